Context: an optimization exercise on an open-source flow, tuned for small area. The choices shown serve that exercise and are no tape-out recipe.
The RTL was checked by simulation tests, not by an equivalence proof against the original design.
The runs stand in the order in which they began. Some may have run side by side, so a run need not build on the results above it, and the first need not be the original design.
Some runs may be left out. An edit can pass the tests and still lose a function that they never use.

**design/flow/design.v**
```verilog
module risc_core (
    input  wire        clk,
    input  wire        rst,
    output wire [15:0] imem_addr,
    input  wire [31:0] imem_rdata,
    output wire [15:0] dmem_addr,
    output wire        dmem_we,
    output wire [31:0] dmem_wdata,
    input  wire [31:0] dmem_rdata,
    input  wire [31:0] in_data,
    output wire        in_pop,
    output wire        out_valid,
    output wire [31:0] out_data,
    output wire        halted,
    output wire [2:0]  trap_cause,
    output wire [31:0] trap_info,
    output wire [31:0] pc_out,
    input  wire [4:0]  dbg_addr,
    output wire [31:0] dbg_data
);
    localparam [2:0] S_CLR   = 3'd0,
                     S_FETCH = 3'd1,
                     S_DEC   = 3'd2,
                     S_ALIGN = 3'd3,
                     S_WORD  = 3'd4,
                     S_NPC   = 3'd5,
                     S_HALT  = 3'd6;
    localparam [1:0] Y_SH = 2'd0, Y_REM = 2'd1, Y_PC = 2'd2, Y_ZERO = 2'd3;
    reg [2:0]  state;
    reg [1:0]  sub;
    reg [1:0]  wi;
    reg [4:0]  ph;
    reg [16:0] pc;
    reg [2:0]  cause;
    reg [31:0] rem;
    reg [31:0] q;
    reg [4:0]  sh;
    reg        dsign, asign;
    reg        c_r, ne_r, lt_r, found_r;
    wire [31:0] ir     = imem_rdata;
    wire [6:0]  opcode = ir[6:0];
    wire [4:0]  rd     = ir[11:7];
    wire [2:0]  f3     = ir[14:12];
    wire [4:0]  rs1    = ir[19:15];
    wire [4:0]  rs2    = ir[24:20];
    wire [6:0]  f7     = ir[31:25];
    reg valid;
    reg k_alu, k_cmp, k_sh, k_mul, k_div, k_lw, k_sw, k_br, k_jal, k_jalr, k_lui;
    reg k_ebrk, k_erd, k_ewr;
    reg op_sub, op_and, op_or, op_xor;      
    reg cm_lt, cm_ge, cm_eq;                
    reg sh_l, sh_ra;                        
    reg dv_rem;                             
    wire itype = (opcode == 7'h13) || (opcode == 7'h0B);
    always @* begin
        valid = 1'b0;
        {k_alu, k_cmp, k_sh, k_mul, k_div, k_lw, k_sw, k_br, k_jal, k_jalr, k_lui} = 11'd0;
        {k_ebrk, k_erd, k_ewr} = 3'd0;
        {op_sub, op_and, op_or, op_xor} = 4'd0;
        {cm_lt, cm_ge, cm_eq} = 3'd0;
        {sh_l, sh_ra} = 2'd0;
        dv_rem = 1'b0;
        case (opcode)
            7'h33: begin
                valid = 1'b1;
                case ({f7, f3})
                    {7'h00, 3'd0}: k_alu = 1'b1;
                    {7'h00, 3'd1}: begin k_sh = 1'b1; sh_l = 1'b1; end
                    {7'h00, 3'd2}: begin k_cmp = 1'b1; cm_lt = 1'b1; end
                    {7'h00, 3'd4}: begin k_alu = 1'b1; op_xor = 1'b1; end
                    {7'h00, 3'd5}: k_sh = 1'b1;
                    {7'h00, 3'd6}: begin k_alu = 1'b1; op_or = 1'b1; end
                    {7'h00, 3'd7}: begin k_alu = 1'b1; op_and = 1'b1; end
                    {7'h20, 3'd0}: begin k_alu = 1'b1; op_sub = 1'b1; end
                    {7'h20, 3'd5}: begin k_sh = 1'b1; sh_ra = 1'b1; end
                    {7'h01, 3'd0}: k_mul = 1'b1;
                    {7'h01, 3'd4}: k_div = 1'b1;
                    {7'h01, 3'd6}: begin k_div = 1'b1; dv_rem = 1'b1; end
                    {7'h10, 3'd0}: begin k_cmp = 1'b1; cm_eq = 1'b1; end
                    {7'h10, 3'd1}: k_cmp = 1'b1;
                    {7'h10, 3'd5}: begin k_cmp = 1'b1; cm_ge = 1'b1; end
                    default:       valid = 1'b0;
                endcase
            end
            7'h13: begin
                valid = 1'b1;
                case (f3)
                    3'd0: k_alu = 1'b1;
                    3'd1: begin k_sh = 1'b1; sh_l = 1'b1; valid = (f7 == 7'h00); end
                    3'd2: begin k_cmp = 1'b1; cm_lt = 1'b1; end
                    3'd4: begin k_alu = 1'b1; op_xor = 1'b1; end
                    3'd5: begin
                        k_sh  = 1'b1;
                        sh_ra = (f7 == 7'h20);
                        valid = (f7 == 7'h00) || (f7 == 7'h20);
                    end
                    3'd6: begin k_alu = 1'b1; op_or = 1'b1; end
                    3'd7: begin k_alu = 1'b1; op_and = 1'b1; end
                    default: valid = 1'b0;
                endcase
            end
            7'h0B: begin
                valid = 1'b1;
                case (f3)
                    3'd0: begin k_alu = 1'b1; op_sub = 1'b1; end
                    3'd1: begin k_cmp = 1'b1; cm_eq = 1'b1; end
                    3'd2: k_cmp = 1'b1;
                    3'd3: begin k_cmp = 1'b1; cm_ge = 1'b1; end
                    3'd4: k_mul = 1'b1;
                    3'd5: k_div = 1'b1;
                    3'd6: begin k_div = 1'b1; dv_rem = 1'b1; end
                    default: valid = 1'b0;
                endcase
            end
            7'h03: begin valid = (f3 == 3'd2); k_lw = 1'b1; end
            7'h23: begin valid = (f3 == 3'd2); k_sw = 1'b1; end
            7'h63: begin
                valid = (f3 == 3'd0) || (f3 == 3'd1) || (f3 == 3'd4) || (f3 == 3'd5);
                k_br  = 1'b1;
            end
            7'h67: begin valid = (f3 == 3'd0); k_jalr = 1'b1; end
            7'h6F: begin valid = 1'b1; k_jal = 1'b1; end
            7'h37: begin valid = 1'b1; k_lui = 1'b1; end
            7'h73: begin
                if (ir == 32'h0000_0073) begin
                    valid = 1'b1; k_ebrk = 1'b1;
                end else if (f7 == 7'd1 && ir[24:15] == 10'd0 && f3 == 3'd0) begin
                    valid = 1'b1; k_erd = 1'b1;
                end else if (f7 == 7'd2 && ir[24:20] == 5'd0 && f3 == 3'd0 && rd == 5'd0) begin
                    valid = 1'b1; k_ewr = 1'b1;
                end
            end
            default: valid = 1'b0;
        endcase
    end
    wire [31:0] imm_i = {{20{ir[31]}}, ir[31:20]};
    wire [31:0] imm_s = {{20{ir[31]}}, ir[31:25], ir[11:7]};
    wire [31:0] imm_b = {{20{ir[31]}}, ir[31], ir[7], ir[30:25], ir[11:8]};
    wire [31:0] imm_j = {{12{ir[31]}}, ir[31:12]};
    wire [31:0] imm_u = {ir[31:12], 12'd0};
    wire [31:0] imm   = k_sw  ? imm_s :
                        k_br  ? imm_b :
                        k_jal ? imm_j :
                        k_lui ? imm_u : imm_i;
    wire        clearing = (state == S_CLR);
    reg         wen;      
    reg         wbit;
    wire [31:0] rword [0:31];
    assign rword[0] = 32'd0;
    genvar k;
    generate
        for (k = 1; k < 32; k = k + 1) begin : g_rf
            reg [31:0] r;
            wire we_k = clearing || (wen && rd == k);
            always @(posedge clk)
                r <= {we_k ? (wbit && !clearing) : r[0], r[31:1]};
            assign rword[k] = r;
        end
    endgenerate
    reg         use_rs2;
    wire [4:0]  psel = (state == S_HALT) ? dbg_addr : (use_rs2 ? rs2 : rs1);
    wire [31:0] pm   = rword[psel];
    wire [63:0] pmm  = {pm, pm} << ph;
    wire [31:0] P    = pmm[63:32];
    wire [4:0]  tsel = itype ? rs1 : rs2;
    wire [31:0] tw   = rword[tsel];
    wire        t2   = tw[0];
    reg         ei, ep, ed, eni, xinv, cin, rsel, qld, qin, y0;
    reg  [1:0]  ysel;
    wire [31:0] X = (({32{ei}} & imm) | ({32{ep}} & P) | ({32{ed}} & dmem_rdata) |
                     ({32{eni}} & in_data)) ^ {32{xinv}};
    reg  [31:0] Y;
    always @* begin
        case (ysel)
            Y_SH:    Y = {rem[30:0], y0};
            Y_REM:   Y = rem;
            Y_PC:    Y = {15'd0, pc};
            default: Y = 32'd0;
        endcase
    end
    wire [32:0] sum33 = {1'b0, X} + {1'b0, Y} + {32'd0, cin};
    wire [31:0] S     = sum33[31:0];
    wire        cout  = sum33[32];
    wire        xzero = (X == 32'd0);
    wire        s_oor = (S[31:16] != 16'd0);
    wire [5:0] rsum   = {1'b0, ph} + {1'b0, sh};
    wire [5:0] ldiff  = {1'b0, ph} - {1'b0, sh};
    wire [4:0] tidx   = !k_sh ? ph : (sh_l ? ldiff[4:0] : rsum[4:0]);
    wire       tvalid = !k_sh || (sh_l ? !ldiff[5] : !rsum[5]);
    wire       rt     = tvalid ? rem[tidx] : (sh_ra && rem[31]);
    wire a_b = itype ? t2 : rt;
    wire b_b = itype ? rt : t2;
    wire link = k_jal || k_jalr;
    wire subtract = (k_alu && op_sub) || k_cmp || k_br;
    wire pcb = (ph < 5'd17) ? pc[ph] : 1'b0;
    wire sa  = link ? pcb : a_b;
    wire sb  = link ? 1'b0 : (b_b ^ subtract);
    wire cc  = (ph == 5'd0) ? (subtract || link) : c_r;
    wire ssum  = sa ^ sb ^ cc;
    wire scar  = (sa & sb) | (cc & (sa ^ sb));
    wire alu_bit = op_and ? (a_b & b_b) :
                   op_or  ? (a_b | b_b) :
                   op_xor ? (a_b ^ b_b) : ssum;
    wire ne_c   = ((ph == 5'd0) ? 1'b0 : ne_r) | (a_b ^ b_b);
    wire lt_c   = (a_b & ~b_b) | (~(a_b ^ b_b) & ssum);
    wire cmp_res = cm_lt ? lt_r : cm_ge ? ~lt_r : cm_eq ? ~ne_r : ne_r;
    wire taken   = (f3 == 3'd0) ? ~ne_r : (f3 == 3'd1) ? ne_r :
                   (f3 == 3'd4) ? lt_r : ~lt_r;
    wire neg     = k_div && (dv_rem ? asign : (asign ^ dsign));
    wire found_c = (ph == 5'd0) ? 1'b0 : found_r;
    wire [1:0] wword = k_cmp ? 2'd1 : k_mul ? 2'd1 :
                       k_div ? (dv_rem ? 2'd1 : 2'd2) : 2'd0;
    wire [1:0] lastw = wword;
    reg [2:0] nstate;
    reg [1:0] nsub;
    reg [2:0] ncause;
    reg       pc_we, sh_we, ds_we, as_we;
    reg       r_dmem_we, r_in_pop, r_out_valid;
    always @* begin
        nstate = state; nsub = sub; ncause = cause;
        ei = 1'b0; ep = 1'b0; ed = 1'b0; eni = 1'b0; xinv = 1'b0; cin = 1'b0;
        ysel = Y_REM; y0 = 1'b0; rsel = 1'b0; qld = 1'b0; qin = 1'b0;
        use_rs2 = 1'b0;
        wen = 1'b0; wbit = 1'b0;
        pc_we = 1'b0; sh_we = 1'b0; ds_we = 1'b0; as_we = 1'b0;
        r_dmem_we = 1'b0; r_in_pop = 1'b0; r_out_valid = 1'b0;
        case (state)
            S_CLR: begin
                if (ph == 5'd31) nstate = S_FETCH;
            end
            S_FETCH: begin
                nstate = S_DEC; nsub = 2'd0;
            end
            S_DEC: begin
                nstate = S_ALIGN;
                if (!valid) begin
                    nstate = S_HALT;
                end else if (k_alu || k_cmp || k_br) begin
                    ei = itype; ep = !itype; ysel = Y_ZERO; rsel = 1'b1;
                end else if (k_sh) begin
                    if (sub == 2'd0) begin
                        ei = itype; ep = !itype; use_rs2 = 1'b1; sh_we = 1'b1;
                        nstate = S_DEC; nsub = 2'd1;
                    end else begin
                        ep = 1'b1; ysel = Y_ZERO; rsel = 1'b1;
                    end
                end else if (k_div) begin
                    if (sub == 2'd0) begin
                        ei = itype; ep = !itype; use_rs2 = 1'b1;
                        if (xzero) begin
                            nstate = S_DEC; nsub = 2'd1;
                        end else begin
                            ds_we = 1'b1;
                        end
                    end else begin
                        ysel = Y_PC; rsel = 1'b1;
                        ncause = 3'd4; nstate = S_HALT;
                    end
                end else if (k_lw || k_sw) begin
                    nstate = S_DEC; nsub = sub + 2'd1;
                    case (sub)
                        2'd0: begin ep = 1'b1; ysel = Y_ZERO; rsel = 1'b1; end
                        2'd1: begin
                            ei = 1'b1; ysel = Y_REM; rsel = 1'b1;
                            if (s_oor) begin
                                ncause = k_lw ? 3'd2 : 3'd3; nstate = S_HALT;
                            end else if (k_sw) begin
                                nstate = S_NPC;
                            end
                        end
                        2'd2: ;
                        default: begin ed = 1'b1; ysel = Y_ZERO; rsel = 1'b1; nstate = S_ALIGN; end
                    endcase
                end else if (k_jalr) begin
                    ep = 1'b1; ysel = Y_ZERO; rsel = 1'b1;
                end else if (k_lui) begin
                    ei = 1'b1; ysel = Y_ZERO; rsel = 1'b1;
                end else if (k_erd) begin
                    eni = 1'b1; ysel = Y_ZERO; rsel = 1'b1; r_in_pop = 1'b1;
                end else if (k_ewr) begin
                    r_out_valid = 1'b1; nstate = S_NPC;
                end else if (k_ebrk) begin
                    nstate = S_NPC;
                end
            end
            S_ALIGN: begin
                if (ph == 5'd31) begin
                    nstate = S_WORD;
                    if (k_mul) begin
                        ei = itype; ep = !itype; use_rs2 = 1'b1;
                        ysel = Y_ZERO; qld = 1'b1;           
                    end else if (k_div) begin
                        ep = 1'b1; xinv = P[31]; cin = P[31];
                        ysel = Y_ZERO; qld = 1'b1; as_we = 1'b1;   
                    end
                end
            end
            S_WORD: begin
                if (k_mul && wi == 2'd0) begin
                    ep = q[31]; ysel = Y_SH; rsel = 1'b1;
                end else if (k_div && wi == 2'd0) begin
                    ei = itype; ep = !itype; use_rs2 = 1'b1;
                    xinv = !dsign; cin = !dsign;
                    ysel = Y_SH; y0 = q[31]; rsel = cout; qin = cout;
                end else if (k_div && wi == 2'd1 && !dv_rem) begin
                    ysel = Y_SH; y0 = q[31];
                end
                if (wi == wword && !k_br) begin
                    wen  = 1'b1;
                    wbit = k_alu ? alu_bit :
                           k_cmp ? ((ph == 5'd0) && cmp_res) :
                           link  ? ssum :
                           (rt ^ (neg && found_c));
                end
                if (ph == 5'd31 && wi == lastw) nstate = S_NPC;
            end
            S_NPC: begin
                ysel = Y_PC; cin = 1'b1;
                if (k_br) ei = taken;
                if (k_jal) ei = 1'b1;
                if (k_jalr) begin ei = 1'b1; ysel = Y_REM; cin = 1'b0; end
                if (k_sw) begin r_dmem_we = 1'b1; use_rs2 = 1'b1; end
                pc_we = 1'b1;
                if (k_ebrk) begin
                    nstate = S_HALT;
                end else if (s_oor) begin
                    rsel = 1'b1; ncause = 3'd1; nstate = S_HALT;
                end else begin
                    nstate = S_FETCH;
                end
            end
            default: ;    
        endcase
    end
    always @(posedge clk) begin
        if (rst) begin
            state <= S_CLR;
            ph    <= 5'd0;
            pc    <= 17'd0;
            cause <= 3'd0;
            sub   <= 2'd0;
            wi    <= 2'd0;
        end else begin
            state <= nstate;
            ph    <= ph + 5'd1;
            sub   <= nsub;
            cause <= ncause;
            if (pc_we) pc <= S[16:0];
            if (state == S_WORD && ph == 5'd31) wi <= wi + 2'd1;
            else if (state != S_WORD) wi <= 2'd0;
        end
    end
    always @(posedge clk) begin
        rem <= rsel ? S : Y;
        q   <= qld ? S : {q[30:0], qin};
        if (sh_we) sh <= X[4:0];
        if (ds_we) dsign <= X[31];
        if (as_we) asign <= P[31];
        c_r     <= link ? (pcb & cc) : scar;
        found_r <= found_c | rt;
        if (state == S_WORD && wi == 2'd0) begin
            ne_r <= ne_c;
            if (ph == 5'd31) lt_r <= lt_c;
        end
    end
    assign imem_addr  = pc[15:0];
    assign dmem_addr  = rem[15:0];
    assign dmem_we    = r_dmem_we;
    assign dmem_wdata = P;
    assign in_pop     = r_in_pop;
    assign out_valid  = r_out_valid;
    assign out_data   = P;
    assign halted     = (state == S_HALT);
    assign trap_cause = cause;
    assign trap_info  = rem;
    assign pc_out     = {(cause == 3'd1) ? rem[31:17] : 15'd0, pc};
    assign dbg_data   = P;
endmodule
```
**design/flow/run.sh**
```bash
#!/bin/bash
# synth_recipe.tcl (not shown) runs the flow's synth.tcl, then flattens the netlist and writes it again
# the make line also repeats each setting of config.mk as NAME=value (left out here)
make -C /OpenROAD-flow-scripts/flow DESIGN_CONFIG=/design/flow/config.mk WORK_HOME=/design/flow/orfs CLKGATE_MAP_FILE= SYNTH_SCRIPT=/design/flow/synth_recipe.tcl finish
```
**design/flow/config.mk**
```make
export PLATFORM = sky130hd
export DESIGN_NAME = risc_core
export DESIGN_NICKNAME = risc_core
export VERILOG_FILES = /design/flow/design.v
export SDC_FILE = /design/flow/constraint.sdc
export NUM_CORES = 4
export LEC_CHECK = 0
export CAP_MARGIN = 20
export CORE_MARGIN = 2
export CORE_UTILIZATION = 40
export SLEW_MARGIN = 20
```
**design/flow/constraint.sdc**
```tcl
create_clock -name core_clock -period 13.5 [get_ports {clk}]
set_input_delay 2.7000 -clock core_clock [delete_from_list [all_inputs] [get_ports {clk}]]
set_output_delay 2.7000 -clock core_clock [all_outputs]
set_load 0.01 [all_outputs]
```
==> results.json, run 1 <==
{
  "slew_violations": 0,
  "antenna_found_initial": 10,
  "clk_path_buf_depth": 3,
  "ios": 302,
  "slew_headroom_pct": 18.4,
  "first_pass_iters": 6,
  "critical_path_arrival_ps": 10650,
  "synth-edff-count": 9,
  "fp.dieArea_sq_mm": 0.113,
  "end_kind": "output port",
  "drc": 0,
  "ys_seq_elements": 1099,
  "outcome": "finished clean",
  "grt_first_pass_wirelength_mm": 296,
  "worstMarginPinSlew_ps": 1190,
  "gp_congestion": 1.03,
  "hold_buffers": 0,
  "syn-cell-area_sq_mm": 0.0441,
  "synth-xor-area-share_pct": 1.23,
  "fmax_mhz": 74.9,
  "grt_pass1_vias": 39100,
  "yosysSeqAreaShare_pct": 50.1,
  "synthTopCellsByArea": "dfxtp_1, mux2i_1, a21oi_1, mux2_2, nand2_1",
  "path_max_fanout": 9,
  "cp_common_cell": "buf_4",
  "netlist.area_leader.share_pct": 49.5,
  "cp.required_ps": 10800,
  "fin_cells": 6681,
  "initial_core_util_pct": 40.4,
  "synth_compound_area_share_pct": 20.5,
  "ys_warn_count": 1,
  "finalSetupViolCount": 0,
  "cts_buffers": 108,
  "worstHoldPathType": "flip-flop to flip-flop",
  "synthSimpleGateAreaFrac_pct": 12.4,
  "overflow": 0,
  "drt_wl_total_mm": 214,
  "cts-root-buf": "clkbuf_16",
  "finalCritPeriodShare_pct": 98.9,
  "hold_ws_ps": 332,
  "timing_hold_violations_final": 0,
  "synthArstFlopShare_pct": 0,
  "wire_per_inst_um": 32.1,
  "grt_max_degree": 53,
  "syn_to_final_growth_pct": 30.0,
  "placed_cell_area_sq_mm": 0.0533,
  "critPathLaunchType": "primary input",
  "track_usage_pct": 36.7,
  "syn_inst": 4351,
  "fin_crit_ps": 13350,
  "synth_area_leader_cell": "dfxtp_1",
  "dieHeight_um": 336,
  "placedCellCount": 6464,
  "core-area_sq_mm": 0.109,
  "synth_ff_type": "dfxtp_1",
  "ant_nets": 0,
  "num_vias": 41200,
  "fin_skew_ps": 31.1,
  "fp-row-count": 121,
  "cp_slowest_cell": "mux2i_1",
  "cts_tree": "done",
  "viasPerCell": 6.16,
  "maxCapViolations": 0,
  "htree_levels": 3,
  "drt_iter0_markers": 5383,
  "synthMuxAreaShare_pct": 9.13,
  "cts_num_sinks": 1099,
  "fin_nets": 5261,
  "hpwlAfterDp_mm": 166,
  "synth.avg_cell_area_sq_um": 10.1,
  "die_x_um": 336,
  "yosysMostFrequentCell": "dfxtp_1",
  "final_util_pct": 52.5,
  "path_cells": "clkdlybuf4s50_1 -> or3_1 -> or4_1 -> or4_4 -> nand4b_2 -> o211ai_4 -> buf_4 -> mux2i_4 -> buf_4 -> a211oi_4 -> buf_4 -> buf_4 -> a221oi_1 -> o22a_1 -> o2111ai_1 -> nor4_2 -> a31oi_1 -> mux2i_1 -> buf_4 -> mux4_2 -> mux2i_1 -> clkdlybuf4s50_1",
  "yosys-top-cells-count": "dfxtp_1, nand2_1, a21oi_1, o21ai_0, clkbuf_1",
  "clk_latency_ps": 740,
  "synthAdderAreaFrac_pct": 1.71,
  "ys_types": 117,
  "stdcell_area_sq_mm": 0.0573,
  "slowest_delay_ps": 910,
  "drive_above_1_share_pct": 22.9,
  "path_clk_slew_ps": 60,
  "rsz0062_at_grt": "false",
  "crit_type": "primary input to output port",
  "portBuffers": 301,
  "synth_comb_area_leader": "compound AO/OA/AOI/OAI gates"
}
## cell type report
type / instances / area [sq um]
fillers: 9849 / 51800
flip-flops and latches: 1099 / 22100
multi-input cells: 2806 / 20200
repair buffers: 1032 / 9070
clock buffers: 145 / 3040
well taps: 1476 / 1850
clock inverters: 59 / 860
inverters: 53 / 199
diodes: 11 / 27.5
## repair_timing
action / 4_1_cts / 5_1_grt
resized for setup: 0 / 7
endpoints found under the setup margin: 0 / 35
setup buffers: 0 / 2
## logic make-up (layout without fill, tap and decap cells)
logic type	count (synthesis)	count (layout)
other cells	0	11
xor+xnor	61	61
compound gates	1277	1277
flops	1099	1099
buf+inv	446	1289
simple gates	1066	1066
mux	344	344
fa+ha+maj	58	58
## metrics by stage
step	worst slack [ps]	TNS [ps]
2_1_floorplan	1290	0
3_3_place_gp	-729	-25350
3_5_place_dp	-350	-9580
4_1_cts	193	0
5_1_grt	41.9	0
6_report	153	0
## per-layer routing
| layer | up-vias | part of all wire (%) | track usage (%) |
|---|---|---|---|
| met5 | - | 0.021 | 0 |
| met4 | 6 | 5.7 | 18.6 |
| met3 | 637 | 11 | 9.35 |
| met2 | 2827 | 42 | 54.5 |
| met1 | 20000 | 41 | 49.4 |
| li1 | 17700 | - | - |
## worst paths after layout
check	from	endpoint	slack, ps	cells past startpoint
max	imem_rdata[13]	dbg_data[30]	150	22
min	g_rf[31].r[5]$_DFF_P_	g_rf[31].r[4]$_DFF_P_	330	0
max reg2reg	state[0]$_SDFFE_PP0P_	rem[1]$_DFF_P_	1690	40
min reg2reg	g_rf[31].r[5]$_DFF_P_	g_rf[31].r[4]$_DFF_P_	330	0
## placed cells by master, fill, tap and decap left out, drive strengths merged, types with 35 or more instances in the layout
| cell | netlist | routed |
|---|---|---|
| a22o | 61 | 61 |
| o2111ai | 35 | 35 |
| a2111oi | 38 | 38 |
| clkbuf | 183 | 145 |
| inv | 50 | 58 |
| dfxtp | 1090 | 1090 |
| nand2 | 306 | 306 |
| nor2 | 165 | 165 |
| nand4 | 43 | 43 |
| a211oi | 49 | 49 |
| a22oi | 145 | 145 |
| nor3 | 77 | 77 |
| o21ai | 236 | 236 |
| nor4 | 57 | 57 |
| mux2 | 139 | 139 |
| clkdlybuf4s50 | 0 | 300 |
| xnor2 | 46 | 46 |
| a21oi | 257 | 257 |
| and2 | 47 | 47 |
| nand3 | 176 | 176 |
| o22ai | 35 | 35 |
| mux2i | 181 | 181 |
| a221oi | 37 | 37 |
| buf | 210 | 732 |
| and3 | 52 | 52 |
| ha | 54 | 54 |
| a31oi | 47 | 47 |
| clkinv | 3 | 35 |
| a32oi | 46 | 46 |
## worst max-delay path, delay by kind of cell
family,cells,cell delay (ps)
buffers and inverters,7,2260
multiplexers,4,1870
AND/OR/NAND/NOR,5,1820
AO/OA/AOI/OAI,6,1970
## state kept, by name (all words and copies together) (netlist names)
signal / count
g_rf.r: 992
q: 32
rem: 32
pc: 17
ph: 5
sh: 5
cause: 3
state: 3
sub: 2
wi: 2
asign: 1
c_r: 1
dsign: 1
found_r: 1
lt_r: 1
ne_r: 1
Power of run 1 is not shown: the default activity estimate is doubtful for this run.
==> run 2, diff against run 1 <==
--- a/design/flow/design.v
+++ b/design/flow/design.v
@@ -1,3 +1,35 @@
+module risc_port_mux (
+    input  wire [991:0] rf,
+    input  wire [4:0]   sel,
+    output wire [31:0]  m
+);
+    wire [31:0] oh = 32'd1 << sel;
+    genvar j, k;
+    generate
+        for (j = 0; j < 32; j = j + 1) begin : g_bit
+            wire [30:0] col;
+            for (k = 1; k < 32; k = k + 1) begin : g_reg
+                assign col[k-1] = rf[32*k-32+j];
+            end
+            risc_port_slice u_slice (.d(col), .oh(oh[31:1]), .y(m[j]));
+        end
+    endgenerate
+endmodule
+module risc_port_slice (
+    input  wire [30:0] d,
+    input  wire [30:0] oh,
+    output wire        y
+);
+    assign y = |(d & oh);
+endmodule
+module risc_port_rot (
+    input  wire [31:0] m,
+    input  wire [4:0]  ph,
+    output wire [31:0] p
+);
+    wire [63:0] mm = {m, m} << ph;
+    assign p = mm[63:32];
+endmodule
 module risc_core (
     input  wire        clk,
     input  wire        rst,
@@ -24,7 +56,8 @@
                      S_ALIGN = 3'd3,
                      S_WORD  = 3'd4,
                      S_NPC   = 3'd5,
-                     S_HALT  = 3'd6;
+                     S_HALT  = 3'd6,
+                     S_PRE   = 3'd7;
     localparam [1:0] Y_SH = 2'd0, Y_REM = 2'd1, Y_PC = 2'd2, Y_ZERO = 2'd3;
     reg [2:0]  state;
     reg [1:0]  sub;
@@ -35,6 +68,7 @@
     reg [31:0] rem;
     reg [31:0] q;
     reg [4:0]  sh;
+    reg [4:0]  psel_r;    
     reg        dsign, asign;
     reg        c_r, ne_r, lt_r, found_r;
     wire [31:0] ir     = imem_rdata;
@@ -146,6 +180,7 @@
     reg         wen;      
     reg         wbit;
     wire [31:0] rword [0:31];
+    wire [991:0] rf_flat;
     assign rword[0] = 32'd0;
     genvar k;
     generate
@@ -155,16 +190,15 @@
             always @(posedge clk)
                 r <= {we_k ? (wbit && !clearing) : r[0], r[31:1]};
             assign rword[k] = r;
+            assign rf_flat[32*k-32 +: 32] = r;
         end
     endgenerate
-    reg         use_rs2;
-    wire [4:0]  psel = (state == S_HALT) ? dbg_addr : (use_rs2 ? rs2 : rs1);
-    wire [31:0] pm   = rword[psel];
-    wire [63:0] pmm  = {pm, pm} << ph;
-    wire [31:0] P    = pmm[63:32];
-    wire [4:0]  tsel = itype ? rs1 : rs2;
-    wire [31:0] tw   = rword[tsel];
-    wire        t2   = tw[0];
+    wire [4:0]  psel = (state == S_HALT) ? dbg_addr : psel_r;
+    wire [31:0] P;
+    wire [31:0] pm;
+    risc_port_mux u_pmux (.rf(rf_flat), .sel(psel), .m(pm));
+    risc_port_rot u_prot (.m(pm), .ph(ph), .p(P));
+    wire        t2   = pm[0];
     reg         ei, ep, ed, eni, xinv, cin, rsel, qld, qin, y0;
     reg  [1:0]  ysel;
     wire [31:0] X = (({32{ei}} & imm) | ({32{ep}} & P) | ({32{ed}} & dmem_rdata) |
@@ -220,7 +254,6 @@
         nstate = state; nsub = sub; ncause = cause;
         ei = 1'b0; ep = 1'b0; ed = 1'b0; eni = 1'b0; xinv = 1'b0; cin = 1'b0;
         ysel = Y_REM; y0 = 1'b0; rsel = 1'b0; qld = 1'b0; qin = 1'b0;
-        use_rs2 = 1'b0;
         wen = 1'b0; wbit = 1'b0;
         pc_we = 1'b0; sh_we = 1'b0; ds_we = 1'b0; as_we = 1'b0;
         r_dmem_we = 1'b0; r_in_pop = 1'b0; r_out_valid = 1'b0;
@@ -228,7 +261,8 @@
             S_CLR: begin
                 if (ph == 5'd31) nstate = S_FETCH;
             end
-            S_FETCH: begin
+            S_FETCH: nstate = S_PRE;
+            S_PRE: begin
                 nstate = S_DEC; nsub = 2'd0;
             end
             S_DEC: begin
@@ -239,14 +273,14 @@
                     ei = itype; ep = !itype; ysel = Y_ZERO; rsel = 1'b1;
                 end else if (k_sh) begin
                     if (sub == 2'd0) begin
-                        ei = itype; ep = !itype; use_rs2 = 1'b1; sh_we = 1'b1;
+                        ei = itype; ep = !itype; sh_we = 1'b1;
                         nstate = S_DEC; nsub = 2'd1;
                     end else begin
                         ep = 1'b1; ysel = Y_ZERO; rsel = 1'b1;
                     end
                 end else if (k_div) begin
                     if (sub == 2'd0) begin
-                        ei = itype; ep = !itype; use_rs2 = 1'b1;
+                        ei = itype; ep = !itype;
                         if (xzero) begin
                             nstate = S_DEC; nsub = 2'd1;
                         end else begin
@@ -287,7 +321,7 @@
                 if (ph == 5'd31) begin
                     nstate = S_WORD;
                     if (k_mul) begin
-                        ei = itype; ep = !itype; use_rs2 = 1'b1;
+                        ei = itype; ep = !itype;
                         ysel = Y_ZERO; qld = 1'b1;           
                     end else if (k_div) begin
                         ep = 1'b1; xinv = P[31]; cin = P[31];
@@ -299,7 +333,7 @@
                 if (k_mul && wi == 2'd0) begin
                     ep = q[31]; ysel = Y_SH; rsel = 1'b1;
                 end else if (k_div && wi == 2'd0) begin
-                    ei = itype; ep = !itype; use_rs2 = 1'b1;
+                    ei = itype; ep = !itype;
                     xinv = !dsign; cin = !dsign;
                     ysel = Y_SH; y0 = q[31]; rsel = cout; qin = cout;
                 end else if (k_div && wi == 2'd1 && !dv_rem) begin
@@ -319,7 +353,7 @@
                 if (k_br) ei = taken;
                 if (k_jal) ei = 1'b1;
                 if (k_jalr) begin ei = 1'b1; ysel = Y_REM; cin = 1'b0; end
-                if (k_sw) begin r_dmem_we = 1'b1; use_rs2 = 1'b1; end
+                if (k_sw) r_dmem_we = 1'b1;
                 pc_we = 1'b1;
                 if (k_ebrk) begin
                     nstate = S_HALT;
@@ -332,6 +366,16 @@
             default: ;    
         endcase
     end
+    wire [4:0] ph_n = ph + 5'd1;
+    wire [1:0] wi_n = (state == S_WORD && ph == 5'd31) ? wi + 2'd1 :
+                      (state != S_WORD) ? 2'd0 : wi;
+    wire rs2_n = (state == S_PRE && (k_sh || k_div)) ||
+                 (k_mul && ph_n == 5'd31 && (state == S_DEC || state == S_ALIGN)) ||
+                 (k_div && ((state == S_ALIGN && ph == 5'd31) ||
+                            (state == S_WORD && wi == 2'd0 && ph != 5'd31))) ||
+                 (k_sw && state == S_DEC && sub == 2'd1) ||
+                 ((k_alu || k_cmp || k_br) && !itype &&
+                  ((state == S_ALIGN && ph == 5'd31) || state == S_WORD));
     always @(posedge clk) begin
         if (rst) begin
             state <= S_CLR;
@@ -352,6 +396,7 @@
     end
     always @(posedge clk) begin
         rem <= rsel ? S : Y;
+        psel_r <= rs2_n ? rs2 : rs1;
         q   <= qld ? S : {q[30:0], qin};
         if (sh_we) sh <= X[4:0];
         if (ds_we) dsign <= X[31];
--- a/design/flow/config.mk
+++ b/design/flow/config.mk
@@ -7,5 +7,10 @@
 export LEC_CHECK = 0
 export CAP_MARGIN = 20
 export CORE_MARGIN = 2
-export CORE_UTILIZATION = 40
+export CORE_UTILIZATION = 45
+export CTS_BUF_LIST = sky130_fd_sc_hd__clkbuf_8
+export CTS_CLUSTER_DIAMETER = 60
+export CTS_CLUSTER_SIZE = 16
+export GPL_TIMING_DRIVEN = 0
 export SLEW_MARGIN = 20
+export SYNTH_HIERARCHICAL = 1
==> results.json, run 2 <==
{
  "outcome": "finished clean",
  "slowest_delay_ps": 760,
  "initial_core_util_pct": 45.3,
  "slew_violations": 0,
  "die_x_um": 305,
  "hold_buffers": 0,
  "fin_skew_ps": 88.7,
  "hpwlAfterDp_mm": 109,
  "finalCritPeriodShare_pct": 98.1,
  "synth_compound_area_share_pct": 18.5,
  "grt_first_pass_wirelength_mm": 208,
  "synthAdderAreaFrac_pct": 1.94,
  "cts_buffers": 87,
  "portBuffers": 297,
  "synth_comb_area_leader": "compound AO/OA/AOI/OAI gates",
  "fin_crit_ps": 13250,
  "viasPerCell": 6.03,
  "cts_num_sinks": 1104,
  "overflow": 0,
  "cp.required_ps": 14120,
  "fmax_mhz": 75.5,
  "htree_levels": 3,
  "synth-xor-area-share_pct": 1.40,
  "synthArstFlopShare_pct": 0,
  "syn-cell-area_sq_mm": 0.0407,
  "synthTopCellsByArea": "dfxtp_1, a22oi_1, mux2_2, mux4_2, mux2i_1",
  "rr_startpoint": "state[0]$_SDFFE_PP0P_",
  "end_kind": "flip-flop",
  "gp_congestion": 1.04,
  "holdCritStartpoint": "g_rf[22].r[29]$_DFF_P_",
  "dieHeight_um": 305,
  "worstHoldPathType": "flip-flop to flip-flop",
  "largest_reg_flops": 992,
  "regMostFlops": "g_rf.r",
  "critPathLaunchType": "primary input",
  "num_vias": 31400,
  "hold_ws_ps": 321,
  "syn_to_final_growth_pct": 17.4,
  "wire_per_inst_um": 27.2,
  "core-area_sq_mm": 0.0899,
  "crit_type": "primary input to flip-flop",
  "clk_latency_ps": 760,
  "final_util_pct": 53.1,
  "ys_seq_elements": 1104,
  "path_max_fanout": 19,
  "ios": 302,
  "clk_path_buf_depth": 3,
  "synth_ff_type": "dfxtp_1",
  "cts-root-buf": "clkbuf_8",
  "netlist.area_leader.share_pct": 53.9,
  "fin_nets": 4173,
  "timing_hold_violations_final": 0,
  "mostFrequentLayoutCell": "dfxtp_1",
  "yosys-top-cells-count": "dfxtp_1, a22oi_1, nand2_1, nor2_1, a21oi_1",
  "drt_iter0_markers": 3107,
  "critPathLaunch": "dbg_addr[4]",
  "fp-row-count": 110,
  "yosysSeqAreaShare_pct": 54.5,
  "ant_nets": 0,
  "slew_headroom_pct": 18.8,
  "syn_inst": 3590,
  "grt_max_degree": 33,
  "top_regs": "g_rf.r (992), q (32), rem (32)",
  "worstMarginPinSlew_ps": 1220,
  "critical_path_arrival_ps": 13870,
  "rsz0062_at_grt": "false",
  "track_usage_pct": 30.0,
  "synth_area_leader_cell": "dfxtp_1",
  "grt_pass1_vias": 30900,
  "final_cell_mix": "dfxtp_1, a22oi_1, clkdlybuf4s50_1",
  "ys_warn_count": 7,
  "finalSetupViolCount": 0,
  "antenna_found_initial": 5,
  "path_clk_slew_ps": 90,
  "drive_above_1_share_pct": 13.8,
  "fp.dieArea_sq_mm": 0.0929,
  "synth-edff-count": 9,
  "synth.avg_cell_area_sq_um": 11.3,
  "cts_tree": "done",
  "first_pass_iters": 10,
  "synthMuxAreaShare_pct": 8.82,
  "drt_wl_total_mm": 142,
  "yosysMostFrequentCell": "dfxtp_1",
  "ys_types": 97,
  "drc": 0,
  "cp_slowest_cell": "or4_1",
  "synthSimpleGateAreaFrac_pct": 10.8,
  "maxCapViolations": 0
}
run 2: per-layer routing:
metal | track usage [%] | part of all wire [%] | routed length (um) | vias up
met1 | 37.1 | 41 | 58000 | 15100
li1 | - | - | - | 14600
met3 | 4.72 | 6.1 | 8670 | 378
met2 | 48.3 | 45 | 64400 | 1355
met5 | 0.310 | 0 | 0 | -
met4 | 20.4 | 7.6 | 10800 | 0
run 2: logic make-up (layout without fill, tap and decap cells):
family	after synthesis	after routing
mux	249	249
buf+inv	303	749
compound gates	983	983
other cells	0	4
fa+ha+maj	60	60
simple gates	826	826
xor+xnor	65	65
flops	1104	1104
run 2: worst paths after layout:
kind,end,slack [ps],cells past startpoint
worst max-delay path,rem[4]$_DFF_P_,250,34
worst max register to register,rem[4]$_DFF_P_,1200,37
worst min-delay path,g_rf[22].r[28]$_DFF_P_,320,0
worst min register to register,g_rf[22].r[28]$_DFF_P_,320,0
run 2: repair_timing:
action	CTS	global route
setup buffers	4	0
pin swaps	1	0
endpoints found under the setup margin	38	33
hold endpoints to repair	0	0
gates resized for setup	11	8
gates cloned	0	0
run 2: metrics by stage:
| step | setup WS [ps] | TNS (ps) | instances | cell area, sq um |
|---|---|---|---|---|
| detailed placement | -2320 | -75890 | 5096 | 46200 |
| finish | 252 | 0 | 5216 | 47800 |
| floorplan | 1870 | 0 | 3590 | 40700 |
| global placement | -2900 | -99760 | 5063 | 45100 |
| global route | 43.4 | 0 | 5213 | 47800 |
| CTS | 26.3 | 0 | 5213 | 47700 |
run 2: Yosys stat by module, one instance, submodules excluded:
module | flops+latches | cells | cell area [sq um] | times used
risc_core | 1104 | 2788 | 33500 | 1
risc_port_mux | 0 | 46 | 210 | 1
risc_port_rot | 0 | 116 | 2050 | 1
risc_port_slice | 0 | 20 | 154 | 32
run 2: worst max-delay path: cells and delay by family:
family,cells,cell delay (ps)
simple gates,14,4120
fa+ha+maj,2,660
compound gates,6,1920
mux,5,2320
buf+inv,7,2060
run 2: final cells by class:
type	count	area, sq um
multi-input combinational	2183	17200
antenna	4	10.0
clock buffer	88	1210
timing repair buffer	334	3760
sequential	1104	22200
fill	8013	42100
inverter	54	203
buffer	246	1440
tap	1176	1470
clock inverter	27	309
Power of run 2 is not shown: the default activity estimate is doubtful for this run.
==> run 3, diff against run 2 <==
==> design/flow/flow/run.sh (new file) <==
#!/bin/bash
# The standard layout (standard.sh, all ORFS steps) with these changes,
# made through ORFS's own variables:
#  - the buffers Yosys/ABC inserted are removed at floorplan (repair_design
#    re-buffers what needs it);
#  - ports are buffered with sky130_fd_sc_hd__buf_1 instead of the default
#    delay buffer;
#  - CTS clusters up to 20 sinks per clkbuf_16 and inserts no dummy loads.
# The output of the whole run goes to standard.log in the work folder; ORFS
# writes each step's log under orfs/logs/.
set -euo pipefail
export REMOVE_ABC_BUFFERS=1
export BUFFER_PORTS_ARGS="-buffer_cell sky130_fd_sc_hd__buf_1"
export CTS_ARGS="-sink_clustering_enable -repair_clock_nets -dont_use_dummy_load -buf_list sky130_fd_sc_hd__clkbuf_16 -sink_clustering_size 20 -sink_clustering_max_diameter 50"
bash standard.sh > standard.log 2>&1
==> design/flow/standard.sh (new file) <==
#!/bin/bash
# synth_recipe.tcl (not shown) runs the flow's synth.tcl, then flattens the netlist and writes it again
# the make line also repeats each setting of config.mk as NAME=value (left out here)
make -C /OpenROAD-flow-scripts/flow DESIGN_CONFIG=/design/flow/config.mk WORK_HOME=/design/flow/orfs CLKGATE_MAP_FILE= SYNTH_SCRIPT=/design/flow/synth_recipe.tcl "${@:-finish}"
--- a/design/flow/config.mk
+++ b/design/flow/config.mk
@@ -8,9 +8,6 @@
 export CAP_MARGIN = 20
 export CORE_MARGIN = 2
 export CORE_UTILIZATION = 45
-export CTS_BUF_LIST = sky130_fd_sc_hd__clkbuf_8
-export CTS_CLUSTER_DIAMETER = 60
-export CTS_CLUSTER_SIZE = 16
 export GPL_TIMING_DRIVEN = 0
 export SLEW_MARGIN = 20
 export SYNTH_HIERARCHICAL = 1
removed: design/flow/run.sh
==> results.json, run 3 <==
{
  "cp_slowest_cell": "or4_1",
  "synth_area_leader_cell": "dfxtp_1",
  "drt_iter0_markers": 3487,
  "cp.required_ps": 13980,
  "ys_seq_elements": 1104,
  "outcome": "finished clean",
  "slowest_delay_ps": 770,
  "worstMarginPinSlew_ps": 1250,
  "mostFrequentLayoutCell": "dfxtp_1",
  "die_x_um": 305,
  "track_usage_pct": 27.2,
  "finalCritPeriodShare_pct": 96.9,
  "clk_latency_ps": 680,
  "core-area_sq_mm": 0.0899,
  "pre_cts_ws_ps": -19.0,
  "regMostFlops": "g_rf.r",
  "final_util_pct": 51.1,
  "fp.dieArea_sq_mm": 0.0929,
  "netlist.area_leader.share_pct": 53.9,
  "antenna_found_initial": 17,
  "crit_buf_inv": 4,
  "slew_violations": 0,
  "grt_first_pass_wirelength_mm": 192,
  "cts_num_sinks": 1104,
  "first_pass_iters": 9,
  "hpwlAfterDp_mm": 97.5,
  "maxCapViolations": 0,
  "overflow": 0,
  "finalSetupViolCount": 0,
  "fp-row-count": 110,
  "htree_levels": 3,
  "critical_path_arrival_ps": 13560,
  "critPathLaunchType": "primary input",
  "clk_path_buf_depth": 3,
  "slew_headroom_pct": 16.9,
  "wire_per_inst_um": 25.9,
  "fin_ws_ps": 415,
  "hold_buffers": 0,
  "drc": 0,
  "synth-edff-count": 9,
  "grt_max_degree": 41,
  "gp_congestion": 1.01,
  "top_regs": "g_rf.r (992), q (32), rem (32)",
  "fin_crit_ps": 13090,
  "syn_to_final_growth_pct": 12.8,
  "placed_cell_area_sq_mm": 0.0435,
  "worstHoldPathType": "flip-flop to flip-flop",
  "ant_nets": 0,
  "post_cts_resized": 0,
  "yosysSeqAreaShare_pct": 54.5,
  "initial_core_util_pct": 45.3,
  "portBuffers": 301,
  "cts-root-buf": "clkbuf_16",
  "path_max_fanout": 25,
  "critPathTopFamily": "compound AO/OA/AOI/OAI gates",
  "synthArstFlopShare_pct": 0,
  "cp_common_cell": "mux2_2",
  "drt_wl_total_mm": 129,
  "drive_above_1_share_pct": 11.5,
  "stdcell_area_sq_mm": 0.0459,
  "ios": 302,
  "syn-cell-area_sq_mm": 0.0407,
  "crit_type": "primary input to flip-flop",
  "path_clk_slew_ps": 70,
  "yosys-top-cells-count": "dfxtp_1, a22oi_1, nand2_1, nor2_1, a21oi_1",
  "num_vias": 30900,
  "synth_ff_type": "dfxtp_1",
  "viasPerCell": 6.20,
  "timing_hold_violations_final": 0,
  "synth.avg_cell_area_sq_um": 11.3,
  "yosysMostFrequentCell": "dfxtp_1",
  "largest_reg_flops": 992,
  "fin_skew_ps": 96.5,
  "cts_buffers": 94,
  "ys_types": 97,
  "fmax_mhz": 76.4,
  "synthTopCellsByArea": "dfxtp_1, a22oi_1, mux2_2, mux4_2, mux2i_1",
  "rsz0062_at_grt": "false",
  "postCtsSetupRepairBufs": 0,
  "cts_tree": "done",
  "ys_warn_count": 7,
  "final_cell_mix": "dfxtp_1, a22oi_1, buf_1",
  "grt_pass1_vias": 29500,
  "syn_inst": 3590,
  "fin_nets": 3964,
  "dieHeight_um": 305,
  "nFillCells": 7997,
  "end_kind": "flip-flop"
}
run 3: worst register-to-register path: cells and delay by family (launching register included):
kind                       cells  cell delay, ps
AOI/OAI and AO/OA             10            3940
xor gates and xnor gates       1             630
adders and majority gates      2             710
buffers and inverters          3             590
DFF                            1             700
muxes                          5            2430
and+or+nand+nor               10            3050
run 3: cell families after synthesis:
logic type | Yosys count | synth area share, %
flops | 1104 | 54.5
simple gates | 826 | 10.8
fa+ha+maj | 60 | 1.94
compound gates | 983 | 18.5
mux | 249 | 8.82
buf+inv | 303 | 4.02
xor+xnor | 65 | 1.40
run 3: worst paths after layout:
check | from | to | slack [ps] | cells after the start
max | dbg_addr[0] | rem[0]$_DFF_P_ | 410 | 30
min | g_rf[23].r[19]$_DFF_P_ | g_rf[23].r[18]$_DFF_P_ | 300 | 0
max reg2reg | state[0]$_SDFFE_PP0P_ | rem[0]$_DFF_P_ | 1270 | 31
min reg2reg | g_rf[23].r[19]$_DFF_P_ | g_rf[23].r[18]$_DFF_P_ | 300 | 0
run 3: modules after synthesis (local to each module, per instance):
module | times used | cells | flip-flops and latches | cell area, sq um
risc_core | 1 | 2788 | 1104 | 33500
risc_port_rot | 1 | 116 | 0 | 2050
risc_port_mux | 1 | 46 | 0 | 210
risc_port_slice | 32 | 20 | 0 | 154
run 3: cell type report:
cell class                      count  area [sq um]  area share [%]
Sequential cell                  1104         22200            48.3
Multi-Input combinational cell   2183         17300            37.7
Timing Repair Buffer              364          2380            5.18
Clock buffer                       94          2350            5.12
Tap cell                         1176          1470            3.20
Inverter                           54           203           0.441
Antenna cell                        5          12.5          0.0272
run 3: stage by stage:
step / hold slack, ps / setup TNS, ps / instances
after floorplan: 330 / 0 / 3341
after global placement: 332 / -318840 / 4818
after detailed placement: 335 / -52.1 / 4879
after CTS: 300 / 0 / 4973
after global routing: 314 / 0 / 4978
final: 303 / 0 / 4980
run 3: layer usage:
metal	vias to the layer above	share of wire [%]	GRT usage (%)
li1	14100	-	-
met1	15000	41	34.4
met2	1365	45	43.1
met3	351	6.5	4.55
met4	2	7.0	17.3
met5	-	0.015	0
Power of run 3 is not shown: the default activity estimate is doubtful for this run.
==> run 4, diff against run 3 <==
--- a/design/flow/design.v
+++ b/design/flow/design.v
@@ -199,7 +199,7 @@
     risc_port_mux u_pmux (.rf(rf_flat), .sel(psel), .m(pm));
     risc_port_rot u_prot (.m(pm), .ph(ph), .p(P));
     wire        t2   = pm[0];
-    reg         ei, ep, ed, eni, xinv, cin, rsel, qld, qin, y0;
+    reg         ei, ep, ed, eni, xinv, cin, rclr, qld, qin, y0;
     reg  [1:0]  ysel;
     wire [31:0] X = (({32{ei}} & imm) | ({32{ep}} & P) | ({32{ed}} & dmem_rdata) |
                      ({32{eni}} & in_data)) ^ {32{xinv}};
@@ -217,10 +217,9 @@
     wire        cout  = sum33[32];
     wire        xzero = (X == 32'd0);
     wire        s_oor = (S[31:16] != 16'd0);
-    wire [5:0] rsum   = {1'b0, ph} + {1'b0, sh};
-    wire [5:0] ldiff  = {1'b0, ph} - {1'b0, sh};
-    wire [4:0] tidx   = !k_sh ? ph : (sh_l ? ldiff[4:0] : rsum[4:0]);
-    wire       tvalid = !k_sh || (sh_l ? !ldiff[5] : !rsum[5]);
+    wire [5:0] tsum   = {1'b0, ph} + {1'b0, sh ^ {5{sh_l}}} + {5'd0, sh_l};
+    wire [4:0] tidx   = k_sh ? tsum[4:0] : ph;
+    wire       tvalid = !k_sh || (tsum[5] == sh_l);
     wire       rt     = tvalid ? rem[tidx] : (sh_ra && rem[31]);
     wire a_b = itype ? t2 : rt;
     wire b_b = itype ? rt : t2;
@@ -242,8 +241,7 @@
                    (f3 == 3'd4) ? lt_r : ~lt_r;
     wire neg     = k_div && (dv_rem ? asign : (asign ^ dsign));
     wire found_c = (ph == 5'd0) ? 1'b0 : found_r;
-    wire [1:0] wword = k_cmp ? 2'd1 : k_mul ? 2'd1 :
-                       k_div ? (dv_rem ? 2'd1 : 2'd2) : 2'd0;
+    wire [1:0] wword = k_cmp ? 2'd1 : k_mul ? 2'd1 : k_div ? 2'd2 : 2'd0;
     wire [1:0] lastw = wword;
     reg [2:0] nstate;
     reg [1:0] nsub;
@@ -253,7 +251,7 @@
     always @* begin
         nstate = state; nsub = sub; ncause = cause;
         ei = 1'b0; ep = 1'b0; ed = 1'b0; eni = 1'b0; xinv = 1'b0; cin = 1'b0;
-        ysel = Y_REM; y0 = 1'b0; rsel = 1'b0; qld = 1'b0; qin = 1'b0;
+        ysel = Y_REM; y0 = 1'b0; rclr = 1'b0; qld = 1'b0; qin = 1'b0;
         wen = 1'b0; wbit = 1'b0;
         pc_we = 1'b0; sh_we = 1'b0; ds_we = 1'b0; as_we = 1'b0;
         r_dmem_we = 1'b0; r_in_pop = 1'b0; r_out_valid = 1'b0;
@@ -270,13 +268,13 @@
                 if (!valid) begin
                     nstate = S_HALT;
                 end else if (k_alu || k_cmp || k_br) begin
-                    ei = itype; ep = !itype; ysel = Y_ZERO; rsel = 1'b1;
+                    ei = itype; ep = !itype; ysel = Y_ZERO;
                 end else if (k_sh) begin
                     if (sub == 2'd0) begin
                         ei = itype; ep = !itype; sh_we = 1'b1;
                         nstate = S_DEC; nsub = 2'd1;
                     end else begin
-                        ep = 1'b1; ysel = Y_ZERO; rsel = 1'b1;
+                        ep = 1'b1; ysel = Y_ZERO;
                     end
                 end else if (k_div) begin
                     if (sub == 2'd0) begin
@@ -287,15 +285,15 @@
                             ds_we = 1'b1;
                         end
                     end else begin
-                        ysel = Y_PC; rsel = 1'b1;
+                        ysel = Y_PC;
                         ncause = 3'd4; nstate = S_HALT;
                     end
                 end else if (k_lw || k_sw) begin
                     nstate = S_DEC; nsub = sub + 2'd1;
                     case (sub)
-                        2'd0: begin ep = 1'b1; ysel = Y_ZERO; rsel = 1'b1; end
+                        2'd0: begin ep = 1'b1; ysel = Y_ZERO; end
                         2'd1: begin
-                            ei = 1'b1; ysel = Y_REM; rsel = 1'b1;
+                            ei = 1'b1; ysel = Y_REM;
                             if (s_oor) begin
                                 ncause = k_lw ? 3'd2 : 3'd3; nstate = S_HALT;
                             end else if (k_sw) begin
@@ -303,14 +301,14 @@
                             end
                         end
                         2'd2: ;
-                        default: begin ed = 1'b1; ysel = Y_ZERO; rsel = 1'b1; nstate = S_ALIGN; end
+                        default: begin ed = 1'b1; ysel = Y_ZERO; nstate = S_ALIGN; end
                     endcase
                 end else if (k_jalr) begin
-                    ep = 1'b1; ysel = Y_ZERO; rsel = 1'b1;
+                    ep = 1'b1; ysel = Y_ZERO;
                 end else if (k_lui) begin
-                    ei = 1'b1; ysel = Y_ZERO; rsel = 1'b1;
+                    ei = 1'b1; ysel = Y_ZERO;
                 end else if (k_erd) begin
-                    eni = 1'b1; ysel = Y_ZERO; rsel = 1'b1; r_in_pop = 1'b1;
+                    eni = 1'b1; ysel = Y_ZERO; r_in_pop = 1'b1;
                 end else if (k_ewr) begin
                     r_out_valid = 1'b1; nstate = S_NPC;
                 end else if (k_ebrk) begin
@@ -322,22 +320,25 @@
                     nstate = S_WORD;
                     if (k_mul) begin
                         ei = itype; ep = !itype;
-                        ysel = Y_ZERO; qld = 1'b1;           
+                        ysel = Y_ZERO; qld = 1'b1; rclr = 1'b1;   
                     end else if (k_div) begin
                         ep = 1'b1; xinv = P[31]; cin = P[31];
-                        ysel = Y_ZERO; qld = 1'b1; as_we = 1'b1;   
+                        ysel = Y_ZERO; qld = 1'b1; rclr = 1'b1; as_we = 1'b1;   
                     end
                 end
             end
             S_WORD: begin
                 if (k_mul && wi == 2'd0) begin
-                    ep = q[31]; ysel = Y_SH; rsel = 1'b1;
+                    ep = q[31]; ysel = Y_SH;
                 end else if (k_div && wi == 2'd0) begin
                     ei = itype; ep = !itype;
-                    xinv = !dsign; cin = !dsign;
-                    ysel = Y_SH; y0 = q[31]; rsel = cout; qin = cout;
+                    xinv = dsign ^ !rem[31]; cin = dsign ^ !rem[31];
+                    ysel = Y_SH; y0 = q[31]; qin = !S[31];
                 end else if (k_div && wi == 2'd1 && !dv_rem) begin
-                    ysel = Y_SH; y0 = q[31];
+                    ysel = Y_SH; y0 = q[31];             
+                end else if (k_div && wi == 2'd1 && ph == 5'd0) begin
+                    ei = itype && rem[31]; ep = !itype && rem[31];
+                    xinv = dsign && rem[31]; cin = dsign && rem[31];
                 end
                 if (wi == wword && !k_br) begin
                     wen  = 1'b1;
@@ -358,7 +359,7 @@
                 if (k_ebrk) begin
                     nstate = S_HALT;
                 end else if (s_oor) begin
-                    rsel = 1'b1; ncause = 3'd1; nstate = S_HALT;
+                    ncause = 3'd1; nstate = S_HALT;
                 end else begin
                     nstate = S_FETCH;
                 end
@@ -372,7 +373,7 @@
     wire rs2_n = (state == S_PRE && (k_sh || k_div)) ||
                  (k_mul && ph_n == 5'd31 && (state == S_DEC || state == S_ALIGN)) ||
                  (k_div && ((state == S_ALIGN && ph == 5'd31) ||
-                            (state == S_WORD && wi == 2'd0 && ph != 5'd31))) ||
+                            (state == S_WORD && wi == 2'd0))) ||
                  (k_sw && state == S_DEC && sub == 2'd1) ||
                  ((k_alu || k_cmp || k_br) && !itype &&
                   ((state == S_ALIGN && ph == 5'd31) || state == S_WORD));
@@ -395,7 +396,7 @@
         end
     end
     always @(posedge clk) begin
-        rem <= rsel ? S : Y;
+        rem <= rclr ? 32'd0 : S;
         psel_r <= rs2_n ? rs2 : rs1;
         q   <= qld ? S : {q[30:0], qin};
         if (sh_we) sh <= X[4:0];
==> design/flow/flow/run.sh (replaced) <==
#!/bin/bash
# The standard layout (standard.sh, all ORFS steps) with these changes,
# made through ORFS's own variables:
#  - the buffers Yosys/ABC inserted are removed at floorplan (repair_design
#    re-buffers what needs it);
#  - ports are buffered with sky130_fd_sc_hd__buf_1 instead of the default
#    delay buffer;
#  - CTS clusters up to 16 sinks per clkbuf_8 and inserts no dummy loads.
# The output of the whole run goes to standard.log in the work folder; ORFS
# writes each step's log under orfs/logs/.
set -euo pipefail
export REMOVE_ABC_BUFFERS=1
export BUFFER_PORTS_ARGS="-buffer_cell sky130_fd_sc_hd__buf_1"
export CTS_ARGS="-sink_clustering_enable -repair_clock_nets -dont_use_dummy_load -buf_list sky130_fd_sc_hd__clkbuf_8 -sink_clustering_size 16 -sink_clustering_max_diameter 60"
bash standard.sh > standard.log 2>&1
--- a/design/flow/config.mk
+++ b/design/flow/config.mk
@@ -8,6 +8,9 @@
 export CAP_MARGIN = 20
 export CORE_MARGIN = 2
 export CORE_UTILIZATION = 45
+export CTS_BUF_LIST = sky130_fd_sc_hd__clkbuf_8
+export CTS_CLUSTER_DIAMETER = 60
+export CTS_CLUSTER_SIZE = 16
 export GPL_TIMING_DRIVEN = 0
 export SLEW_MARGIN = 20
 export SYNTH_HIERARCHICAL = 1
==> results.json, run 4 <==
{
  "outcome": "finished clean",
  "critPathTopFamily": "simple AND/OR/NAND/NOR gates",
  "fmax_mhz": 76.4,
  "grt_first_pass_wirelength_mm": 179,
  "yosys-top-cells-count": "dfxtp_1, a22oi_1, nor2_1, nand2_1, a21oi_1",
  "crit_type": "primary input to flip-flop",
  "ios": 302,
  "dieHeight_um": 301,
  "overflow": 0,
  "ant_nets": 0,
  "slowest_delay_ps": 860,
  "finalCritPeriodShare_pct": 96.9,
  "critPathLaunchType": "primary input",
  "path_clk_slew_ps": 100,
  "fin_skew_ps": 107,
  "viasPerCell": 5.98,
  "mostFrequentLayoutCell": "dfxtp_1",
  "fin_ws_ps": 413,
  "grt_pass1_vias": 27700,
  "yosysMostFrequentCell": "dfxtp_1",
  "critical_path_arrival_ps": 13620,
  "cts_buffers": 87,
  "fin_nets": 3849,
  "path_max_fanout": 23,
  "fp-row-count": 108,
  "largest_reg_flops": 992,
  "top_regs": "g_rf.r (992), q (32), rem (32)",
  "rsz0062_at_grt": "false",
  "regMostFlops": "g_rf.r",
  "ys_warn_count": 7,
  "drc": 0,
  "antenna_found_initial": 3,
  "cts-root-buf": "clkbuf_8",
  "synth.avg_cell_area_sq_um": 11.4,
  "ys_types": 105,
  "syn_to_final_growth_pct": 9.75,
  "track_usage_pct": 26.2,
  "yosysSeqAreaShare_pct": 55.8,
  "slew_headroom_pct": 15.6,
  "timing_hold_violations_final": 0,
  "fin_crit_ps": 13090,
  "die_x_um": 301,
  "gp_congestion": 0.988,
  "end_kind": "flip-flop",
  "synth-edff-count": 9,
  "fin_cells": 4851,
  "first_pass_iters": 10,
  "final_cell_mix": "dfxtp_1, a22oi_1, buf_1",
  "placedCellCount": 4759,
  "pre_cts_ws_ps": -188,
  "netlist.area_leader.share_pct": 55.2,
  "drive_above_1_share_pct": 10.5,
  "synthTopCellsByArea": "dfxtp_1, a22oi_1, mux4_2, mux2_2, mux4_1",
  "drt_wl_total_mm": 121,
  "slew_violations": 0,
  "syn_inst": 3484,
  "portBuffers": 301,
  "cp.required_ps": 14040,
  "finalSetupViolCount": 0,
  "wire_per_inst_um": 25.0,
  "core-area_sq_mm": 0.0872,
  "syn-cell-area_sq_mm": 0.0397,
  "cts_tree": "done",
  "hpwlAfterDp_mm": 92.2,
  "maxCapViolations": 0,
  "clk_latency_ps": 740,
  "cp_slowest_cell": "or4_1",
  "crit_buf_inv": 3,
  "drt_iter0_markers": 2939,
  "htree_levels": 3,
  "synth_area_leader_cell": "dfxtp_1",
  "initial_core_util_pct": 45.6,
  "grt_max_degree": 66,
  "cts_num_sinks": 1104,
  "clk_path_buf_depth": 3,
  "num_vias": 29000,
  "synth_ff_type": "dfxtp_1",
  "worstMarginPinSlew_ps": 1260,
  "ys_seq_elements": 1104,
  "fp.dieArea_sq_mm": 0.0907,
  "worstHoldPathType": "flip-flop to flip-flop",
  "synthArstFlopShare_pct": 0
}
-- run 4: worst paths after layout --
check,to,start,slack [ps],depth (start not counted)
max,state[0]$_SDFFE_PP0P_,dbg_addr[0],410,32
min,g_rf[13].r[6]$_DFF_P_,g_rf[13].r[7]$_DFF_P_,290,0
max reg2reg,state[0]$_SDFFE_PP0P_,state[2]$_SDFFE_PP0P_,1040,32
min reg2reg,g_rf[13].r[6]$_DFF_P_,g_rf[13].r[7]$_DFF_P_,290,0
-- run 4: repair_timing --
item | 4_1_cts | 5_1_grt
hold buffers | 0 | 0
endpoints found under the setup margin | 0 | 1
gates resized for setup | 0 | 1
setup buffers | 0 | 0
-- run 4: final cells by class --
class | instances | area, sq um
multi-input cells | 2115 | 16400
clock buffers | 87 | 1200
inverters | 35 | 131
flip-flops and latches | 1104 | 22200
repair buffers | 350 | 2250
diodes | 5 | 12.5
fillers | 7938 | 43500
well taps | 1155 | 1450
-- run 4: routing by layer --
layer | GRT usage [%] | vias to the layer above | part of all wire [%] | wire [um]
li1 | - | 13600 | - | -
met1 | 32.7 | 13800 | 41 | 50000
met2 | 42.2 | 1239 | 45 | 54900
met3 | 4.54 | 360 | 6.8 | 8210
met4 | 16.2 | 0 | 6.8 | 8300
met5 | 0 | - | 0 | 0
-- run 4: logic make-up after synthesis --
| family | synth area share, % |
|---|---|
| adders and majority gates | 1.74 |
| AOI/OAI and AO/OA | 18.7 |
| and+or+nand+nor | 10.4 |
| xor gates and xnor gates | 1.54 |
| buffers and inverters | 3.80 |
| DFF | 55.8 |
| muxes | 7.99 |
-- run 4: metrics by stage --
step | hold slack, ps | utilization [%] | instance area [sq um] | setup TNS [ps]
global route | 288 | 50.0 | 43600 | 0
global placement | 334 | 47.0 | 40900 | -9710
floorplan | 330 | - | 38400 | 0
detailed placement | 335 | 48.6 | 42400 | -555
finish | 289 | 50.0 | 43600 | 0
CTS | 285 | 50.0 | 43600 | 0
-- run 4: per-module statistics from Yosys, one instance, submodules excluded --
module / area [sq um] / flip-flops and latches
risc_port_mux: 210 / 0
risc_port_rot: 2050 / 0
risc_core: 32600 / 1104
risc_port_slice: 154 / 0
Power of run 4 is not shown: the default activity estimate is doubtful for this run.
==> run 5, diff against run 4 <==
--- a/design/flow/design.v
+++ b/design/flow/design.v
@@ -199,7 +199,7 @@
     risc_port_mux u_pmux (.rf(rf_flat), .sel(psel), .m(pm));
     risc_port_rot u_prot (.m(pm), .ph(ph), .p(P));
     wire        t2   = pm[0];
-    reg         ei, ep, ed, eni, xinv, cin, rclr, qld, qin, y0;
+    reg         ei, ep, ed, eni, xinv, cin, qin, y0;
     reg  [1:0]  ysel;
     wire [31:0] X = (({32{ei}} & imm) | ({32{ep}} & P) | ({32{ed}} & dmem_rdata) |
                      ({32{eni}} & in_data)) ^ {32{xinv}};
@@ -241,7 +241,7 @@
                    (f3 == 3'd4) ? lt_r : ~lt_r;
     wire neg     = k_div && (dv_rem ? asign : (asign ^ dsign));
     wire found_c = (ph == 5'd0) ? 1'b0 : found_r;
-    wire [1:0] wword = k_cmp ? 2'd1 : k_mul ? 2'd1 : k_div ? 2'd2 : 2'd0;
+    wire [1:0] wword = k_cmp ? 2'd1 : k_mul ? 2'd2 : k_div ? 2'd3 : 2'd0;
     wire [1:0] lastw = wword;
     reg [2:0] nstate;
     reg [1:0] nsub;
@@ -251,7 +251,7 @@
     always @* begin
         nstate = state; nsub = sub; ncause = cause;
         ei = 1'b0; ep = 1'b0; ed = 1'b0; eni = 1'b0; xinv = 1'b0; cin = 1'b0;
-        ysel = Y_REM; y0 = 1'b0; rclr = 1'b0; qld = 1'b0; qin = 1'b0;
+        ysel = Y_REM; y0 = 1'b0; qin = 1'b0;
         wen = 1'b0; wbit = 1'b0;
         pc_we = 1'b0; sh_we = 1'b0; ds_we = 1'b0; as_we = 1'b0;
         r_dmem_we = 1'b0; r_in_pop = 1'b0; r_out_valid = 1'b0;
@@ -276,17 +276,23 @@
                     end else begin
                         ep = 1'b1; ysel = Y_ZERO;
                     end
+                end else if (k_mul) begin
+                    ei = itype; ep = !itype; ysel = Y_ZERO;      
                 end else if (k_div) begin
                     if (sub == 2'd0) begin
                         ei = itype; ep = !itype;
+                        nstate = S_DEC;
                         if (xzero) begin
-                            nstate = S_DEC; nsub = 2'd1;
+                            nsub = 2'd1;
                         end else begin
-                            ds_we = 1'b1;
+                            ds_we = 1'b1; nsub = 2'd2;
                         end
-                    end else begin
+                    end else if (sub == 2'd1) begin
                         ysel = Y_PC;
                         ncause = 3'd4; nstate = S_HALT;
+                    end else begin
+                        ep = 1'b1; xinv = P[31]; cin = P[31];
+                        ysel = Y_ZERO; as_we = 1'b1;
                     end
                 end else if (k_lw || k_sw) begin
                     nstate = S_DEC; nsub = sub + 2'd1;
@@ -316,27 +322,20 @@
                 end
             end
             S_ALIGN: begin
-                if (ph == 5'd31) begin
-                    nstate = S_WORD;
-                    if (k_mul) begin
-                        ei = itype; ep = !itype;
-                        ysel = Y_ZERO; qld = 1'b1; rclr = 1'b1;   
-                    end else if (k_div) begin
-                        ep = 1'b1; xinv = P[31]; cin = P[31];
-                        ysel = Y_ZERO; qld = 1'b1; rclr = 1'b1; as_we = 1'b1;   
-                    end
-                end
+                if (ph == 5'd31) nstate = S_WORD;
             end
             S_WORD: begin
-                if (k_mul && wi == 2'd0) begin
+                if ((k_mul || k_div) && wi == 2'd0) begin
+                    ysel = Y_SH; qin = rem[31];
+                end else if (k_mul && wi == 2'd1) begin
                     ep = q[31]; ysel = Y_SH;
-                end else if (k_div && wi == 2'd0) begin
+                end else if (k_div && wi == 2'd1) begin
                     ei = itype; ep = !itype;
                     xinv = dsign ^ !rem[31]; cin = dsign ^ !rem[31];
                     ysel = Y_SH; y0 = q[31]; qin = !S[31];
-                end else if (k_div && wi == 2'd1 && !dv_rem) begin
+                end else if (k_div && wi == 2'd2 && !dv_rem) begin
                     ysel = Y_SH; y0 = q[31];             
-                end else if (k_div && wi == 2'd1 && ph == 5'd0) begin
+                end else if (k_div && wi == 2'd2 && ph == 5'd0) begin
                     ei = itype && rem[31]; ep = !itype && rem[31];
                     xinv = dsign && rem[31]; cin = dsign && rem[31];
                 end
@@ -370,10 +369,9 @@
     wire [4:0] ph_n = ph + 5'd1;
     wire [1:0] wi_n = (state == S_WORD && ph == 5'd31) ? wi + 2'd1 :
                       (state != S_WORD) ? 2'd0 : wi;
-    wire rs2_n = (state == S_PRE && (k_sh || k_div)) ||
-                 (k_mul && ph_n == 5'd31 && (state == S_DEC || state == S_ALIGN)) ||
-                 (k_div && ((state == S_ALIGN && ph == 5'd31) ||
-                            (state == S_WORD && wi == 2'd0))) ||
+    wire rs2_n = (state == S_PRE && (k_sh || k_div || k_mul)) ||
+                 (k_div && state == S_WORD &&
+                  ((wi == 2'd0 && ph == 5'd31) || wi == 2'd1)) ||
                  (k_sw && state == S_DEC && sub == 2'd1) ||
                  ((k_alu || k_cmp || k_br) && !itype &&
                   ((state == S_ALIGN && ph == 5'd31) || state == S_WORD));
@@ -396,9 +394,9 @@
         end
     end
     always @(posedge clk) begin
-        rem <= rclr ? 32'd0 : S;
+        rem <= S;
         psel_r <= rs2_n ? rs2 : rs1;
-        q   <= qld ? S : {q[30:0], qin};
+        q   <= {q[30:0], qin};
         if (sh_we) sh <= X[4:0];
         if (ds_we) dsign <= X[31];
         if (as_we) asign <= P[31];
==> results.json, run 5 <==
{
  "cp.required_ps": 14050,
  "slew_violations": 0,
  "drc": 0,
  "timing_hold_violations_final": 0,
  "htree_levels": 3,
  "maxCapViolations": 0,
  "hold_buffers": 0,
  "slew_headroom_pct": 16.8,
  "clk_path_buf_depth": 3,
  "cts_num_sinks": 1104,
  "fmax_mhz": 81.2,
  "num_vias": 28400,
  "outcome": "finished clean",
  "ys_warn_count": 7,
  "cp_slowest_cell": "nand2b_1",
  "synth.avg_cell_area_sq_um": 11.7,
  "crit_buf_inv": 3,
  "regMostFlops": "g_rf.r",
  "netlist.area_leader.share_pct": 56.1,
  "ys_types": 104,
  "stdcell_area_sq_mm": 0.0429,
  "overflow": 0,
  "critical_path_arrival_ps": 12870,
  "yosysMostFrequentCell": "dfxtp_1",
  "clk_latency_ps": 720,
  "top_regs": "g_rf.r (992), q (32), rem (32)",
  "rr_startpoint": "state[1]$_SDFFE_PP0P_",
  "ios": 302,
  "synthArstFlopShare_pct": 0,
  "syn_to_final_growth_pct": 9.96,
  "finalCritPeriodShare_pct": 91.3,
  "grt_pass1_vias": 27300,
  "path_clk_slew_ps": 80,
  "critPathLaunch": "dbg_addr[3]",
  "critPathTopFamily": "simple AND/OR/NAND/NOR gates",
  "ant_nets": 0,
  "syn_inst": 3346,
  "cts_buffers": 87,
  "drt_iter0_markers": 2795,
  "worstMarginPinSlew_ps": 1250,
  "drive_above_1_share_pct": 10.6,
  "synthTopCellsByArea": "dfxtp_1, a22oi_1, mux4_2, mux4_1, mux2_2",
  "synth_area_leader_cell": "dfxtp_1",
  "fp-row-count": 108,
  "yosys-top-cells-count": "dfxtp_1, a22oi_1, nand2_1, nor2_1, a21oi_1",
  "viasPerCell": 6.02,
  "final_cell_mix": "dfxtp_1, a22oi_1, buf_1",
  "crit_type": "primary input to flip-flop",
  "synth-edff-count": 9,
  "cp.depth": 30,
  "cts_tree": "done",
  "fp.dieArea_sq_mm": 0.0892,
  "first_pass_iters": 9,
  "largest_reg_flops": 992,
  "grt_first_pass_wirelength_mm": 176,
  "die_x_um": 299,
  "post_cts_resized": 0,
  "slowest_delay_ps": 820,
  "grt_max_degree": 36,
  "hpwlAfterDp_mm": 91.2,
  "holdCritStartpoint": "q[14]$_DFF_P_",
  "rsz0062_at_grt": "false",
  "end_kind": "flip-flop",
  "fin_nets": 3725,
  "initial_core_util_pct": 45.2,
  "ys_seq_elements": 1104,
  "finalSetupViolCount": 0,
  "postCtsSetupRepairBufs": 0,
  "fin_skew_ps": 91.3,
  "critPathLaunchType": "primary input",
  "mostFrequentLayoutCell": "dfxtp_1",
  "dieHeight_um": 299,
  "core-area_sq_mm": 0.0863,
  "path_max_fanout": 19,
  "r2r_cells": 30,
  "track_usage_pct": 26.0,
  "gp_congestion": 1.03,
  "worstHoldPathType": "flip-flop to flip-flop",
  "cts-root-buf": "clkbuf_8",
  "yosysSeqAreaShare_pct": 56.8,
  "fin_crit_ps": 12320,
  "hold_depth": 0,
  "antenna_found_initial": 5,
  "placed_cell_area_sq_mm": 0.0417,
  "portBuffers": 301,
  "synth_ff_type": "dfxtp_1",
  "drt_wl_total_mm": 119,
  "syn-cell-area_sq_mm": 0.0390,
  "wire_per_inst_um": 25.1
}
run 5: changes by cell type in the layout (fill, tap and decap cells not counted), moves of 15 or more:
cell     delta
nor2_1     -64
nand3_1    +15
a22oi_1    -24
mux2i_1    -15
o21ai_0    -37
a21oi_1    -15
a31oi_1    -18
run 5: cell families (layout without fill, tap and decap cells):
family          after synthesis  in the layout  synth area share [%]
compound gates              941            941                  18.4
xor+xnor                     73             73                  1.64
fa+ha+maj                    54             54                  1.81
buf+inv                     259            479                  3.72
flops                      1104           1104                  56.8
mux                         187            187                  7.79
other cells                   0              7                     0
simple gates                728            728                  9.82
run 5: through the flow:
step / util (%) / setup TNS, ps / hold WS [ps] / setup WS (ps) / cells
floorplan: - / 0 / 310 / 3310 / 3135
global placement: 46.7 / -350 / 312 / -147 / 4591
detailed placement: 48.3 / 0 / 312 / 638 / 4634
CTS: 49.7 / 0 / 267 / 1350 / 4721
global route: 49.7 / 0 / 287 / 996 / 4722
finish: 49.7 / 0 / 277 / 1180 / 4728
run 5: final cells by class:
class	instances	area, sq um
flip-flops and latches	1104	22200
diodes	7	17.5
multi-input cells	1983	15700
repair buffers	344	2160
inverters	48	180
clock buffers	87	1200
fillers	7791	43400
well taps	1155	1450
run 5: worst paths after layout:
| check | endpoint | slack [ps] |
|---|---|---|
| max reg2reg | state[2]$_SDFFE_PP0P_ | 1950 |
| max | state[2]$_SDFFE_PP0P_ | 1180 |
| min reg2reg | q[15]$_DFF_P_ | 280 |
| min | q[15]$_DFF_P_ | 280 |
run 5: modules after synthesis, one instance, submodules excluded:
module           flops+latches  area (sq um)  cells inside  times used
risc_port_slice              0           154            20          32
risc_core                 1104         31900          2544           1
risc_port_mux                0           210            46           1
risc_port_rot                0          2050           116           1
run 5: routing by layer:
metal / vias up / share of wire (%) / GRT usage [%]
li1: 13200 / - / -
met1: 13700 / 42 / 33.1
met2: 1231 / 45 / 42.0
met3: 324 / 5.8 / 3.60
met4: 0 / 6.8 / 15.9
met5: - / 0 / 0
Power of run 5 is not shown: the default activity estimate is doubtful for this run.
==> run 6, diff against run 5 <==
--- a/design/flow/design.v
+++ b/design/flow/design.v
@@ -1,3 +1,45 @@
+module risc_bitsel (
+    input  wire [31:0] d,
+    input  wire [4:0]  idx,
+    output wire        y
+);
+    assign y = d[idx];
+endmodule
+module risc_pcsel (
+    input  wire [16:0] pc,
+    input  wire [4:0]  idx,
+    output wire        y
+);
+    assign y = (idx < 5'd17) ? pc[idx] : 1'b0;
+endmodule
+module risc_adddp (
+    input  wire [31:0] imm,
+    input  wire [31:0] p,
+    input  wire [31:0] dmem,
+    input  wire [31:0] ind,
+    input  wire        ei, ep, ed, eni, xinv,
+    input  wire [31:0] rem,
+    input  wire [16:0] pc,
+    input  wire [1:0]  ysel,
+    input  wire        y0,
+    input  wire        cin,
+    output wire [31:0] x,
+    output wire [31:0] s,
+    output wire        cout
+);
+    assign x = (({32{ei}} & imm) | ({32{ep}} & p) | ({32{ed}} & dmem) |
+                ({32{eni}} & ind)) ^ {32{xinv}};
+    reg [31:0] y;
+    always @* begin
+        case (ysel)
+            2'd0:    y = {rem[30:0], y0};
+            2'd1:    y = rem;
+            2'd2:    y = {15'd0, pc};
+            default: y = 32'd0;
+        endcase
+    end
+    assign {cout, s} = {1'b0, x} + {1'b0, y} + {32'd0, cin};
+endmodule
 module risc_port_mux (
     input  wire [991:0] rf,
     input  wire [4:0]   sel,
@@ -201,31 +243,27 @@
     wire        t2   = pm[0];
     reg         ei, ep, ed, eni, xinv, cin, qin, y0;
     reg  [1:0]  ysel;
-    wire [31:0] X = (({32{ei}} & imm) | ({32{ep}} & P) | ({32{ed}} & dmem_rdata) |
-                     ({32{eni}} & in_data)) ^ {32{xinv}};
-    reg  [31:0] Y;
-    always @* begin
-        case (ysel)
-            Y_SH:    Y = {rem[30:0], y0};
-            Y_REM:   Y = rem;
-            Y_PC:    Y = {15'd0, pc};
-            default: Y = 32'd0;
-        endcase
-    end
-    wire [32:0] sum33 = {1'b0, X} + {1'b0, Y} + {32'd0, cin};
-    wire [31:0] S     = sum33[31:0];
-    wire        cout  = sum33[32];
+    wire [31:0] X, S;
+    wire        cout;
+    risc_adddp u_dp (
+        .imm(imm), .p(P), .dmem(dmem_rdata), .ind(in_data),
+        .ei(ei), .ep(ep), .ed(ed), .eni(eni), .xinv(xinv),
+        .rem(rem), .pc(pc), .ysel(ysel), .y0(y0), .cin(cin),
+        .x(X), .s(S), .cout(cout));
     wire        xzero = (X == 32'd0);
     wire        s_oor = (S[31:16] != 16'd0);
     wire [5:0] tsum   = {1'b0, ph} + {1'b0, sh ^ {5{sh_l}}} + {5'd0, sh_l};
     wire [4:0] tidx   = k_sh ? tsum[4:0] : ph;
     wire       tvalid = !k_sh || (tsum[5] == sh_l);
-    wire       rt     = tvalid ? rem[tidx] : (sh_ra && rem[31]);
+    wire       rem_t;
+    risc_bitsel u_remsel (.d(rem), .idx(tidx), .y(rem_t));
+    wire       rt     = tvalid ? rem_t : (sh_ra && rem[31]);
     wire a_b = itype ? t2 : rt;
     wire b_b = itype ? rt : t2;
     wire link = k_jal || k_jalr;
     wire subtract = (k_alu && op_sub) || k_cmp || k_br;
-    wire pcb = (ph < 5'd17) ? pc[ph] : 1'b0;
+    wire pcb;
+    risc_pcsel u_pcsel (.pc(pc), .idx(ph), .y(pcb));
     wire sa  = link ? pcb : a_b;
     wire sb  = link ? 1'b0 : (b_b ^ subtract);
     wire cc  = (ph == 5'd0) ? (subtract || link) : c_r;
==> results.json, run 6 <==
{
  "final_cell_mix": "dfxtp_1, a22oi_1, buf_1",
  "mostFrequentLayoutCell": "dfxtp_1",
  "hold_depth": 0,
  "grt_first_pass_wirelength_mm": 165,
  "end_kind": "flip-flop",
  "maxCapViolations": 0,
  "viasPerCell": 5.90,
  "first_pass_iters": 8,
  "fin_skew_ps": 131,
  "r2r_cells": 30,
  "placedCellCount": 4522,
  "worstHoldPathType": "flip-flop to flip-flop",
  "portBuffers": 301,
  "fp.dieArea_sq_mm": 0.0877,
  "fin_nets": 3626,
  "finalSetupViolCount": 0,
  "path_clk_slew_ps": 90,
  "critical_path_arrival_ps": 12960,
  "fmax_mhz": 80.5,
  "critPathLaunchType": "primary input",
  "post_cts_resized": 0,
  "nFillCells": 7573,
  "endpoint": "state[0]$_SDFFE_PP0P_",
  "dieHeight_um": 296,
  "drive_above_1_share_pct": 10.1,
  "cts-root-buf": "clkbuf_8",
  "fin_cells": 4610,
  "cts_buffers": 87,
  "cp_slowest_cell": "xnor2_1",
  "overflow": 0,
  "path_max_fanout": 33,
  "num_vias": 27200,
  "slew_violations": 0,
  "fin_crit_ps": 12420,
  "rsz0062_at_grt": "false",
  "drc": 0,
  "htree_levels": 3,
  "fin_setup_tns_ps": 0,
  "rr_endpoint": "state[0]$_SDFFE_PP0P_",
  "finalCritPeriodShare_pct": 92.0,
  "drt_iter0_markers": 2211,
  "critPathLaunch": "dbg_addr[0]",
  "top_regs": "g_rf.r (992), q (32), rem (32)",
  "antenna_found_initial": 3,
  "worstMarginPinSlew_ps": 1320,
  "clk_path_buf_depth": 3,
  "outcome": "finished clean",
  "postCtsSetupRepairBufs": 0,
  "ys_warn_count": 8,
  "cts_tree": "done",
  "pre_cts_ws_ps": 959,
  "hpwlAfterDp_mm": 85.1,
  "syn_inst": 3233,
  "slowest_delay_ps": 1120,
  "wire_per_inst_um": 24.8,
  "crit_type": "primary input to flip-flop",
  "fin_ws_ps": 1080,
  "track_usage_pct": 25.2,
  "grt_pass1_vias": 25600,
  "synth.avg_cell_area_sq_um": 11.9,
  "core-area_sq_mm": 0.0849,
  "fp-row-count": 107,
  "regMostFlops": "g_rf.r",
  "syn_to_final_growth_pct": 10.4,
  "die_x_um": 296,
  "timing_hold_violations_final": 0,
  "cts_num_sinks": 1104,
  "ios": 302,
  "syn-cell-area_sq_mm": 0.0384,
  "rr_startpoint": "state[2]$_SDFFE_PP0P_",
  "clk_latency_ps": 730,
  "grt_max_degree": 45,
  "drt_wl_total_mm": 114,
  "hold_ws_ps": 289,
  "largest_reg_flops": 992,
  "gp_congestion": 0.979,
  "initial_core_util_pct": 45.2,
  "regToRegSetupSlack_ps": 1980,
  "hold_buffers": 0,
  "cp.required_ps": 14040,
  "slew_headroom_pct": 11.6,
  "ant_nets": 0
}
-- run 6: per-layer routing --
layer / vias up / track usage [%] / wire length, um
li1: 12700 / - / -
met1: 13100 / 32.6 / 48100
met2: 1126 / 39.4 / 50500
met3: 272 / 4.68 / 8410
met4: 2 / 14.7 / 7170
met5: - / 0 / 14
-- run 6: cell type report --
type	count	area, sq um	area share (%)
diodes	1	2.50	0.00590
clock buffers	87	1200	2.83
inverters	35	131	0.310
multi-input cells	1883	15200	35.8
flip-flops and latches	1104	22200	52.4
well taps	1144	1430	3.38
repair buffers	356	2230	5.27
-- run 6: worst max-delay path: cells and delay by family --
kind	cells	cell delay [ps]
compound gates	13	2950
xor+xnor	2	1390
buf+inv	2	450
fa+ha+maj	1	490
simple gates	7	2930
mux	4	1980
-- run 6: through the flow --
step | utilization [%] | instance area, sq um
2_1_floorplan | - | 37100
6_report | 49.9 | 42400
3_5_place_dp | 48.5 | 41200
3_3_place_gp | 46.8 | 39700
5_1_grt | 49.9 | 42400
4_1_cts | 49.9 | 42400
-- run 6: how the worst min path moves through the flow --
stage / to / slack (ps) / from
final: g_rf[17].r[2]$_DFF_P_ / 290 / g_rf[17].r[3]$_DFF_P_
after global routing: g_rf[17].r[2]$_DFF_P_ / 290 / g_rf[17].r[3]$_DFF_P_
after CTS: g_rf[17].r[2]$_DFF_P_ / 290 / g_rf[17].r[3]$_DFF_P_
after detailed placement: q[1]$_DFF_P_ / 310 / q[0]$_SDFF_PN0_
after global placement: q[27]$_DFF_P_ / 310 / q[26]$_DFF_P_
after floorplan: q[10]$_DFF_P_ / 310 / q[9]$_DFF_P_
Power of run 6 is not shown: the default activity estimate is doubtful for this run.
==> run 7, diff against run 6 <==
--- a/design/flow/config.mk
+++ b/design/flow/config.mk
@@ -5,12 +5,12 @@
 export SDC_FILE = /design/flow/constraint.sdc
 export NUM_CORES = 4
 export LEC_CHECK = 0
-export CAP_MARGIN = 20
+export CAP_MARGIN = 10
 export CORE_MARGIN = 2
 export CORE_UTILIZATION = 45
 export CTS_BUF_LIST = sky130_fd_sc_hd__clkbuf_8
 export CTS_CLUSTER_DIAMETER = 60
 export CTS_CLUSTER_SIZE = 16
 export GPL_TIMING_DRIVEN = 0
-export SLEW_MARGIN = 20
+export SLEW_MARGIN = 10
 export SYNTH_HIERARCHICAL = 1
==> results.json, run 7 <==
{
  "placed_cell_area_sq_mm": 0.0405,
  "drt_iter0_markers": 2308,
  "cp.required_ps": 14070,
  "core-area_sq_mm": 0.0849,
  "ant_nets": 0,
  "clk_path_buf_depth": 3,
  "post_cts_resized": 0,
  "path_max_fanout": 32,
  "end_kind": "flip-flop",
  "overflow": 0,
  "postCtsSetupRepairBufs": 0,
  "timing_hold_violations_final": 0,
  "worstMarginPinSlew_ps": 1290,
  "fin_crit_ps": 12030,
  "regMostFlops": "g_rf.r",
  "fin_ws_ps": 1470,
  "largest_reg_flops": 992,
  "syn-cell-area_sq_mm": 0.0384,
  "mostFrequentLayoutCell": "dfxtp_1",
  "grt_first_pass_wirelength_mm": 166,
  "cts_num_sinks": 1104,
  "cts-root-buf": "clkbuf_8",
  "fp-row-count": 107,
  "critPathLaunchType": "primary input",
  "clk_latency_ps": 740,
  "grt_pass1_vias": 25500,
  "fp.dieArea_sq_mm": 0.0877,
  "critical_path_arrival_ps": 12600,
  "ys_warn_count": 8,
  "final_util_pct": 49.1,
  "hpwlAfterDp_mm": 80.7,
  "finalCritPeriodShare_pct": 89.1,
  "finalSetupViolCount": 0,
  "slew_violations": 0,
  "initial_core_util_pct": 45.2,
  "fin_nets": 3601,
  "hold_buffers": 0,
  "viasPerCell": 5.87,
  "worstHoldPathType": "flip-flop to flip-flop",
  "die_x_um": 296,
  "first_pass_iters": 8,
  "htree_levels": 3,
  "drive_above_1_share_pct": 9.33,
  "num_vias": 26900,
  "fin_cells": 4587,
  "top_regs": "g_rf.r (992), q (32), rem (32)",
  "fin_skew_ps": 123,
  "crit_type": "primary input to flip-flop",
  "final_cell_mix": "dfxtp_1, a22oi_1, buf_1",
  "track_usage_pct": 25.3,
  "outcome": "finished clean",
  "maxCapViolations": 0,
  "cts_tree": "done",
  "regToRegSetupSlack_ps": 2430,
  "fmax_mhz": 83.1,
  "wire_per_inst_um": 24.8,
  "antenna_found_initial": 5,
  "syn_inst": 3233,
  "synth.avg_cell_area_sq_um": 11.9,
  "syn_to_final_growth_pct": 8.61,
  "placedCellCount": 4496,
  "dieHeight_um": 296,
  "drc": 0,
  "stdcell_area_sq_mm": 0.0417,
  "cts_buffers": 87,
  "pre_cts_ws_ps": 1250,
  "path_clk_slew_ps": 90,
  "grt_max_degree": 42,
  "ios": 302,
  "portBuffers": 301,
  "slew_headroom_pct": 13.5,
  "gp_congestion": 0.979,
  "rsz0062_at_grt": "false",
  "drt_wl_total_mm": 114
}
==> run 7: layout make-up <==
type                    instances  area [sq um]
repair buffers                331          1590
diodes                          3          7.51
clock buffers                  87          1200
flip-flops and latches       1104         22200
well taps                    1144          1430
inverters                      35           131
fillers                      7685         43200
multi-input cells            1883         15200
==> run 7: per-layer routing <==
layer	vias up	track usage [%]	routed length [um]
li1	12700	-	-
met1	12800	32.6	47700
met3	304	5.27	8870
met5	-	0	11
met4	2	16.0	7550
met2	1174	38.7	49800
==> run 7: worst max-delay path, cell delays in order <==
cell       delay [ps]
buf_1             270
mux2_2            320
nand2b_1          830
nor2_4            390
a222oi_1          480
nand3_1           200
or4_1             800
mux4_2            590
mux4_1            560
mux2_2            410
a221oi_1          950
xnor2_1           400
ha_1              510
nand4_1           120
a21oi_1           240
a21oi_1           130
o21ai_0           330
nor2_1            170
o21bai_1          190
xor2_1            120
nor4_1            480
and4_1            500
nand3_1           110
o311ai_0          150
o21ai_0           160
o21a_1            200
a2111oi_0         260
==> run 7: per-stage QoR <==
step / setup TNS, ps / hold slack, ps
6_report: 0 / 293
5_1_grt: 0 / 289
4_1_cts: 0 / 288
3_5_place_dp: 0 / 312
3_3_place_gp: -63660 / 311
2_1_floorplan: 0 / 310
==> run 7: path summary, 6_finish.rpt <==
path / cells after the start / end / start
setup / recovery: 27 / state[0]$_SDFFE_PP0P_ / dbg_addr[0]
hold / removal: 0 / g_rf[24].r[17]$_DFF_P_ / g_rf[24].r[18]$_DFF_P_
setup reg to reg: 28 / state[0]$_SDFFE_PP0P_ / state[2]$_SDFFE_PP0P_
hold reg to reg: 0 / g_rf[24].r[17]$_DFF_P_ / g_rf[24].r[18]$_DFF_P_
Power of run 7 is not shown: the default activity estimate is doubtful for this run.
==> run 8, diff against run 7 <==
--- a/design/flow/config.mk
+++ b/design/flow/config.mk
@@ -5,12 +5,12 @@
 export SDC_FILE = /design/flow/constraint.sdc
 export NUM_CORES = 4
 export LEC_CHECK = 0
-export CAP_MARGIN = 10
+export CAP_MARGIN = 5
 export CORE_MARGIN = 2
 export CORE_UTILIZATION = 45
 export CTS_BUF_LIST = sky130_fd_sc_hd__clkbuf_8
 export CTS_CLUSTER_DIAMETER = 60
 export CTS_CLUSTER_SIZE = 16
 export GPL_TIMING_DRIVEN = 0
-export SLEW_MARGIN = 10
+export SLEW_MARGIN = 5
 export SYNTH_HIERARCHICAL = 1
==> results.json, run 8 <==
{
  "syn_inst": 3233,
  "crit_type": "primary input to flip-flop",
  "critical_path_arrival_ps": 12600,
  "clk_path_buf_depth": 3,
  "fin_setup_tns_ps": 0,
  "outcome": "finished clean",
  "slew_violations": 0,
  "fp.dieArea_sq_mm": 0.0877,
  "maxCapViolations": 0,
  "viasPerCell": 5.88,
  "hold-path-endpoint": "g_rf[27].r[18]$_DFF_P_",
  "syn-cell-area_sq_mm": 0.0384,
  "drt_wl_total_mm": 113,
  "syn_to_final_growth_pct": 8.30,
  "post_cts_resized": 0,
  "fp-row-count": 107,
  "antenna_found_initial": 6,
  "critPathLaunchType": "primary input",
  "die_x_um": 296,
  "regToRegSetupSlack_ps": 2320,
  "grt_first_pass_wirelength_mm": 164,
  "worstMarginPinSlew_ps": 1410,
  "grt_pass1_vias": 25200,
  "worstHoldPathType": "flip-flop to flip-flop",
  "initial_core_util_pct": 45.2,
  "first_pass_iters": 9,
  "clk_latency_ps": 730,
  "fin_skew_ps": 115,
  "drive_above_1_share_pct": 9.15,
  "wire_per_inst_um": 24.8,
  "cts_num_sinks": 1104,
  "holdCritStartpoint": "g_rf[27].r[19]$_DFF_P_",
  "hold_buffers": 0,
  "gp_congestion": 0.979,
  "synth.avg_cell_area_sq_um": 11.9,
  "fin_nets": 3594,
  "drc": 0,
  "regMostFlops": "g_rf.r",
  "slew_headroom_pct": 5.88,
  "cts_tree": "done",
  "postCtsSetupRepairBufs": 0,
  "finalSetupViolCount": 0,
  "core-area_sq_mm": 0.0849,
  "nFillCells": 7697,
  "htree_levels": 3,
  "rr_startpoint": "state[2]$_SDFFE_PP0P_",
  "cp.required_ps": 14070,
  "grt_max_degree": 45,
  "timing_hold_violations_final": 0,
  "portBuffers": 301,
  "ys_warn_count": 8,
  "dieHeight_um": 296,
  "fmax_mhz": 83.1,
  "hold_depth": 0,
  "mostFrequentLayoutCell": "dfxtp_1",
  "largest_reg_flops": 992,
  "track_usage_pct": 25.1,
  "path_max_fanout": 32,
  "ios": 302,
  "fin_cells": 4579,
  "fin_crit_ps": 12030,
  "num_vias": 26900,
  "ant_nets": 0,
  "cts-root-buf": "clkbuf_8",
  "drt_iter0_markers": 2370,
  "placedCellCount": 4490,
  "rsz0062_at_grt": "false",
  "final_cell_mix": "dfxtp_1, a22oi_1, buf_1",
  "path_clk_slew_ps": 90,
  "stdcell_area_sq_mm": 0.0416,
  "top_regs": "g_rf.r (992), q (32), rem (32)",
  "r2r_cells": 29,
  "overflow": 0,
  "cts_buffers": 87,
  "rr_endpoint": "state[0]$_SDFFE_PP0P_",
  "hpwlAfterDp_mm": 80.4,
  "placed_cell_area_sq_mm": 0.0404,
  "end_kind": "flip-flop",
  "finalCritPeriodShare_pct": 89.1
}
[run 8: cell count changes in the layout (fill, tap and decap cells not counted)]
cell	delta
buf_12	-4
buf_8	+1
buf_6	-1
clkbuf_2	-1
diode_2	-1
buf_16	-1
buf_4	-1
[run 8: area by class of cell]
cell class | count | area [sq um] | share of cell area, %
Sequential cell | 1104 | 22200 | 53.4
Multi-Input combinational cell | 1883 | 15200 | 36.5
Timing Repair Buffer | 324 | 1470 | 3.53
Tap cell | 1144 | 1430 | 3.44
Clock buffer | 87 | 1200 | 2.88
Inverter | 35 | 131 | 0.316
Antenna cell | 2 | 5.00 | 0.0120
[run 8: critical path, stage by stage]
cell and delay, ps:
buf_1 160, mux2_2 380, nand2b_1 770, nor2_4 380
a22o_1 320, a221oi_2 200, nand3_1 220, or4_1 830
mux4_2 600, mux4_1 580, mux2_2 400, a221oi_1 860
xnor2_1 370, ha_1 510, nand4_1 130, a21oi_1 250
a21oi_1 130, o21ai_0 380, nor2_1 180, o21bai_1 200
xor2_1 130, nor4_1 460, and4_1 500, nand3_1 110
o311ai_0 150, o21ai_0 160, o21a_1 200, a2111oi_0 270
[run 8: worst max path at each step]
stage,from,end,slack [ps],depth (start not counted)
2_1_floorplan,imem_rdata[27],state[0]$_SDFFE_PP0P_,1400,26
3_3_place_gp,imem_rdata[13],cause[0]$_SDFFE_PP0P_,-3270,25
3_5_place_dp,dbg_addr[0],state[0]$_SDFFE_PP0P_,1180,30
4_1_cts,dbg_addr[0],state[0]$_SDFFE_PP0P_,1860,30
5_1_grt,dbg_addr[0],state[0]$_SDFFE_PP0P_,1010,28
6_report,dbg_addr[0],state[0]$_SDFFE_PP0P_,1470,28
[run 8: per-stage QoR]
step | hold WS, ps | util [%] | setup WS [ps]
after floorplan | 310 | - | 1400
after global placement | 311 | 46.8 | -3270
after detailed placement | 312 | 47.6 | 1180
after CTS | 278 | 49.0 | 1860
after global routing | 276 | 49.0 | 1010
final | 281 | 49.0 | 1470
[run 8: layer usage]
layer | up-vias | part of all wire [%] | global-route usage, %
met4 | 4 | 6.4 | 15.1
met5 | - | 0.019 | 0
met1 | 12800 | 42 | 32.2
met3 | 286 | 7.7 | 5.16
met2 | 1167 | 44 | 39.0
li1 | 12700 | - | -
Power of run 8 is not shown: the default activity estimate is doubtful for this run.
==> run 9, diff against run 8 <==
==> design/flow/flow/run.sh (replaced) <==
#!/bin/bash
# The standard layout (standard.sh, all ORFS steps) with these changes,
# made through ORFS's own variables:
#  - the buffers Yosys/ABC inserted are removed at floorplan (repair_design
#    re-buffers what needs it);
#  - ports are buffered with sky130_fd_sc_hd__buf_1 instead of the default
#    delay buffer;
#  - CTS clusters up to 18 sinks per clkbuf_8 and inserts no dummy loads.
# The output of the whole run goes to standard.log in the work folder; ORFS
# writes each step's log under orfs/logs/.
set -euo pipefail
export REMOVE_ABC_BUFFERS=1
export BUFFER_PORTS_ARGS="-buffer_cell sky130_fd_sc_hd__buf_1"
export CTS_ARGS="-sink_clustering_enable -repair_clock_nets -dont_use_dummy_load -buf_list sky130_fd_sc_hd__clkbuf_8 -sink_clustering_size 18 -sink_clustering_max_diameter 60"
bash standard.sh > standard.log 2>&1
--- a/design/flow/config.mk
+++ b/design/flow/config.mk
@@ -10,7 +10,7 @@
 export CORE_UTILIZATION = 45
 export CTS_BUF_LIST = sky130_fd_sc_hd__clkbuf_8
 export CTS_CLUSTER_DIAMETER = 60
-export CTS_CLUSTER_SIZE = 16
+export CTS_CLUSTER_SIZE = 18
 export GPL_TIMING_DRIVEN = 0
 export SLEW_MARGIN = 5
 export SYNTH_HIERARCHICAL = 1
==> results.json, run 9 <==
{
  "ys_warn_count": 8,
  "antenna_found_initial": 4,
  "core-area_sq_mm": 0.0849,
  "final_cell_mix": "dfxtp_1, a22oi_1, buf_1",
  "postCtsSetupRepairBufs": 0,
  "hold-path-endpoint": "g_rf[14].r[2]$_DFF_P_",
  "fmax_mhz": 82.8,
  "die_x_um": 296,
  "gp_congestion": 0.979,
  "slew_violations": 0,
  "grt_pass1_vias": 25100,
  "crit_type": "primary input to flip-flop",
  "hold_depth": 0,
  "overflow": 0,
  "syn_to_final_growth_pct": 8.10,
  "critPathLaunchType": "primary input",
  "slew_headroom_pct": 8.92,
  "timing_hold_violations_final": 0,
  "slowest_delay_ps": 940,
  "drt_wl_total_mm": 113,
  "synth.avg_cell_area_sq_um": 11.9,
  "cts_num_sinks": 1104,
  "syn-cell-area_sq_mm": 0.0384,
  "viasPerCell": 5.85,
  "r2r_cells": 29,
  "clk_latency_ps": 750,
  "hold_ws_ps": 273,
  "finalCritPeriodShare_pct": 89.4,
  "initial_core_util_pct": 45.2,
  "num_vias": 26800,
  "critical_path_arrival_ps": 12620,
  "finalSetupViolCount": 0,
  "hpwlAfterDp_mm": 80.4,
  "syn_inst": 3233,
  "path_clk_slew_ps": 100,
  "dieHeight_um": 296,
  "first_pass_iters": 8,
  "rsz0062_at_grt": "false",
  "ios": 302,
  "final_util_pct": 48.9,
  "worstMarginPinSlew_ps": 1370,
  "rr_startpoint": "state[2]$_SDFFE_PP0P_",
  "wire_per_inst_um": 24.7,
  "portBuffers": 301,
  "regMostFlops": "g_rf.r",
  "rr_endpoint": "state[0]$_SDFFE_PP0P_",
  "regToRegSetupSlack_ps": 2280,
  "drt_iter0_markers": 2350,
  "post_cts_resized": 0,
  "worstHoldPathType": "flip-flop to flip-flop",
  "outcome": "finished clean",
  "maxCapViolations": 0,
  "htree_levels": 3,
  "fin_crit_ps": 12070,
  "track_usage_pct": 25.0,
  "grt_first_pass_wirelength_mm": 164,
  "end_kind": "flip-flop",
  "hold_buffers": 0,
  "top_regs": "g_rf.r (992), q (32), rem (32)",
  "path_max_fanout": 32,
  "cts_buffers": 81,
  "fin_nets": 3588,
  "clk_path_buf_depth": 3,
  "cp_slowest_cell": "xnor2_1",
  "holdCritStartpoint": "g_rf[14].r[3]$_DFF_P_",
  "largest_reg_flops": 992,
  "fp.dieArea_sq_mm": 0.0877,
  "drc": 0,
  "cts-root-buf": "clkbuf_8",
  "mostFrequentLayoutCell": "dfxtp_1",
  "drive_above_1_share_pct": 8.99,
  "fin_skew_ps": 136,
  "cp.required_ps": 14050,
  "fp-row-count": 107,
  "grt_max_degree": 45,
  "ant_nets": 0,
  "cts_tree": "done"
}
run 9: worst max path at each step:
stage	start	endpoint	slack [ps]	cells past startpoint
after global placement	imem_rdata[13]	cause[0]$_SDFFE_PP0P_	-3270	25
final	dbg_addr[0]	state[0]$_SDFFE_PP0P_	1430	28
after detailed placement	dbg_addr[0]	state[0]$_SDFFE_PP0P_	1180	30
after floorplan	imem_rdata[27]	state[0]$_SDFFE_PP0P_	1400	26
after global routing	dbg_addr[0]	state[0]$_SDFFE_PP0P_	1110	28
after CTS	dbg_addr[0]	state[0]$_SDFFE_PP0P_	1830	30
run 9: final cells by class:
class	count	area (sq um)
Fill cell	7689	43400
Tap cell	1144	1430
Clock buffer	81	1110
Timing Repair Buffer	324	1470
Sequential cell	1104	22200
Multi-Input combinational cell	1883	15200
Antenna cell	4	10.0
Inverter	35	131
run 9: routing by layer:
metal	wire, um	part of all wire [%]	global-route usage (%)	vias up
li1	-	-	-	12600
met3	8380	7.4	5.24	269
met4	7250	6.4	15.4	0
met5	0	0	0	-
met2	49800	44	38.8	1088
met1	47700	42	32.0	12700
run 9: worst max-delay path: cells and delay by family:
| kind | cells | cell delay (ps) |
|---|---|---|
| simple gates | 7 | 3070 |
| compound gates | 13 | 3020 |
| mux | 4 | 1900 |
| xor+xnor | 2 | 1230 |
| fa+ha+maj | 1 | 470 |
| buf+inv | 1 | 160 |
run 9: metrics by stage:
stage	std cells	worst slack (ps)	cell area, sq um	TNS, ps
2_1_floorplan	3022	1400	37100	0
3_3_place_gp	4467	-3270	39700	-63660
3_5_place_dp	4490	1180	40400	0
4_1_cts	4571	1830	41500	0
5_1_grt	4573	1110	41500	0
6_report	4575	1430	41500	0
Power of run 9 is not shown: the default activity estimate is doubtful for this run.
==> run 10, diff against run 9 <==
==> design/flow/flow/run.sh (replaced) <==
#!/bin/bash
# The standard layout (standard.sh, all ORFS steps) with these changes,
# made through ORFS's own variables:
#  - the buffers Yosys/ABC inserted are removed at floorplan (repair_design
#    re-buffers what needs it);
#  - ports are buffered with sky130_fd_sc_hd__buf_1 instead of the default
#    delay buffer;
#  - CTS clusters up to 16 sinks per clkbuf_8 and inserts no dummy loads.
# The output of the whole run goes to standard.log in the work folder; ORFS
# writes each step's log under orfs/logs/.
set -euo pipefail
export REMOVE_ABC_BUFFERS=1
export BUFFER_PORTS_ARGS="-buffer_cell sky130_fd_sc_hd__buf_1"
export CTS_ARGS="-sink_clustering_enable -repair_clock_nets -dont_use_dummy_load -buf_list sky130_fd_sc_hd__clkbuf_8 -sink_clustering_size 16 -sink_clustering_max_diameter 60"
bash standard.sh > standard.log 2>&1
==> design/flow/config.mk (replaced) <==
export PLATFORM = sky130hd
export DESIGN_NAME = risc_core
export DESIGN_NICKNAME = risc_core
export VERILOG_FILES = /design/flow/design.v
export SDC_FILE = /design/flow/constraint.sdc
export NUM_CORES = 4
export LEC_CHECK = 0
export CAP_MARGIN = 0
export CORE_MARGIN = 2
export CORE_UTILIZATION = 45
export CTS_BUF_LIST = sky130_fd_sc_hd__clkbuf_8
export CTS_CLUSTER_DIAMETER = 60
export CTS_CLUSTER_SIZE = 16
export GPL_TIMING_DRIVEN = 0
export SLEW_MARGIN = 0
export SYNTH_HIERARCHICAL = 1
==> results.json, run 10 <==
{
  "outcome": "finished clean",
  "core-area_sq_mm": 0.0849,
  "ys_warn_count": 8,
  "placedCellCount": 4499,
  "hold_ws_ps": 290,
  "die_x_um": 296,
  "end_kind": "flip-flop",
  "slowest_delay_ps": 800,
  "dieHeight_um": 296,
  "slew_headroom_pct": 11.7,
  "finalCritPeriodShare_pct": 86.3,
  "maxCapViolations": 0,
  "num_vias": 26800,
  "cts_buffers": 88,
  "post_cts_resized": 0,
  "largest_reg_flops": 992,
  "gp_congestion": 0.979,
  "drt_wl_total_mm": 113,
  "rsz0062_at_grt": "false",
  "worstHoldPathType": "flip-flop to flip-flop",
  "path_clk_slew_ps": 90,
  "clk_path_buf_depth": 3,
  "cp_slowest_cell": "xnor2_1",
  "ant_nets": 0,
  "clk_latency_ps": 740,
  "htree_levels": 3,
  "critical_path_arrival_ps": 12210,
  "drc": 0,
  "antenna_found_initial": 4,
  "syn_inst": 3233,
  "initial_core_util_pct": 45.2,
  "fp.dieArea_sq_mm": 0.0877,
  "synth.avg_cell_area_sq_um": 11.9,
  "first_pass_iters": 10,
  "worstMarginPinSlew_ps": 1320,
  "grt_first_pass_wirelength_mm": 164,
  "finalSetupViolCount": 0,
  "fin_crit_ps": 11650,
  "path_max_fanout": 18,
  "portBuffers": 301,
  "drt_iter0_markers": 2222,
  "fin_cells": 4590,
  "mostFrequentLayoutCell": "dfxtp_1",
  "ios": 302,
  "placed_cell_area_sq_mm": 0.0406,
  "regMostFlops": "g_rf.r",
  "regToRegSetupSlack_ps": 2660,
  "grt_max_degree": 46,
  "fin_skew_ps": 119,
  "final_util_pct": 49.2,
  "cp.required_ps": 14060,
  "track_usage_pct": 25.1,
  "postCtsSetupRepairBufs": 0,
  "viasPerCell": 5.85,
  "syn-cell-area_sq_mm": 0.0384,
  "final_cell_mix": "dfxtp_1, a22oi_1, buf_1",
  "cts_num_sinks": 1104,
  "syn_to_final_growth_pct": 8.77,
  "stdcell_area_sq_mm": 0.0418,
  "timing_hold_violations_final": 0,
  "crit_type": "primary input to flip-flop",
  "slew_violations": 0,
  "hold_buffers": 0,
  "overflow": 0,
  "fp-row-count": 107,
  "fmax_mhz": 85.8,
  "fin_nets": 3604,
  "cts_tree": "done",
  "cts-root-buf": "clkbuf_8",
  "grt_pass1_vias": 25200,
  "top_regs": "g_rf.r (992), q (32), rem (32)",
  "critPathLaunchType": "primary input",
  "drive_above_1_share_pct": 9.35,
  "wire_per_inst_um": 24.7,
  "hpwlAfterDp_mm": 82.3
}
[run 10: cell count changes in the layout (fill, tap and decap cells not counted), sizes merged]
cell / change
buf: +9
diode: -1
clkbuf: +7
[run 10: final cells by class]
class                   instances  area, sq um
fillers                      7752        43100
flip-flops and latches       1104        22200
multi-input cells            1883        15100
repair buffers                333         1690
well taps                    1144         1430
clock buffers                  88         1210
inverters                      35          131
diodes                          3         7.51
[run 10: worst max-delay path, delay by kind of cell]
family	cells	cell delay, ps
muxes	4	1840
adders and majority gates	1	460
AOI/OAI and AO/OA	12	2730
buffers and inverters	2	440
and+or+nand+nor	7	2900
xor gates and xnor gates	2	1070
[run 10: final timing paths]
check | start | end | cells past startpoint
setup / recovery | dbg_addr[0] | state[0]$_SDFFE_PP0P_ | 28
hold / removal | g_rf[14].r[5]$_DFF_P_ | g_rf[14].r[4]$_DFF_P_ | 0
setup reg to reg | state[2]$_SDFFE_PP0P_ | state[0]$_SDFFE_PP0P_ | 29
hold reg to reg | g_rf[14].r[5]$_DFF_P_ | g_rf[14].r[4]$_DFF_P_ | 0
[run 10: metal layers]
metal	GRT usage, %	up-vias	share of wire [%]
met5	0	-	0
met4	14.8	0	6.2
met3	4.71	269	7.3
met2	39.1	1088	44
met1	32.4	12800	42
li1	-	12700	-
[run 10: through the flow]
stage,setup WS [ps],setup TNS (ps)
global placement,-3270,-63660
global route,1380,0
floorplan,1400,0
finish,1850,0
CTS,1920,0
detailed placement,1250,0
Power of run 10 is not shown: the default activity estimate is doubtful for this run.

## separate check: timing with driven ports
The results above use ideal ports. As a check the final layouts listed here were re-extracted and re-timed, cells and wires unchanged. Step 1, drivers: a clkbuf_16 drives clk and a buf_2 each remaining input, both assumed. Step 2 also shifts input and output timing later by t, the mid clock arrival at the registers, as if the neighbouring blocks saw the same clock. Three values: no drivers, after step 1, after step 2; two values: the first two.
| run | t, ns | setup WS [ns] | hold WS [ns] | worst setup path at the end | worst data-port slew with drivers (ns) |
|---|---|---|---|---|---|
| run 1 | 0.796 | 0.153 / 0.126 / -0.459 | 0.332 / 0.332 / 0.332 | input to register | 0.10 |
| run 2 | 0.778 | 0.252 / 0.277 / -0.501 | 0.321 / 0.321 / 0.321 | input to register | 0.08 |
| run 3 | 0.694 | 0.415 / 0.458 / -0.235 | 0.303 / 0.303 / 0.303 | input to register | 0.13 |
| run 4 | 0.751 | 0.413 / 0.438 / -0.313 | 0.289 / 0.289 / 0.289 | input to register | 0.08 |
| run 5 | 0.734 | 1.179 / 1.204 / 0.470 | 0.277 / 0.277 / 0.277 | input to register | 0.10 |
| run 6 | 0.731 | 1.080 / 1.120 / 0.389 | 0.289 / 0.289 / 0.289 | input to register | 0.04 |
| run 7 | 0.739 | 1.471 / 1.504 / 0.766 | 0.293 / 0.293 / 0.293 | input to register | 0.04 |
| run 8 | 0.732 | 1.471 / 1.508 / 0.777 | 0.281 / 0.281 / 0.281 | input to register | 0.04 |
| run 9 | 0.741 | 1.429 / 1.466 / 0.726 | 0.273 / 0.273 / 0.273 | input to register | 0.04 |
| run 10 | 0.742 | 1.847 / 1.882 / 1.140 | 0.290 / 0.290 / 0.290 | input to register | 0.05 |
With both steps, setup timing fails in run 1, run 2, run 3 and run 4, where it was met with ideal ports. The setup slack of run 2, which loses most, moves by +0.025 ns with the drivers and by -0.753 ns with both steps.
